From an optimization exercise on the open Yosys and OpenROAD flow, aimed at small area; shortcuts taken in it are not production practice. Only simulation tests tie the RTL to the original design; equivalence was not proved. Runs are listed by start time; runs that overlapped did not see each other's results, and the first one shown may already differ from the original design. Not every run is shown, and edits may drop behaviour that the tests do not exercise. Power figures rest on the tool's default switching activity, not on a simulated workload.

## config.mk

```make
export PLATFORM = sky130hd
export DESIGN_NAME = hw2core
export DESIGN_NICKNAME = hw2core
export VERILOG_FILES = /design/flow/design.v
export SDC_FILE = /design/flow/constraint.sdc
export NUM_CORES = 4
export LEC_CHECK = 0
export CAP_MARGIN = 20
export CORE_MARGIN = 2
export CORE_UTILIZATION = 40
export SLEW_MARGIN = 20
```

## run.sh

```bash
#!/bin/bash
# synth_recipe.tcl (not shown) runs the flow's synth.tcl, then flattens the netlist and writes it again
# the make line also repeats each setting of config.mk as NAME=value (left out here)
make -C /OpenROAD-flow-scripts/flow DESIGN_CONFIG=/design/flow/config.mk WORK_HOME=/design/flow/orfs CLKGATE_MAP_FILE= SYNTH_SCRIPT=/design/flow/synth_recipe.tcl finish
```

## constraint.sdc

```tcl
create_clock -name core_clock -period 10.0 [get_ports {clk}]
set_input_delay 2.0000 -clock core_clock [delete_from_list [all_inputs] [get_ports {clk}]]
set_output_delay 2.0000 -clock core_clock [all_outputs]
set_load 0.01 [all_outputs]
```

## design.v

```verilog
module hw2core_seed (
    input  wire [4:0]  c,
    output wire [15:0] s,
    output wire [13:0] d
);
    wire [31:0] hot = 32'd1 << c;
    assign s[0] = |(hot & 32'h44004451);
    assign s[1] = |(hot & 32'h10011146);
    assign s[2] = |(hot & 32'h40044518);
    assign s[3] = |(hot & 32'h00111460);
    assign s[4] = |(hot & 32'h00445180);
    assign s[5] = |(hot & 32'h01114600);
    assign s[6] = |(hot & 32'h04451800);
    assign s[7] = |(hot & 32'h11146000);
    assign s[8] = |(hot & 32'h44518000);
    assign s[9] = |(hot & 32'h11460000);
    assign s[10] = |(hot & 32'h45180000);
    assign s[11] = |(hot & 32'h14600000);
    assign s[12] = |(hot & 32'h51800000);
    assign s[13] = |(hot & 32'h46000000);
    assign s[14] = |(hot & 32'h18000000);
    assign s[15] = |(hot & 32'h60000000);
    assign d[0] = |(hot & 32'h4c00ccf3);
    assign d[1] = |(hot & 32'h3803bb68);
    assign d[2] = |(hot & 32'h680e6580);
    assign d[3] = |(hot & 32'h28399600);
    assign d[4] = |(hot & 32'h28e65800);
    assign d[5] = |(hot & 32'h2b996000);
    assign d[6] = |(hot & 32'h26658000);
    assign d[7] = |(hot & 32'h19960000);
    assign d[8] = |(hot & 32'h66580000);
    assign d[9] = |(hot & 32'h19600000);
    assign d[10] = |(hot & 32'h65800000);
    assign d[11] = |(hot & 32'h16000000);
    assign d[12] = |(hot & 32'h58000000);
    assign d[13] = |(hot & 32'h60000000);
endmodule
module hw2core (
    input  wire        clk,
    input  wire        rst,      
    input  wire        start,
    input  wire [2:0]  op,
    input  wire [31:0] a,
    input  wire [31:0] b,
    output wire        busy,
    output wire        done,
    output wire [31:0] r0,
    output wire [31:0] r1
);
    localparam [3:0] S_NORM = 4'd0,    
                     S_MUL  = 4'd1,    
                     S_DIV  = 4'd2,    
                     S_DROP = 4'd3,    
                     S_INTP = 4'd4,    
                     S_SH   = 4'd5,    
                     S_LDY  = 4'd6,    
                     S_N1   = 4'd7,    
                     S_N2   = 4'd8,    
                     S_N3   = 4'd9;    
    reg        busy_q, done_q;
    reg [3:0]  st;
    reg        f;         
    reg        it;        
    reg        bw;        
    reg [5:0]  C;
    reg [31:0] H, L, M;
    reg [15:0] Y;
    assign busy = busy_q;
    assign done = done_q;
    assign r0   = L;
    assign r1   = H;
    wire [15:0] s_rom;
    wire [13:0] d_rom;
    hw2core_seed u_seed (.c(C[4:0]), .s(s_rom), .d(d_rom));
    wire st_mul  = (st == S_MUL);
    wire st_div  = (st == S_DIV);
    wire st_norm = (st == S_NORM);
    wire st_intp = (st == S_INTP);
    wire st_n1   = (st == S_N1);
    wire st_n2   = (st == S_N2);
    wire st_n3   = (st == S_N3);
    wire lmode = st_div | st_norm | st_intp;
    wire c_t  = (C[5:1] == 5'b01000);             
    wire t_i  = c_t ^ L[0] ^ bw;
    wire bw_n = (~c_t & (L[0] | bw)) | (L[0] & bw);
    wire selM = st_mul | st_n2 | st_div;
    wire selY = st_n1 | st_n3 | st_intp;
    wire g    = ((st_mul | st_n1) & L[0])
              | (st_n2 & L[0] & ~C[5])
              | (st_n3 & t_i & ~C[5])
              | (st_intp & L[31])
              | st_div;
    wire [31:0] Bsrc = (selM ? M : 32'd0) | (selY ? {16'd0, Y} : 32'd0);
    wire [31:0] Bg   = g ? Bsrc : 32'd0;
    wire        sin  = st_intp | L[31];
    wire [31:0] Aa   = lmode ? {H[30:0], sin} : H;
    wire [32:0] sum  = {1'b0, Aa} + {1'b0, Bg ^ {32{lmode}}} + {32'd0, lmode};
    wire        take = st_intp | H[31] | sum[32];
    wire [31:0] H_r = sum[32:1];
    wire [31:0] L_r = {sum[0], L[31:1]};
    wire [31:0] H_l = take ? sum[31:0] : Aa;
    wire [31:0] L_l = {L[30:0], take & st_div};
    wire Mz   = (M == 32'd0);
    wire c31  = (C == 6'd31);
    wire c15  = (C == 6'd15);
    wire c47  = (C == 6'd47);
    wire c48  = (C == 6'd48);
    wire nend = L[31] | C[5];
    wire accept = ~busy_q & start & (~op[2] | (op[1:0] == 2'd0));
    always @(posedge clk) begin
        if (rst) begin
            busy_q <= 1'b0;
            done_q <= 1'b0;
        end else if (accept) begin
            busy_q <= 1'b1;
            done_q <= 1'b0;
        end else if (busy_q) begin
            if ((st_mul & c31) | (st_div & c31) | (st_norm & nend & (f | C[5] | c31))
                | (st_n3 & c48 & it)) begin
                busy_q <= 1'b0;
                done_q <= 1'b1;
            end
        end
    end
    always @(posedge clk) begin
        if (~busy_q) begin
            if (accept) begin
                L  <= a;
                H  <= 32'd0;
                M  <= op[2] ? a : b;
                C  <= 6'd0;
                it <= 1'b0;
                f  <= (op == 3'd0) | (op == 3'd2);
                case (op)
                    3'd1, 3'd2: st <= S_MUL;
                    3'd3:       st <= S_DIV;
                    default:    st <= S_NORM;
                endcase
            end
        end else begin
            case (st)
                S_MUL: begin
                    H <= (c31 & f) ? 32'd0 : H_r;
                    L <= L_r;
                    C <= C + 6'd1;
                end
                S_DIV: begin
                    H <= (c31 & Mz) ? 32'd0 : H_l;
                    L <= (c31 & Mz) ? 32'd0 : L_l;
                    C <= C + 6'd1;
                end
                S_NORM: begin
                    if (nend) begin
                        if (f)
                            L <= {26'd0, C};
                        else if (C[5])
                            L <= 32'hFFFF_FFFF;
                        else if (c31)
                            L <= 32'h0001_0000;
                        else
                            st <= S_DROP;
                    end else begin
                        L <= L_l;
                        C <= C + 6'd1;
                    end
                end
                S_DROP: begin
                    L  <= {L[30:0], 1'b0};
                    H  <= {16'd0, s_rom};
                    Y  <= {2'd0, d_rom};
                    C  <= 6'd0;
                    st <= S_INTP;
                end
                S_INTP: begin
                    H <= H_l;
                    L <= L_l;
                    C <= c15 ? 6'd0 : C + 6'd1;
                    if (c15) st <= S_SH;
                end
                S_SH: begin
                    H <= H_r;
                    L <= L_r;
                    C <= c47 ? 6'd0 : C + 6'd1;
                    if (c47) st <= S_LDY;
                end
                S_LDY: begin
                    Y  <= L[15:0];
                    st <= S_N1;
                end
                S_N1: begin
                    H <= H_r;
                    L <= L_r;
                    C <= c31 ? 6'd0 : C + 6'd1;
                    if (c31) st <= S_N2;
                end
                S_N2: begin
                    H  <= H_r;
                    L  <= L_r;
                    bw <= 1'b0;
                    C  <= c47 ? 6'd0 : C + 6'd1;
                    if (c47) st <= S_N3;
                end
                S_N3: begin
                    H  <= H_r;
                    L  <= L_r;
                    bw <= bw_n;
                    C  <= c48 ? 6'd0 : C + 6'd1;
                    if (c48) begin
                        it <= 1'b1;
                        st <= S_LDY;
                    end
                end
                default: ;
            endcase
        end
    end
endmodule
```

==> results of run 1 <==
## metrics by stage
stage / cell area (um^2) / setup WS (ps) / power (mW)
after detailed placement: 12100 / 3270 / 1.63
after global placement: 12100 / 3420 / 1.63
final: 12700 / 3180 / 2.24
after CTS: 12700 / 3240 / 2.23
after floorplan: 10500 / 4810 / 1.34
after global routing: 12700 / 2590 / 2.36
## worst max-delay path by stage
| stage | startpoint | endpoint |
|---|---|---|
| floorplan | C[2]$_SDFFCE_PN0P_ | H[11]$_SDFFCE_PN0P_ |
| global placement | C[5]$_SDFFCE_PN0P_ | H[11]$_SDFFCE_PN0P_ |
| detailed placement | C[5]$_SDFFCE_PN0P_ | H[11]$_SDFFCE_PN0P_ |
| CTS | C[5]$_SDFFCE_PN0P_ | H[11]$_SDFFCE_PN0P_ |
| global route | C[5]$_SDFFCE_PN0P_ | H[11]$_SDFFCE_PN0P_ |
| finish | C[5]$_SDFFCE_PN0P_ | H[11]$_SDFFCE_PN0P_ |
## cells in the mapped netlist, types with 5 or more instances
cell and instances:
nor3_1 19, and2_1 9, o31ai_1 11, o21a_1 5, o221ai_1 5, mux2i_1 12, o21bai_1 7, edfxtp_1 125
o211ai_1 8, and3_1 8, a31oi_1 17, o2111ai_1 6, o21ai_0 90, nand2b_1 17, nand2_1 151, nor4_1 10
nor2_1 137, a32oi_1 7, a41oi_1 31, nand4_1 11, a211oi_1 10, a221oi_1 9, a22oi_1 20, a21o_1 16
a21oi_1 80, mux2_2 65, buf_1 8, clkbuf_1 67, o22ai_1 24, nor2b_1 11, xnor2_1 40, nand3_1 16
buf_2 7, ha_1 37, xor2_1 29, or2_2 6, inv_1 22
## where the power goes
part | internal (mW) | leakage (nW) | switching (mW)
clock network | 0.326 | 0.259 | 0.276
logic | 0.382 | 3.08 | 0.539
registers | 0.657 | 1.21 | 0.0626
total | 1.36 | 4.56 | 0.878
## worst register-to-register path, cell delays in order (launching register included)
cell and delay, ps:
edfxtp_1 680, nor2_1 210, nand3_1 110, fa_1 500, nand2_1 50, o2111ai_1 150, o21a_1 670, nor2b_1 120
buf_4 220, nand2_1 90, xnor2_1 100, ha_1 450, a21oi_1 420, o2111ai_1 200, a221oi_1 260, a21oi_1 150
o31ai_1 420, nand2_1 710, nand2_1 700, nor2_1 100, a221o_1 270
## layout make-up
| cell class | instances | area (um^2) | share of cell area |
|---|---|---|---|
| clock inverters | 14 | 123 | 0.00964 |
| clock buffers | 18 | 429 | 0.0337 |
| repair buffers | 157 | 1530 | 0.120 |
| inverters | 22 | 82.6 | 0.00649 |
| multi-input cells | 974 | 6340 | 0.499 |
| well taps | 335 | 419 | 0.0329 |
| flip-flops and latches | 127 | 3790 | 0.298 |
## routing by layer
| layer | part of all wire | vias up | track usage |
|---|---|---|---|
| met4 | 0.020 | 0 | 0.0735 |
| met1 | 0.45 | 4779 | 0.361 |
| met5 | 0 | - | 0 |
| li1 | - | 4735 | - |
| met2 | 0.45 | 470 | 0.395 |
| met3 | 0.073 | 48 | 0.0317 |
## flip-flops by register name, indices dropped and copies added, names as in the netlist
name and cells:
H 32, L 32, M 32, Y 16, C 6, st 4
busy_q 1, bw 1, done_q 1, f 1, it 1
## kinds of logic (layout without fill, tap and decap cells)
family	Yosys count	in the layout	share of synthesized area
AOI/OAI and AO/OA	381	381	0.241
xor gates and xnor gates	69	69	0.0574
adders and majority gates	40	40	0.0487
buffers and inverters	106	211	0.0400
DFF	127	127	0.360
muxes	78	78	0.0830
and+or+nand+nor	406	406	0.170
==> impl_metrics.py, run 1 <==
metrics = {
    "status": {
        "run_status": "finished clean",
    },
    "final_layout": {
        "antenna_cells": 0,
        "layout_commonest_cell": "nand2_1",
        "drive_above_1_share": 0.107,
        "stdcell_count": 1647,
        "syn2layout_area_growth_pct": 20.8,
        "fillers": 2479,
        "final_cell_mix": "151 x nand2_1, 136 x nor2_1, 134 x clkdlybuf4s50_1, 125 x edfxtp_1, 89 x o21ai_0",
        "fin_util": 0.490,
        "fin_nets": 1408,
    },
    "sta": {
        "maxSlewViolCount": 0,
        "worst_slew_pin_slew_ps": 1180,
        "setup_viol": 0,
        "hold_viol": 0,
        "worst_clock_skew_ps": 16.8,
        "timing.final.crit_share": 0.682,
        "setup_tns_ps": 0,
        "whs_ps": 496,
        "fmax_ghz": 0.147,
        "period_needed_ps": 6820,
        "rsz0062_at_grt": "no",
        "slew_headroom": 0.211,
    },
    "run": {
        "maxCapViolCount": 0,
    },
    "drt": {
        "vias_per_cell": 6.09,
        "drt-total-wl_um": 35500,
        "drc": 0,
        "wl_per_cell_um": 21.6,
        "drt_pre_antenna_iters": 5,
        "antenna_left": 0,
        "vias": 10000,
        "drtIter0Drc": 962,
    },
    "critical_path": {
        "critPathTopFamily": "compound AO/OA/AOI/OAI gates",
        "cp_num_cells": 20,
        "slowest_stage": "nand2_1",
        "critPathMaxStageDelay_ps": 710,
        "worstPathMaxFanout": 21,
        "reg2reg_slack_ps": 3180,
        "end_kind": "flop",
        "rr_endpoint": "H[11]$_SDFFCE_PN0P_",
        "reg2reg_depth": 20,
        "critPathBufInv": 1,
        "crit_chain": "nor2_1, nand3_1, fa_1, nand2_1, o2111ai_1, o21a_1, nor2b_1, buf_4, nand2_1, xnor2_1, ha_1, a21oi_1, o2111ai_1, a221oi_1, a21oi_1, o31ai_1, nand2_1, nand2_1, nor2_1, a221o_1",
        "crit_arrival_ps": 7000,
        "crit_top_cell": "nand2_1",
        "crit_type": "reg2reg",
        "crit_required_ps": 10180,
        "reg2reg_from": "C[5]$_SDFFCE_PN0P_",
        "crit_path_start_kind": "flop",
    },
    "synthesis": {
        "yosys.area.top_type_share": 0.356,
        "syn-instance-count": 1207,
        "yosysTopAreaCell": "edfxtp_1",
        "yosys_warnings": 1,
        "synthArstFlopShare": 0,
        "syn_area_um2": 10500,
        "synth_seq_area_share": 0.360,
        "synth-seq-cells": 127,
        "synthesis.nets": 1316,
        "syn_area_per_cell_um2": 8.73,
        "yosys.cell_types.count": 70,
        "synth_area_leaders": "edfxtp_1 36%, mux2_2 6.9%, nand2_1 5.4%, nor2_1 4.9%, ha_1 4.4%",
        "synth_ff_type": "edfxtp_1",
        "synth_edf_count": 125,
    },
    "power": {
        "p_per_area_nw_per_um2": 176,
        "leakage_nw": 4.56,
        "peakVddDrop_mv": 0.106,
    },
    "clocking": {
        "post_cts_resized": 0,
        "cts_tree": "built",
        "root_buffer": "clkbuf_16",
        "clk_latency_ps": 430,
        "cts_max_level": 4,
        "ctsHoldBuffers": 0,
        "cts.path.max_buffers": 2,
        "postCtsSetupBuffers": 0,
        "cts_sinks": 127,
        "cts-buffers-inserted": 17,
        "clkTransAtPathRegs_ps": 60,
    },
    "floorplan": {
        "fp.dieW_um": 166,
        "die_h_um": 166,
        "core_um2": 26000,
        "start_util": 0.405,
        "dieArea_um2": 27600,
        "ioPinCount": 136,
        "rows": 59,
    },
    "place": {
        "port_buffers": 135,
        "gp_congestion": 0.938,
        "placedCellCount": 1614,
        "dp_hpwl_um": 25900,
    },
    "grt": {
        "overflow": 0,
        "grt_pass1_wl_um": 55100,
        "antenna_found_initial": 0,
        "grt.total_usage": 0.250,
        "grt_pass1_vias": 9511,
        "grt_max_degree": 70,
    },
    "min_path": {
        "holdPathStages": 2,
        "hp-class": "reg2reg",
        "hold-path-endpoint": "done_q$_SDFFE_PP0P_",
        "min_from": "done_q$_SDFFE_PP0P_",
    },
}
==> run 2, diff against run 1 <==
--- a/design.v
+++ b/design.v
@@ -2,3 +2,3 @@
     input  wire [4:0]  c,
-    output wire [15:0] s,
+    output wire [16:0] s,
     output wire [13:0] d
@@ -22,2 +22,3 @@
     assign s[15] = |(hot & 32'h60000000);
+    assign s[16] = |(hot & 32'h80000000);
     assign d[0] = |(hot & 32'h4c00ccf3);
@@ -61,2 +62,3 @@
     reg [3:0]  st;
+    reg        cz;        
     reg        f;         
@@ -65,2 +67,3 @@
     reg [5:0]  C;
+    reg        H32;
     reg [31:0] H, L, M;
@@ -71,3 +74,3 @@
     assign r1   = H;
-    wire [15:0] s_rom;
+    wire [16:0] s_rom;
     wire [13:0] d_rom;
@@ -78,2 +81,3 @@
     wire st_intp = (st == S_INTP);
+    wire st_sh   = (st == S_SH);
     wire st_n1   = (st == S_N1);
@@ -81,3 +85,11 @@
     wire st_n3   = (st == S_N3);
-    wire lmode = st_div | st_norm | st_intp;
+    wire c0   = (C == 6'd0);
+    wire c15  = (C == 6'd15);
+    wire c31  = (C == 6'd31);
+    wire c32  = (C == 6'd32);
+    wire c33  = (C == 6'd33);
+    wire c47  = (C == 6'd47);
+    wire c48  = (C == 6'd48);
+    wire rmode = st_mul | st_sh | st_n1 | st_n2 | st_n3 | (st_div & c33);
+    wire sub   = ~rmode;
     wire c_t  = (C[5:1] == 5'b01000);             
@@ -91,19 +103,17 @@
               | (st_intp & L[31])
-              | st_div;
+              | (st_div & ~c33);
     wire [31:0] Bsrc = (selM ? M : 32'd0) | (selY ? {16'd0, Y} : 32'd0);
-    wire [31:0] Bg   = g ? Bsrc : 32'd0;
-    wire        sin  = st_intp | L[31];
-    wire [31:0] Aa   = lmode ? {H[30:0], sin} : H;
-    wire [32:0] sum  = {1'b0, Aa} + {1'b0, Bg ^ {32{lmode}}} + {32'd0, lmode};
-    wire        take = st_intp | H[31] | sum[32];
-    wire [31:0] H_r = sum[32:1];
-    wire [31:0] L_r = {sum[0], L[31:1]};
-    wire [31:0] H_l = take ? sum[31:0] : Aa;
-    wire [31:0] L_l = {L[30:0], take & st_div};
+    wire [31:0] B    = g ? Bsrc : 32'd0;
+    wire [33:0] s34  = {1'b0, H32, H} + {1'b0, sub, B ^ {32{sub}}} + {33'd0, sub};
     wire Mz   = (M == 32'd0);
-    wire c31  = (C == 6'd31);
-    wire c15  = (C == 6'd15);
-    wire c47  = (C == 6'd47);
-    wire c48  = (C == 6'd48);
+    wire take = st_intp | (s34[33] & ~(st_div & ((f & Mz) | c0)));
+    wire q    = st_div & take;
+    wire sin  = st_intp | L[31];
+    wire [31:0] H_step   = rmode ? s34[32:1]
+                         : take  ? {s34[30:0], sin} : {H[30:0], sin};
+    wire        H32_step = ~rmode & (take ? s34[31] : H[31]);
+    wire [31:0] L_step   = rmode ? {s34[0], L[31:1]} : {L[30:1], L[0] | q, 1'b0};
     wire nend = L[31] | C[5];
+    wire fin  = (st_mul & c31) | (st_div & c33) | (st_sh & c32 & (f | cz))
+              | (st_n3 & c48 & it);
     wire accept = ~busy_q & start & (~op[2] | (op[1:0] == 2'd0));
@@ -116,8 +126,5 @@
             done_q <= 1'b0;
-        end else if (busy_q) begin
-            if ((st_mul & c31) | (st_div & c31) | (st_norm & nend & (f | C[5] | c31))
-                | (st_n3 & c48 & it)) begin
-                busy_q <= 1'b0;
-                done_q <= 1'b1;
-            end
+        end else if (busy_q & fin) begin
+            busy_q <= 1'b0;
+            done_q <= 1'b1;
         end
@@ -127,8 +134,10 @@
             if (accept) begin
-                L  <= a;
-                H  <= 32'd0;
-                M  <= op[2] ? a : b;
-                C  <= 6'd0;
-                it <= 1'b0;
-                f  <= (op == 3'd0) | (op == 3'd2);
+                L   <= a;
+                H   <= 32'd0;
+                H32 <= 1'b0;
+                M   <= op[2] ? a : b;
+                C   <= 6'd0;
+                it  <= 1'b0;
+                cz  <= (op == 3'd0);
+                f   <= op[1];
                 case (op)
@@ -142,10 +151,12 @@
                 S_MUL: begin
-                    H <= (c31 & f) ? 32'd0 : H_r;
-                    L <= L_r;
-                    C <= C + 6'd1;
+                    H   <= (c31 & f) ? 32'd0 : H_step;
+                    H32 <= 1'b0;
+                    L   <= L_step;
+                    C   <= C + 6'd1;
                 end
                 S_DIV: begin
-                    H <= (c31 & Mz) ? 32'd0 : H_l;
-                    L <= (c31 & Mz) ? 32'd0 : L_l;
-                    C <= C + 6'd1;
+                    H   <= (c33 & f & Mz) ? 32'd0 : H_step;
+                    H32 <= H32_step;
+                    L   <= L_step;
+                    C   <= C + 6'd1;
                 end
@@ -153,13 +164,14 @@
                     if (nend) begin
-                        if (f)
-                            L <= {26'd0, C};
-                        else if (C[5])
-                            L <= 32'hFFFF_FFFF;
-                        else if (c31)
-                            L <= 32'h0001_0000;
-                        else
+                        if (C[5] & ~cz) begin
+                            st <= S_DIV;
+                            C  <= 6'd0;
+                        end else begin
+                            if (c31) f <= 1'b1;      
                             st <= S_DROP;
+                        end
                     end else begin
-                        L <= L_l;
-                        C <= C + 6'd1;
+                        H   <= H_step;
+                        H32 <= H32_step;
+                        L   <= L_step;
+                        C   <= C + 6'd1;
                     end
@@ -167,12 +179,14 @@
                 S_DROP: begin
-                    L  <= {L[30:0], 1'b0};
-                    H  <= {16'd0, s_rom};
-                    Y  <= {2'd0, d_rom};
-                    C  <= 6'd0;
-                    st <= S_INTP;
+                    L   <= {L[30:0], 1'b0};
+                    H   <= cz ? {25'd0, C, 1'b0} : {14'd0, s_rom, 1'b1};
+                    H32 <= 1'b0;
+                    Y   <= {2'd0, d_rom};
+                    C   <= 6'd0;
+                    st  <= (cz | f) ? S_SH : S_INTP;
                 end
                 S_INTP: begin
-                    H <= H_l;
-                    L <= L_l;
-                    C <= c15 ? 6'd0 : C + 6'd1;
+                    H   <= H_step;
+                    H32 <= H32_step;
+                    L   <= L_step;
+                    C   <= c15 ? 6'd0 : C + 6'd1;
                     if (c15) st <= S_SH;
@@ -180,6 +194,7 @@
                 S_SH: begin
-                    H <= H_r;
-                    L <= L_r;
-                    C <= c47 ? 6'd0 : C + 6'd1;
-                    if (c47) st <= S_LDY;
+                    H   <= H_step;
+                    H32 <= 1'b0;
+                    L   <= L_step;
+                    C   <= c48 ? 6'd0 : C + 6'd1;
+                    if (c48) st <= S_LDY;
                 end
@@ -190,4 +205,4 @@
                 S_N1: begin
-                    H <= H_r;
-                    L <= L_r;
+                    H <= H_step;
+                    L <= L_step;
                     C <= c31 ? 6'd0 : C + 6'd1;
@@ -196,4 +211,4 @@
                 S_N2: begin
-                    H  <= H_r;
-                    L  <= L_r;
+                    H  <= H_step;
+                    L  <= L_step;
                     bw <= 1'b0;
@@ -203,4 +218,4 @@
                 S_N3: begin
-                    H  <= H_r;
-                    L  <= L_r;
+                    H  <= H_step;
+                    L  <= L_step;
                     bw <= bw_n;
==> flow/run.sh (new file) <==
#!/bin/bash
# Standard ORFS layout, with the port buffers made from the smallest buffer
# cell instead of the resizer's default pick. Everything else is the standard flow's own
# flow (standard.sh). Full tool output goes to standard_flow.log here.
set -euo pipefail
export BUFFER_PORTS_ARGS="-buffer_cell sky130_fd_sc_hd__buf_1"
bash standard.sh finish > standard_flow.log 2>&1
==> standard.sh (new file) <==
#!/bin/bash
# synth_recipe.tcl (not shown) runs the flow's synth.tcl, then flattens the netlist and writes it again
# the make line also repeats each setting of config.mk as NAME=value (left out here)
make -C /OpenROAD-flow-scripts/flow DESIGN_CONFIG=/design/flow/config.mk WORK_HOME=/design/flow/orfs CLKGATE_MAP_FILE= SYNTH_SCRIPT=/design/flow/synth_recipe.tcl "${@:-finish}"
--- a/config.mk
+++ b/config.mk
@@ -9,3 +9,3 @@
 export CORE_MARGIN = 2
-export CORE_UTILIZATION = 40
+export CORE_UTILIZATION = 70
 export SLEW_MARGIN = 20
removed: run.sh
==> run 2 against run 1 <==
  * Power rose by 6.5%
  * Wire length fell by 12%
  * Hold slack got worse by 31 ps
  * Synthesized area fell by 3.6%
  * Flip-flop and latch count rose by 2
  * Count of clock-buffer cells in the layout rose by 1
  * Via count fell by 0.32%
  * Sequential power rose by 3.1%
  * Register-to-register slack improved by 340 ps
  * Die area fell by 44%
  * Clock skew fell by 5.7 ps
  * First-iteration DRC count rose by 40%
  * Largest cell class unchanged
  * Largest power group unchanged
  * Highest routed layer unchanged
==> impl_metrics.py, run 2 <==
metrics = {
    "status": {
        "run_status": "finished clean",
    },
    "clocking": {
        "ctsHoldBuffers": 0,
        "clkTransAtPathRegs_ps": 60,
        "cts_max_level": 4,
        "postCtsSetupBuffers": 0,
        "cts_tree": "built",
        "cts.path.max_buffers": 2,
        "cts-buffers-inserted": 17,
        "cts_sinks": 129,
        "root_buffer": "clkbuf_16",
        "clk_latency_ps": 420,
        "post_cts_resized": 0,
    },
    "grt": {
        "antenna_found_initial": 0,
        "grt.total_usage": 0.395,
        "grt_max_degree": 67,
        "grtUsageMet1": 0.575,
        "grt_pass1_vias": 8973,
        "grt_pass1_wl_um": 48500,
        "overflow": 0,
        "grt_util_met2": 0.589,
        "use_met3": 0.0623,
        "busiest_layer": "met2",
    },
    "synthesis": {
        "synth_edf_count": 127,
        "synth_most_common_cell": "nand2_1",
        "synthArstFlopShare": 0,
        "yosysTopAreaCell": "edfxtp_1",
        "synth_seq_area_share": 0.380,
        "synthesis.nets": 1268,
        "synth_area_leaders": "edfxtp_1 38%, nand2_1 6.2%, ha_1 4.8%, nor2_1 4.8%, xnor2_1 4.7%",
        "syn_area_per_cell_um2": 8.78,
        "synth_ff_type": "edfxtp_1",
        "yosys_warnings": 1,
        "yosys.area.top_type_share": 0.376,
        "syn-instance-count": 1157,
        "synth-seq-cells": 129,
        "synth_commonest_cells": "168 x nand2_1, 130 x nor2_1, 127 x edfxtp_1, 72 x a21oi_1, 68 x o21ai_0",
        "yosys.cell_types.count": 86,
        "syn_area_um2": 10200,
    },
    "floorplan": {
        "start_util": 0.707,
        "die_h_um": 124,
        "dieArea_um2": 15500,
        "rows": 44,
        "fp.dieW_um": 124,
        "core_um2": 14400,
        "ioPinCount": 136,
    },
    "critical_path": {
        "crit_path_start_kind": "flop",
        "crit_arrival_ps": 6620,
        "crit_required_ps": 10140,
        "worstPathMaxFanout": 38,
        "end_kind": "flop",
        "crit_type": "reg2reg",
    },
    "drt": {
        "wl_per_cell_um": 21.7,
        "vias": 10000,
        "drt-total-wl_um": 31300,
        "drtIter0Drc": 1348,
        "drc": 0,
        "drt_pre_antenna_iters": 9,
        "antenna_left": 0,
        "vias_per_cell": 6.94,
    },
    "final_layout": {
        "layout_commonest_cell": "nand2_1",
        "final_cell_mix": "167 x nand2_1, 134 x buf_1, 128 x nor2_1, 127 x edfxtp_1, 72 x a21oi_1",
        "syn2layout_area_growth_pct": 10.6,
        "reg_top3": "H (32), L (32), M (32)",
        "fin_util": 0.782,
        "fin_nets": 1358,
        "final_area_um2": 11200,
        "drive_above_1_share": 0.0827,
        "fillers": 1000,
        "antenna_cells": 0,
    },
    "place": {
        "dp_slack_ps": 3700,
        "port_buffers": 135,
        "gp_congestion": 0.961,
        "place_area_um2": 10700,
        "dp_hpwl_um": 22100,
    },
    "run": {
        "maxCapViolCount": 0,
    },
    "sta": {
        "hold_viol": 0,
        "setup_ws_ps": 3530,
        "period_needed_ps": 6470,
        "timing.final.crit_share": 0.647,
        "fmax_ghz": 0.154,
        "rsz0062_at_grt": "no",
        "worst_slew_pin_slew_ps": 966,
        "whs_ps": 465,
        "worst_clock_skew_ps": 11.0,
        "setup_tns_ps": 0,
        "maxSlewViolCount": 0,
        "setup_viol": 0,
        "slew_headroom": 0.351,
    },
    "power": {
        "p_per_area_nw_per_um2": 213,
        "peakVddDrop_mv": 0.129,
        "leakage_nw": 4.04,
    },
    "min_path": {
        "hp-class": "reg2reg",
    },
}
-- run 2: changes by cell type after synthesis, moves of 17 or more --
cell     change
mux2_2      -30
nand2_1     +17
o21ai_0     -22
a31oi_1     +24
a41oi_1     -29
-- run 2: routing by layer --
metal	share of wire	routed length, um
met1	0.40	12500
met2	0.44	13700
met3	0.13	3940
met4	0.039	1230
met5	0	0
-- run 2: report_power, final --
group	switching [mW]	internal, mW	total [mW]
clock network	0.237	0.362	0.598
logic	0.656	0.393	1.05
registers	0.0679	0.673	0.741
total	0.960	1.43	2.39
-- run 2: cell families after synthesis --
family,share of synthesized area
xor+xnor,0.0595
flops,0.380
simple gates,0.193
fa+ha+maj,0.0520
compound gates,0.217
buf+inv,0.0400
mux,0.0591
-- run 2: final cells by class --
type                       count  area [um^2]  share of cell area
multi-input combinational    929         5900               0.525
inverter                      20         75.1             0.00669
clock buffer                  19          433              0.0386
sequential                   129         3850               0.343
timing repair buffer         150          621              0.0553
clock inverter                10          115              0.0103
tap                          184          230              0.0205
-- run 2: worst paths after layout --
kind	start	end	slack, ps	cells after the start
worst max register to register	C[3]$_SDFFCE_PN0P_	H[2]$_SDFFCE_PN0P_	3530	22
worst min-delay path	done_q$_SDFFE_PP0P_	done_q$_SDFFE_PP0P_	460	2
worst max-delay path	C[3]$_SDFFCE_PN0P_	H[2]$_SDFFCE_PN0P_	3530	22
worst min register to register	done_q$_SDFFE_PP0P_	done_q$_SDFFE_PP0P_	460	2
-- run 2: worst max-delay path, stage by stage (launching register included) --
cell      delay, ps
edfxtp_1        350
buf_4           260
nor2_2          260
nand3_1         130
fa_1            450
nor2_1          100
a32o_1          210
a221o_2         230
and2_0          710
nand2_1         200
xnor2_1         170
ha_1            430
a21o_1          230
a21o_1          170
a21oi_1         250
o21ai_0         150
o211ai_1        180
o21ai_0         140
or3_1           610
buf_4           350
and2_1          200
a211oi_1        250
o32ai_1         140
-- run 2: metrics by stage --
step,power (mW),std cells
after floorplan,1.50,1157
after global placement,1.74,1412
after detailed placement,1.76,1412
after CTS,2.35,1441
after global routing,2.49,1441
final,2.39,1441
==> run 3, diff against run 2 <==
==> flow/run.sh (replaced) <==
#!/bin/bash
# Layout flow: the standard synthesis, then an area-oriented re-mapping of
# the combinational logic only (every flip-flop instance is kept as it is,
# same name, same cell), then the standard ORFS layout from that netlist with
# the port buffers made from the smallest buffer cell.
# Each tool's full output goes to a log file in this folder.
set -euo pipefail
W=$(pwd)
R=$W/orfs/results/$FLOW_PLATFORM/hw2core/base
LG=$W/orfs/logs/$FLOW_PLATFORM/hw2core/base
LIB=$FLOW_HOME/platforms/$FLOW_PLATFORM/lib/sky130_fd_sc_hd__tt_025C_1v80.lib
export BUFFER_PORTS_ARGS="-buffer_cell sky130_fd_sc_hd__buf_1"

bash standard.sh synth > flow_synth.log 2>&1

DU=$(grep -o -- "-dont_use [^ ]*" $LG/1_2_yosys.log | sort -u | tr '\n' ' ')
cp $R/1_2_yosys.v $W/standard_synth.v
cat > $W/resynth.ys <<EOYS
read_liberty -ignore_miss_func $LIB
read_verilog $W/standard_synth.v
hierarchy -top $FLOW_TOP
blackbox sky130_fd_sc_hd__*df* sky130_fd_sc_hd__*dl* sky130_fd_sc_hd__*sdf*
select -module $FLOW_TOP t:sky130_fd_sc_hd__*df* t:sky130_fd_sc_hd__*dl*
setattr -set keep 1
select -clear
flatten
rename -hide w:*.*
opt_clean -purge
abc -liberty $LIB $DU -script $W/flow/area.abc
opt_clean -purge
hilomap -singleton -hicell sky130_fd_sc_hd__conb_1 HI -locell sky130_fd_sc_hd__conb_1 LO
splitnets
opt_clean -purge
insbuf -buf sky130_fd_sc_hd__buf_4 A X
setattr -unset keep
stat -liberty $LIB
write_verilog -noattr -noexpr -nohex -nodec $W/resynth.v
EOYS
yosys -s $W/resynth.ys > resynth.log 2>&1
cp $W/resynth.v $R/1_2_yosys.v
touch $R/1_2_yosys.v

bash standard.sh finish > flow_layout.log 2>&1
==> flow/area.abc (new file) <==
strash
dch
map -a
topo
strash
dch
map -a
--- a/config.mk
+++ b/config.mk
@@ -9,3 +9,4 @@
 export CORE_MARGIN = 2
-export CORE_UTILIZATION = 70
+export CORE_UTILIZATION = 50
+export CTS_BUF_LIST = sky130_fd_sc_hd__clkbuf_8
 export SLEW_MARGIN = 20
==> run 3 against run 2 <==
  * Still clean
  * Wire length increased by 0.66%
  * Sequential power increased by 0.5%
  * Combinational power decreased by 21%
  * Worst setup slack got worse by 1600 ps
  * Clock skew increased by 7.8 ps
  * Critical endpoint is now H[7]$_SDFFCE_PN0P_
  * Largest cell class unchanged
  * Largest power group unchanged
==> impl_metrics.py, run 3 <==
metrics = {
    "final_layout": {
        "fin_nets": 1437,
        "drive_above_1_share": 0.0486,
        "multi_input_area_um2": 4560,
        "layout_commonest_cell": "nor2_1",
        "fillers": 1732,
        "final_cell_mix": "234 x nor2_1, 215 x nand2_1, 174 x clkinv_1, 134 x buf_1, 127 x edfxtp_1",
        "regArea_um2": 3850,
        "syn2layout_area_growth_pct": 14.6,
        "reg_top3": "H (32), L (32), M (32)",
        "antenna_cells": 0,
    },
    "clocking": {
        "cts-buffers-inserted": 17,
        "post_cts_resized": 0,
        "clkTransAtPathRegs_ps": 100,
        "cts.path.max_buffers": 2,
        "postCtsSetupBuffers": 0,
        "root_buffer": "clkbuf_8",
        "cts_sinks": 129,
        "cts_tree": "built",
        "clk_latency_ps": 460,
        "ctsHoldBuffers": 0,
        "cts_max_level": 4,
    },
    "power": {
        "switching_power_mw": 0.899,
        "p_total_mw": 2.06,
        "clkPwrFrac": 0.233,
        "switching_share": 0.437,
        "leakage_nw": 3.66,
        "p_per_area_nw_per_um2": 198,
        "p_int_mw": 1.16,
        "comb_power_share": 0.404,
        "peakVddDrop_mv": 0.0961,
        "seq_power_share": 0.362,
    },
    "place": {
        "dp_hpwl_um": 23800,
        "gp_congestion": 0.963,
        "port_buffers": 135,
    },
    "critical_path": {
        "crit_arrival_ps": 8330,
        "crit_path_start_kind": "flop",
        "reg2reg_slack_ps": 1960,
        "crit_required_ps": 10290,
        "worstPathMaxFanout": 34,
        "end_kind": "flop",
        "crit_type": "reg2reg",
    },
    "floorplan": {
        "fp.dieW_um": 139,
        "ioPinCount": 136,
        "dieArea_um2": 19200,
        "rows": 49,
        "die_h_um": 139,
        "core_um2": 17800,
        "start_util": 0.507,
    },
    "sta": {
        "rsz0062_at_grt": "no",
        "worst_clock_skew_ps": 18.8,
        "fmax_ghz": 0.124,
        "hold_viol": 0,
        "worst_slew_pin_slew_ps": 1010,
        "period_needed_ps": 8040,
        "slew_headroom": 0.323,
        "setup_viol": 0,
        "maxSlewViolCount": 0,
        "setup_tns_ps": 0,
        "timing.final.crit_share": 0.804,
    },
    "min_path": {
        "hp-class": "reg2reg",
    },
    "grt": {
        "use_met3": 0.0704,
        "grt_util_met2": 0.465,
        "grtUsageMet1": 0.503,
        "busiest_layer": "met1",
        "grt_pass1_vias": 8690,
        "grt.total_usage": 0.327,
        "grt_pass1_wl_um": 49000,
        "grt_max_degree": 65,
        "overflow": 0,
        "antenna_found_initial": 0,
    },
    "drt": {
        "antenna_left": 0,
        "drt-total-wl_um": 31500,
        "drt_pre_antenna_iters": 6,
        "drc": 0,
        "drtIter0Drc": 976,
        "wl_per_cell_um": 19.6,
        "vias": 9587,
        "vias_per_cell": 5.96,
    },
    "synthesis": {
        "syn-instance-count": 1200,
        "yosys_warnings": 1,
        "syn_area_um2": 9050,
        "syn_area_per_cell_um2": 7.54,
        "synthesis.nets": 1270,
    },
    "status": {
        "run_status": "finished clean",
    },
    "run": {
        "maxCapViolCount": 0,
    },
}
==> run 3: layout make-up <==
class,count,share of cell area
Timing Repair Buffer,149,0.0591
Clock buffer,17,0.0226
Clock inverter,15,0.0164
Tap cell,229,0.0276
Sequential cell,129,0.372
Multi-Input combinational cell,896,0.440
Inverter,174,0.0630
==> run 3: metrics by stage <==
step                setup WS, ps  utilization  cells  hold slack [ps]  instance area (um^2)
floorplan                   3170            -   1200              525                  9050
global route                1130        0.581   1609              552                 10400
detailed placement          1710        0.558   1577              488                  9960
finish                      1960        0.581   1609              503                 10400
global placement            1920        0.558   1577              476                  9960
CTS                         1650        0.581   1609              510                 10400
==> run 3: layer usage <==
metal,wire (um),vias up,part of all wire
li1,-,4538,-
met2,13100,585,0.41
met4,685,0,0.022
met5,0,-,0
met1,14300,4412,0.45
met3,3530,52,0.11
==> run 3: final timing paths <==
kind	to	from	depth (start not counted)
setup / recovery	H[7]$_SDFFCE_PN0P_	C[4]$_SDFFCE_PN0P_	25
hold / removal	done_q$_SDFFE_PP0P_	done_q$_SDFFE_PP0P_	2
setup reg to reg	H[7]$_SDFFCE_PN0P_	C[4]$_SDFFCE_PN0P_	25
hold reg to reg	done_q$_SDFFE_PP0P_	done_q$_SDFFE_PP0P_	2
==> run 3: worst max-delay path, cell delays in order (launching register included) <==
cell and delay (ps):
edfxtp_1 650, clkinv_1 560, nor2_1 360, nand3_1 180
xnor2_1 180, nor3_1 70, nor3_1 510, clkinv_1 520
nand3_1 170, o21ai_0 120, xor2_1 230, clkinv_1 90
nor2_1 280, nor2_1 100, o21ai_0 160, a31oi_1 120
o32a_2 340, o311ai_0 540, nand2_1 100, nor3_1 210
nand4_1 130, nand2_2 490, clkinv_1 990, o21ai_0 470
a21oi_1 70, o32ai_1 230
==> run 3: power by group through the flow <==
stage               sequential [mW]  clock (mW)  combinational, mW
global route                  0.752       0.505              0.919
detailed placement            0.754           0              0.806
finish                        0.745       0.480              0.831
global placement              0.755           0              0.806
CTS                           0.742       0.481              0.812
floorplan                     0.752           0              0.547
==> run 4, diff against run 3 <==
--- a/config.mk
+++ b/config.mk
@@ -10,3 +10,2 @@
 export CORE_UTILIZATION = 50
-export CTS_BUF_LIST = sky130_fd_sc_hd__clkbuf_8
 export SLEW_MARGIN = 20
==> run 4 against run 3 <==
  * Register-to-register slack about the same
  * Sequential power about the same
  * Synthesized area unchanged
  * Wire length up 0.62%
  * Final area up 1.8%
  * First-iteration DRC count up 0.92%
  * Synthesized cell count unchanged
==> impl_metrics.py, run 4 <==
metrics = {
    "status": {
        "run_status": "finished clean",
    },
    "clocking": {
        "clk_latency_ps": 430,
        "cts_max_level": 4,
        "postCtsSetupBuffers": 0,
        "clkTransAtPathRegs_ps": 70,
        "cts_tree": "built",
        "cts.path.max_buffers": 2,
        "post_cts_resized": 0,
        "root_buffer": "clkbuf_16",
        "ctsHoldBuffers": 0,
        "cts_sinks": 129,
        "cts-buffers-inserted": 17,
    },
    "floorplan": {
        "core_um2": 17800,
        "dieArea_um2": 19200,
        "start_util": 0.507,
        "die_h_um": 139,
        "ioPinCount": 136,
        "fp.dieW_um": 139,
        "rows": 49,
    },
    "place": {
        "placedCellCount": 1577,
        "dp_hpwl_um": 23800,
        "gp_congestion": 0.963,
        "port_buffers": 135,
    },
    "run": {
        "maxCapViolCount": 0,
    },
    "min_path": {
        "hp-class": "reg2reg",
    },
    "critical_path": {
        "end_kind": "flop",
        "crit_arrival_ps": 8290,
        "slowest_stage": "clkinv_1",
        "crit_top_cell": "clkinv_1",
        "crit_type": "reg2reg",
        "critPathBufInv": 4,
        "crit_path_start_kind": "flop",
        "critPathTopFamily": "simple AND/OR/NAND/NOR gates",
        "critPathMaxStageDelay_ps": 970,
        "worstPathMaxFanout": 34,
        "crit_required_ps": 10250,
    },
    "final_layout": {
        "stdcell_count": 1609,
        "fin_nets": 1437,
        "fin_util": 0.592,
        "syn2layout_area_growth_pct": 16.7,
        "reg_top3": "H (32), L (32), M (32)",
        "final_cell_mix": "234 x nor2_1, 215 x nand2_1, 174 x clkinv_1, 134 x buf_1, 127 x edfxtp_1",
        "layout_commonest_cell": "nor2_1",
        "drive_above_1_share": 0.0486,
        "antenna_cells": 0,
    },
    "grt": {
        "grt.total_usage": 0.328,
        "grt_pass1_wl_um": 49100,
        "antenna_found_initial": 0,
        "grt_max_degree": 65,
        "overflow": 0,
        "grt_pass1_vias": 8644,
    },
    "drt": {
        "vias_per_cell": 5.91,
        "drt-total-wl_um": 31700,
        "drc": 0,
        "wl_per_cell_um": 19.7,
        "antenna_left": 0,
        "vias": 9508,
        "drt_pre_antenna_iters": 5,
        "drtIter0Drc": 985,
    },
    "sta": {
        "setup_tns_ps": 0,
        "setup_viol": 0,
        "rsz0062_at_grt": "no",
        "worst_clock_skew_ps": 12.4,
        "worst_slew_pin_slew_ps": 980,
        "whs_ps": 496,
        "maxSlewViolCount": 0,
        "fmax_ghz": 0.124,
        "timing.final.crit_share": 0.805,
        "slew_headroom": 0.343,
        "period_needed_ps": 8050,
        "hold_viol": 0,
    },
    "synthesis": {
        "syn-instance-count": 1200,
        "yosys_warnings": 1,
        "synthesis.nets": 1270,
        "syn_area_um2": 9050,
        "syn_area_per_cell_um2": 7.54,
    },
    "power": {
        "clkPwrFrac": 0.292,
        "switching_share": 0.414,
        "p_int_mw": 1.30,
        "p_total_mw": 2.23,
        "comb_power_share": 0.373,
        "switching_power_mw": 0.922,
        "peakVddDrop_mv": 0.131,
        "p_per_area_nw_per_um2": 211,
        "leakage_nw": 3.75,
        "seq_power_share": 0.335,
    },
}
## run 4: layout make-up
class                      count  area (um^2)
tap                          229          287
fill                        1711         7280
timing repair buffer         149          613
inverter                     174          653
clock buffer                  17          425
multi-input combinational    896         4560
clock inverter                15          170
sequential                   129         3850
## run 4: path summary, 6_finish.rpt
path | from | endpoint | slack (ps) | cells past startpoint
worst max-delay path | C[4]$_SDFFCE_PN0P_ | H[7]$_SDFFCE_PN0P_ | 1950 | 25
worst min-delay path | done_q$_SDFFE_PP0P_ | done_q$_SDFFE_PP0P_ | 500 | 2
worst max register to register | C[4]$_SDFFCE_PN0P_ | H[7]$_SDFFCE_PN0P_ | 1950 | 25
worst min register to register | done_q$_SDFFE_PP0P_ | done_q$_SDFFE_PP0P_ | 500 | 2
## run 4: through the flow
step | setup slack (ps) | cell area, um^2
6_report | 1950 | 10600
5_1_grt | 1110 | 10600
4_1_cts | 1610 | 10600
3_5_place_dp | 1710 | 9960
3_3_place_gp | 1920 | 9960
2_1_floorplan | 3170 | 9050
## run 4: metal layers
layer,share of wire,track usage,vias to the layer above
met5,0,0,-
met4,0.017,0.0859,0
met3,0.11,0.0729,43
met2,0.42,0.467,576
met1,0.46,0.506,4357
li1,-,-,4532
## run 4: tightest hold or removal path, delay by kind of cell (launching register included)
| kind | cells | cell delay, ps |
|---|---|---|
| AND/OR/NAND/NOR | 1 | 70 |
| flip-flops | 1 | 330 |
| AO/OA/AOI/OAI | 1 | 60 |
## run 4: power groups by stage
stage	sequential [mW]	combinational (mW)	clock (mW)
floorplan	0.752	0.547	0
global placement	0.755	0.806	0
detailed placement	0.754	0.806	0
CTS	0.743	0.812	0.648
global route	0.753	0.920	0.672
finish	0.745	0.831	0.650
==> run 5, diff against run 4 <==
--- a/design.v
+++ b/design.v
@@ -107,4 +107,3 @@
     wire [33:0] s34  = {1'b0, H32, H} + {1'b0, sub, B ^ {32{sub}}} + {33'd0, sub};
-    wire Mz   = (M == 32'd0);
-    wire take = st_intp | (s34[33] & ~(st_div & ((f & Mz) | c0)));
+    wire take = st_intp | (s34[33] & ~(st_div & (f | c0)));
     wire q    = st_div & take;
@@ -157,3 +156,4 @@
                 S_DIV: begin
-                    H   <= (c33 & f & Mz) ? 32'd0 : H_step;
+                    if (c0) f <= f & s34[33];
+                    H   <= (c33 & f) ? 32'd0 : H_step;
                     H32 <= H32_step;
--- a/config.mk
+++ b/config.mk
@@ -10,2 +10,3 @@
 export CORE_UTILIZATION = 50
+export CTS_BUF_LIST = sky130_fd_sc_hd__clkbuf_8
 export SLEW_MARGIN = 20
==> run 5 against run 4 <==
  * Flip-flop and latch count stayed put
  * Count of clock-buffer cells in the layout stayed put
  * Synthesized cell count is 4.4% lower
  * Register-to-register slack worse by 620 ps
  * Synthesized area is 2.7% lower
  * First-iteration DRC count is 14% higher
  * Combinational power is 8.2% higher
  * Critical path type unchanged
  * Sequential share of layout area is 1.7 points higher
  * Die area is 2.6% lower
  * Clock skew is 4.2 ps higher
==> impl_metrics.py, run 5 <==
metrics = {
    "clocking": {
        "root_buffer": "clkbuf_8",
        "post_cts_resized": 0,
        "cts_sinks": 129,
        "clkTransAtPathRegs_ps": 90,
        "cts_tree": "built",
        "cts_max_level": 4,
        "ctsHoldBuffers": 0,
        "cts-buffers-inserted": 17,
        "cts.path.max_buffers": 2,
        "clk_latency_ps": 450,
        "postCtsSetupBuffers": 0,
    },
    "critical_path": {
        "reg2reg_slack_ps": 1330,
        "critPathTopFamily": "simple AND/OR/NAND/NOR gates",
        "crit_type": "reg2reg",
        "reg2reg_from": "C[2]$_SDFFCE_PN0P_",
        "critPathBufInv": 12,
        "crit_path_start": "C[2]$_SDFFCE_PN0P_",
        "slowest_stage": "edfxtp_1",
        "critPathMaxStageDelay_ps": 630,
        "crit_arrival_ps": 8930,
        "crit_path_start_kind": "flop",
        "crit_required_ps": 10260,
        "worstPathMaxFanout": 32,
        "end_kind": "flop",
    },
    "power": {
        "p_per_area_nw_per_um2": 208,
        "peakVddDrop_mv": 0.0945,
        "comb_power_share": 0.428,
        "p_int_mw": 1.15,
        "clkPwrFrac": 0.209,
        "switching_power_mw": 0.954,
        "switching_share": 0.454,
        "seq_power_share": 0.363,
        "leakage_nw": 3.57,
    },
    "sta": {
        "period_needed_ps": 8670,
        "hold_viol": 0,
        "slew_headroom": 0.381,
        "setup_tns_ps": 0,
        "worst_slew_pin_slew_ps": 929,
        "fmax_ghz": 0.115,
        "maxSlewViolCount": 0,
        "rsz0062_at_grt": "no",
        "setup_viol": 0,
        "timing.final.crit_share": 0.867,
        "worst_clock_skew_ps": 16.6,
    },
    "drt": {
        "wl_per_cell_um": 19.1,
        "drt_pre_antenna_iters": 7,
        "vias": 9196,
        "drt-total-wl_um": 29700,
        "drtIter0Drc": 1123,
        "vias_per_cell": 5.92,
        "antenna_left": 0,
        "drc": 0,
    },
    "synthesis": {
        "synthesis.nets": 1217,
        "syn-instance-count": 1147,
        "syn_area_per_cell_um2": 7.68,
        "syn_area_um2": 8810,
        "yosys_warnings": 1,
    },
    "grt": {
        "overflow": 0,
        "antenna_found_initial": 0,
        "grt_pass1_wl_um": 45600,
        "grt_max_degree": 65,
        "grt_pass1_vias": 8183,
        "grt.total_usage": 0.323,
    },
    "final_layout": {
        "final_cell_mix": "235 x nor2_1, 233 x nand2_1, 152 x clkinv_1, 134 x buf_1, 127 x edfxtp_1",
        "drive_above_1_share": 0.0467,
        "syn2layout_area_growth_pct": 14.7,
        "reg_top3": "H (32), L (32), M (32)",
        "antenna_cells": 0,
        "multi_input_area_um2": 4400,
        "fin_util": 0.586,
        "fillers": 1622,
        "regArea_um2": 3850,
        "layout_commonest_cell": "nor2_1",
        "fin_nets": 1385,
    },
    "floorplan": {
        "ioPinCount": 136,
        "die_h_um": 137,
        "fp.dieW_um": 137,
        "start_util": 0.511,
        "rows": 48,
        "dieArea_um2": 18700,
        "core_um2": 17200,
    },
    "run": {
        "maxCapViolCount": 0,
    },
    "place": {
        "gp_congestion": 1.03,
        "dp_hpwl_um": 22500,
        "port_buffers": 135,
    },
    "status": {
        "run_status": "finished clean",
    },
    "min_path": {
        "min_from": "done_q$_SDFFE_PP0P_",
        "hp-class": "reg2reg",
    },
}
-- run 5: power by group through the flow --
stage	clock (mW)	combinational, mW	sequential [mW]
final	0.438	0.899	0.762
after detailed placement	0	0.879	0.771
after CTS	0.441	0.883	0.759
after global routing	0.463	0.994	0.769
after floorplan	0	0.607	0.763
after global placement	0	0.882	0.772
-- run 5: worst register-to-register path, delay by kind of cell, from the launching register on --
family	cells	cell delay, ps
flip-flops	1	630
buffers and inverters	12	1710
AO/OA/AOI/OAI	8	1530
AND/OR/NAND/NOR	27	4640
-- run 5: routing by layer --
metal | up-vias | wire length [um] | GRT usage
met5 | - | 0 | 0
li1 | 4334 | - | -
met3 | 58 | 3010 | 0.0552
met2 | 574 | 12500 | 0.458
met1 | 4230 | 13400 | 0.492
met4 | 0 | 762 | 0.116
-- run 5: path summary, 6_finish.rpt --
check | to | depth (start not counted)
max | H[7]$_SDFFCE_PN0P_ | 47
min | done_q$_SDFFE_PP0P_ | 2
max reg2reg | H[7]$_SDFFCE_PN0P_ | 47
min reg2reg | done_q$_SDFFE_PP0P_ | 2
-- run 5: layout make-up --
class | instances | area share
multi-input cells | 865 | 0.436
flip-flops and latches | 129 | 0.381
repair buffers | 150 | 0.0614
inverters | 152 | 0.0565
well taps | 225 | 0.0279
clock buffers | 17 | 0.0232
clock inverters | 15 | 0.0140
-- run 5: per-stage QoR --
stage               power [mW]  cell area, um^2  std cells  worst slack [ps]  hold slack (ps)
detailed placement        1.65             9730       1521              1580              481
CTS                       2.08            10100       1553              1550              501
floorplan                 1.37             8810       1147              1740              525
finish                    2.10            10100       1553              1330              496
global placement          1.65             9730       1521              1930              480
global route              2.23            10100       1553               389              556
==> run 6, diff against run 5 <==
--- a/flow/run.sh
+++ b/flow/run.sh
@@ -4,3 +4,3 @@
 # same name, same cell), then the standard ORFS layout from that netlist with
-# the port buffers made from the smallest buffer cell.
+# the port buffers made from the smallest buffer cell and a lighter clock tree.
 # Each tool's full output goes to a log file in this folder.
@@ -12,2 +12,5 @@
 export BUFFER_PORTS_ARGS="-buffer_cell sky130_fd_sc_hd__buf_1"
+# clock tree: clkbuf_8 above the leaves, clkbuf_4 at the register clusters,
+# no dummy balancing loads
+export CTS_ARGS="-sink_clustering_enable -repair_clock_nets -buf_list sky130_fd_sc_hd__clkbuf_8 -root_buf sky130_fd_sc_hd__clkbuf_8 -sink_clustering_buffer sky130_fd_sc_hd__clkbuf_4 -dont_use_dummy_load"
 
==> run 6 against run 5 <==
  * Die area did not move
  * Clock skew rose by 21 ps
  * Utilization fell by 0.82 points
  * Power fell by 4.9%
  * Non-clock buffer count did not move
  * Critical path depth did not move
  * Combinational power barely moved
  * Largest power group unchanged
  * Maximum frequency fell by 0.12%
  * Clock power fell by 24%
  * Count of clock-buffer cells in the layout did not move
  * Via count fell by 0.76%
  * Wire length fell by 0.21%
  * Still clean
==> impl_metrics.py, run 6 <==
metrics = {
    "sta": {
        "slew_headroom": 0.374,
        "worst_clock_skew_ps": 37.8,
        "worst_slew_pin_slew_ps": 939,
        "timing.final.crit_share": 0.868,
        "rsz0062_at_grt": "no",
        "period_needed_ps": 8680,
        "setup_tns_ps": 0,
        "setup_viol": 0,
        "maxSlewViolCount": 0,
        "hold_viol": 0,
        "fmax_ghz": 0.115,
    },
    "final_layout": {
        "reg_top3": "H (32), L (32), M (32)",
        "drive_above_1_share": 0.0358,
        "final_cell_mix": "235 x nor2_1, 233 x nand2_1, 152 x clkinv_1, 134 x buf_1, 127 x edfxtp_1",
        "fillers": 1624,
        "layout_commonest_cell": "nor2_1",
        "antenna_cells": 0,
        "syn2layout_area_growth_pct": 13.1,
        "fin_nets": 1385,
        "stdcell_count": 1538,
    },
    "floorplan": {
        "core_um2": 17200,
        "rows": 48,
        "ioPinCount": 136,
        "die_h_um": 137,
        "dieArea_um2": 18700,
        "start_util": 0.511,
        "fp.dieW_um": 137,
    },
    "drt": {
        "wl_per_cell_um": 19.3,
        "vias": 9126,
        "drc": 0,
        "antenna_left": 0,
        "vias_per_cell": 5.93,
        "drt-total-wl_um": 29600,
        "drt_pre_antenna_iters": 7,
        "drtIter0Drc": 1170,
    },
    "status": {
        "run_status": "finished clean",
    },
    "clocking": {
        "clk_latency_ps": 450,
        "cts-buffers-inserted": 17,
        "post_cts_resized": 0,
        "ctsHoldBuffers": 0,
        "root_buffer": "clkbuf_8",
        "cts_tree": "built",
        "clkTransAtPathRegs_ps": 70,
        "cts_sinks": 129,
        "postCtsSetupBuffers": 0,
        "cts.path.max_buffers": 2,
        "cts_max_level": 4,
    },
    "place": {
        "port_buffers": 135,
        "placedCellCount": 1521,
        "dp_hpwl_um": 22500,
        "gp_congestion": 1.03,
    },
    "power": {
        "peakVddDrop_mv": 0.0931,
        "leakage_nw": 3.51,
        "p_per_area_nw_per_um2": 201,
    },
    "synthesis": {
        "synthesis.nets": 1217,
        "syn_area_per_cell_um2": 7.68,
        "yosys_warnings": 1,
        "syn_area_um2": 8810,
        "syn-instance-count": 1147,
    },
    "critical_path": {
        "slowest_stage": "edfxtp_1",
        "worstPathMaxFanout": 32,
        "critPathMaxStageDelay_ps": 620,
        "crit_type": "reg2reg",
        "crit_required_ps": 10240,
        "end_kind": "flop",
        "crit_arrival_ps": 8920,
        "crit_path_start_kind": "flop",
    },
    "grt": {
        "grt_pass1_wl_um": 45500,
        "overflow": 0,
        "grt_pass1_vias": 8171,
        "grt_max_degree": 65,
        "antenna_found_initial": 0,
        "grt.total_usage": 0.323,
    },
    "min_path": {
        "hp-class": "reg2reg",
    },
    "run": {
        "maxCapViolCount": 0,
    },
}
## run 6: final timing paths
kind | startpoint | end | slack [ps] | depth (start not counted)
setup / recovery | C[2]$_SDFFCE_PN0P_ | H[7]$_SDFFCE_PN0P_ | 1320 | 47
hold / removal | done_q$_SDFFE_PP0P_ | done_q$_SDFFE_PP0P_ | 490 | 2
setup reg to reg | C[2]$_SDFFCE_PN0P_ | H[7]$_SDFFCE_PN0P_ | 1320 | 47
hold reg to reg | done_q$_SDFFE_PP0P_ | done_q$_SDFFE_PP0P_ | 490 | 2
## run 6: power breakdown
group / switching, mW / total [mW] / internal (mW) / leakage [nW]
clock: 0.185 / 0.335 / 0.150 / 0.122
combinational: 0.624 / 0.900 / 0.276 / 2.15
sequential: 0.0751 / 0.762 / 0.687 / 1.24
total: 0.884 / 2.00 / 1.11 / 3.51
## run 6: metrics by stage
stage / total power, mW / utilization / instance area (um^2) / setup slack [ps] / hold slack, ps
final: 2.00 / 0.578 / 9960 / 1320 / 491
after global routing: 2.12 / 0.578 / 9960 / 376 / 551
after CTS: 1.98 / 0.578 / 9960 / 1550 / 496
after detailed placement: 1.65 / 0.564 / 9730 / 1580 / 481
after global placement: 1.65 / 0.564 / 9730 / 1930 / 480
after floorplan: 1.37 / - / 8810 / 1740 / 525
## run 6: area by class of cell
class	instances	area (um^2)	area share
Inverter	152	571	0.0573
Clock buffer	17	234	0.0235
Tap cell	225	282	0.0283
Sequential cell	129	3850	0.387
Multi-Input combinational cell	865	4400	0.442
Timing Repair Buffer	150	621	0.0623
## run 6: critical path: cells and delay by family, from the launching register on
family | cells | cell delay, ps
and+or+nand+nor | 27 | 4600
DFF | 1 | 620
buffers and inverters | 12 | 1720
AOI/OAI and AO/OA | 8 | 1510
## run 6: routing by layer
metal | global-route usage | up-vias | wire length [um]
met1 | 0.488 | 4180 | 13400
li1 | - | 4330 | -
met3 | 0.0615 | 54 | 2970
met5 | 0 | - | 0
met2 | 0.458 | 562 | 12500
met4 | 0.116 | 0 | 758
==> run 7, diff against run 6 <==
--- a/flow/run.sh
+++ b/flow/run.sh
@@ -3,4 +3,5 @@
 # the combinational logic only (every flip-flop instance is kept as it is,
-# same name, same cell), then the standard ORFS layout from that netlist with
-# the port buffers made from the smallest buffer cell and a lighter clock tree.
+# same name, same cell; several ABC area scripts are tried and the smallest
+# netlist is kept), then the standard ORFS layout from that netlist, with the
+# port buffers made from the smallest buffer cell.
 # Each tool's full output goes to a log file in this folder.
@@ -15,3 +16,2 @@
 export CTS_ARGS="-sink_clustering_enable -repair_clock_nets -buf_list sky130_fd_sc_hd__clkbuf_8 -root_buf sky130_fd_sc_hd__clkbuf_8 -sink_clustering_buffer sky130_fd_sc_hd__clkbuf_4 -dont_use_dummy_load"
-
 bash standard.sh synth > flow_synth.log 2>&1
@@ -20,3 +20,5 @@
 cp $R/1_2_yosys.v $W/standard_synth.v
-cat > $W/resynth.ys <<EOYS
+for S in $W/flow/remap_*.abc; do
+  N=$(basename $S .abc)
+  cat > $W/$N.ys <<EOYS
 read_liberty -ignore_miss_func $LIB
@@ -31,3 +33,3 @@
 opt_clean -purge
-abc -liberty $LIB $DU -script $W/flow/area.abc
+abc -liberty $LIB $DU -script $S
 opt_clean -purge
@@ -38,7 +40,17 @@
 setattr -unset keep
-stat -liberty $LIB
-write_verilog -noattr -noexpr -nohex -nodec $W/resynth.v
+tee -o $W/$N.area stat -liberty $LIB
+write_verilog -noattr -noexpr -nohex -nodec $W/$N.v
 EOYS
-yosys -s $W/resynth.ys > resynth.log 2>&1
-cp $W/resynth.v $R/1_2_yosys.v
+  yosys -s $W/$N.ys > $W/$N.log 2>&1 &
+done
+wait
+BEST=""; BA=""
+for S in $W/flow/remap_*.abc; do
+  N=$(basename $S .abc)
+  A=$(grep "Chip area" $W/$N.area | awk '{print $NF}')
+  echo "$N $A" >> $W/remap_areas.txt
+  if [[ -z "$BA" ]] || awk -v a="$A" -v b="$BA" 'BEGIN{exit !(a<b)}'; then BEST=$N; BA=$A; fi
+done
+echo "kept $BEST $BA" >> $W/remap_areas.txt
+cp $W/$BEST.v $R/1_2_yosys.v
 touch $R/1_2_yosys.v
==> flow/remap_s1.abc (new file) <==
strash
dch
map -a
topo
strash
dch
map -a
==> flow/remap_s11.abc (new file) <==
strash
ifraig
resub -K 8 -N 2
refactor -z
dc2
dch -f
map -a
topo
strash
dc2
dch -f
map -a
topo
strash
dch -f
map -a
==> flow/remap_s13.abc (new file) <==
strash
resub -K 8 -N 2
refactor -z
dc2
dch -f
map -a
topo
strash
resub -K 8 -N 2
refactor -z
dc2
dch -f
map -a
topo
strash
resub -K 8 -N 2
dc2
dch -f
map -a
==> flow/remap_s7.abc (new file) <==
strash
dc2
dch -f
map -a
topo
strash
dc2
dch -f
map -a
topo
strash
dc2
dch -f
map -a
topo
strash
dc2
dch -f
map -a
==> flow/remap_s8.abc (new file) <==
strash
resub -K 8 -N 2
refactor -z
dc2
dch -f
map -a
topo
strash
dc2
dch -f
map -a
==> flow/remap_s9.abc (new file) <==
strash
resub -K 8 -N 2
refactor -z
rewrite -z
dc2
dch -f
map -a
topo
strash
resub -K 8
dc2
dch -f
map -a
topo
strash
dch -f
map -a
removed: flow/area.abc
==> run 7 against run 6 <==
  * First-iteration DRC count decreased by 9.8%
  * Sequential power increased by 11%
  * Register-to-register slack got worse by 340 ps
  * Synthesized cell count decreased by 3.1%
  * Still clean on timing, DRC and antenna
  * Cell count decreased by 2.7%
==> impl_metrics.py, run 7 <==
metrics = {
    "grt": {
        "grt_pass1_vias": 7806,
        "grt.total_usage": 0.310,
        "grt_max_degree": 65,
        "overflow": 0,
        "grt_pass1_wl_um": 43500,
        "antenna_found_initial": 1,
    },
    "sta": {
        "worst_slew_pin_slew_ps": 1020,
        "period_needed_ps": 9020,
        "slew_headroom": 0.318,
        "maxSlewViolCount": 0,
        "fmax_ghz": 0.111,
        "timing.final.crit_share": 0.902,
        "worst_clock_skew_ps": 29.2,
        "setup_viol": 0,
        "rsz0062_at_grt": "no",
        "hold_viol": 0,
        "setup_tns_ps": 0,
    },
    "floorplan": {
        "start_util": 0.514,
        "fp.dieW_um": 135,
        "dieArea_um2": 18200,
        "rows": 47,
        "ioPinCount": 136,
        "die_h_um": 135,
        "core_um2": 16700,
    },
    "clocking": {
        "ctsHoldBuffers": 0,
        "clk_latency_ps": 440,
        "cts_sinks": 129,
        "cts_tree": "built",
        "cts.path.max_buffers": 2,
        "root_buffer": "clkbuf_8",
        "clkTransAtPathRegs_ps": 70,
        "cts-buffers-inserted": 17,
        "cts_max_level": 4,
    },
    "drt": {
        "drtIter0Drc": 1055,
        "vias_per_cell": 5.88,
        "vias": 8799,
        "drt_pre_antenna_iters": 5,
        "wl_per_cell_um": 18.5,
        "drt-total-wl_um": 27700,
        "drc": 0,
        "antenna_left": 0,
    },
    "place": {
        "gp_congestion": 1.01,
        "port_buffers": 135,
        "dp_hpwl_um": 21100,
    },
    "power": {
        "leakage_nw": 3.54,
        "peakVddDrop_mv": 0.134,
        "p_per_area_nw_per_um2": 273,
        "p_total_mw": 2.66,
    },
    "final_layout": {
        "reg_top3": "H (32), L (32), M (32)",
        "antenna_cells": 0,
        "fin_nets": 1349,
        "final_cell_mix": "284 x nand2_1, 174 x nor2_1, 135 x buf_1, 127 x edfxtp_1, 121 x clkinv_1",
        "drive_above_1_share": 0.0407,
        "syn2layout_area_growth_pct": 13.6,
        "layout_commonest_cell": "nand2_1",
        "fillers": 1630,
    },
    "critical_path": {
        "end_kind": "flop",
        "worstPathMaxFanout": 20,
        "crit_type": "reg2reg",
        "crit_required_ps": 10250,
        "crit_path_start_kind": "flop",
        "reg2reg_slack_ps": 980,
        "reg2reg_depth": 52,
        "crit_arrival_ps": 9270,
        "slowest_stage": "edfxtp_1",
        "critPathMaxStageDelay_ps": 480,
        "rr_endpoint": "H[5]$_SDFFCE_PN0P_",
        "reg2reg_from": "C[0]$_SDFFCE_PN0P_",
        "crit_top_cell": "nand2_1",
    },
    "min_path": {
        "hp-class": "reg2reg",
        "min_from": "done_q$_SDFFE_PP0P_",
        "holdPathStages": 2,
        "hold-path-endpoint": "done_q$_SDFFE_PP0P_",
    },
    "run": {
        "maxCapViolCount": 0,
    },
    "synthesis": {
        "synthesis.nets": 1181,
        "syn_area_um2": 8590,
        "yosys_warnings": 1,
        "syn-instance-count": 1111,
        "syn_area_per_cell_um2": 7.73,
    },
    "status": {
        "run_status": "finished clean",
    },
}
[run 7: final cells by class]
cell class,count,area [um^2],area share
multi-input combinational,859,4320,0.442
sequential,129,3850,0.395
timing repair buffer,150,619,0.0635
inverter,122,462,0.0473
tap,220,275,0.0282
clock buffer,17,234,0.0240
[run 7: power by group]
group          switching (mW)  internal (mW)  total [mW]
Sequential              0.106          0.738       0.844
Clock                   0.179          0.150       0.328
Combinational            1.01          0.481        1.49
[run 7: stage by stage]
step	worst slack [ps]	cell area, um^2	hold slack (ps)	utilization	instances
after global placement	1450	9510	477	0.570	1480
after floorplan	570	8590	510	-	1111
after detailed placement	1010	9510	490	0.570	1480
after CTS	1010	9750	499	0.584	1497
after global routing	112	9760	561	0.584	1497
final	981	9760	495	0.584	1497
[run 7: worst max path at each step]
stage	startpoint	endpoint	slack, ps
6_report	C[0]$_SDFFCE_PN0P_	H[5]$_SDFFCE_PN0P_	980
5_1_grt	C[0]$_SDFFCE_PN0P_	H[18]$_SDFFCE_PN0P_	110
4_1_cts	C[0]$_SDFFCE_PN0P_	H[10]$_SDFFCE_PN0P_	1010
3_5_place_dp	C[0]$_SDFFCE_PN0P_	H[10]$_SDFFCE_PN0P_	1010
3_3_place_gp	C[0]$_SDFFCE_PN0P_	H[10]$_SDFFCE_PN0P_	1450
2_1_floorplan	C[1]$_SDFFCE_PN0P_	H[14]$_SDFFCE_PN0P_	570
[run 7: layer usage]
layer,global-route usage,up-vias,routed length (um)
met4,0.0880,0,534
li1,-,4169,-
met1,0.488,4031,12700
met3,0.0435,37,2820
met2,0.443,562,11700
met5,0,-,0
[run 7: repair_timing]
item,in CTS,in global routing
gates resized for setup,0,2
endpoints found under the setup margin,0,30
setup buffers,0,0
[run 7: worst max-delay path, delay by kind of cell (launching register included)]
kind / cells / cell delay [ps]
AND/OR/NAND/NOR: 29 / 3840
XOR/XNOR: 1 / 170
AO/OA/AOI/OAI: 14 / 2870
flip-flops: 1 / 480
buffers and inverters: 8 / 1440
==> run 8, diff against run 7 <==
--- a/design.v
+++ b/design.v
@@ -50,12 +50,11 @@
 );
-    localparam [3:0] S_NORM = 4'd0,    
-                     S_MUL  = 4'd1,    
-                     S_DIV  = 4'd2,    
-                     S_DROP = 4'd3,    
-                     S_INTP = 4'd4,    
-                     S_SH   = 4'd5,    
-                     S_LDY  = 4'd6,    
-                     S_N1   = 4'd7,    
-                     S_N2   = 4'd8,    
-                     S_N3   = 4'd9;    
+    localparam [3:0] S_NORM = 4'b0000,   
+                     S_DROP = 4'b0001,   
+                     S_DIV  = 4'b0010,   
+                     S_INTP = 4'b0100,   
+                     S_SH   = 4'b1000,   
+                     S_MUL  = 4'b1010,   
+                     S_N2   = 4'b1011,   
+                     S_N1   = 4'b1100,   
+                     S_N3   = 4'b1101;   
     reg        busy_q, done_q;
@@ -77,10 +76,7 @@
     hw2core_seed u_seed (.c(C[4:0]), .s(s_rom), .d(d_rom));
-    wire st_mul  = (st == S_MUL);
-    wire st_div  = (st == S_DIV);
-    wire st_norm = (st == S_NORM);
-    wire st_intp = (st == S_INTP);
-    wire st_sh   = (st == S_SH);
-    wire st_n1   = (st == S_N1);
-    wire st_n2   = (st == S_N2);
-    wire st_n3   = (st == S_N3);
+    wire st_div  = ~st[3] & st[1];
+    wire st_intp = ~st[3] & st[2];
+    wire st_sh   = st[3] & ~st[2] & ~st[1];
+    wire st_mul  = st[3] & st[1] & ~st[0];
+    wire st_n3   = st[3] & st[2] & st[0];
     wire c0   = (C == 6'd0);
@@ -92,3 +88,3 @@
     wire c48  = (C == 6'd48);
-    wire rmode = st_mul | st_sh | st_n1 | st_n2 | st_n3 | (st_div & c33);
+    wire rmode = st[3] | (st_div & c33);
     wire sub   = ~rmode;
@@ -97,9 +93,6 @@
     wire bw_n = (~c_t & (L[0] | bw)) | (L[0] & bw);
-    wire selM = st_mul | st_n2 | st_div;
-    wire selY = st_n1 | st_n3 | st_intp;
-    wire g    = ((st_mul | st_n1) & L[0])
-              | (st_n2 & L[0] & ~C[5])
-              | (st_n3 & t_i & ~C[5])
-              | (st_intp & L[31])
-              | (st_div & ~c33);
+    wire selM = st[1];
+    wire selY = st[2];
+    wire g    = st[3] ? ((st[2] | st[1]) & ~C[5] & (st_n3 ? t_i : L[0]))
+                      : ((st_intp & L[31]) | (st_div & ~c33));
     wire [31:0] Bsrc = (selM ? M : 32'd0) | (selY ? {16'd0, Y} : 32'd0);
@@ -198,7 +191,6 @@
                     C   <= c48 ? 6'd0 : C + 6'd1;
-                    if (c48) st <= S_LDY;
-                end
-                S_LDY: begin
-                    Y  <= L[15:0];
-                    st <= S_N1;
+                    if (c48) begin
+                        Y  <= L_step[15:0];
+                        st <= S_N1;
+                    end
                 end
@@ -224,3 +216,4 @@
                         it <= 1'b1;
-                        st <= S_LDY;
+                        Y  <= L_step[15:0];
+                        st <= S_N1;
                     end
--- a/flow/run.sh
+++ b/flow/run.sh
@@ -15,3 +15,3 @@
 # no dummy balancing loads
-export CTS_ARGS="-sink_clustering_enable -repair_clock_nets -buf_list sky130_fd_sc_hd__clkbuf_8 -root_buf sky130_fd_sc_hd__clkbuf_8 -sink_clustering_buffer sky130_fd_sc_hd__clkbuf_4 -dont_use_dummy_load"
+export CTS_ARGS="-sink_clustering_enable -repair_clock_nets -buf_list sky130_fd_sc_hd__clkbuf_8 -root_buf sky130_fd_sc_hd__clkbuf_8 -sink_clustering_size 32 -sink_clustering_max_diameter 200 -dont_use_dummy_load"
 bash standard.sh synth > flow_synth.log 2>&1
==> run 8 against run 7 <==
  * Still clean on timing, DRC and antenna
  * Global-route usage shrank 0.30 points
  * First-iteration DRC count shrank 18%
  * Clock power rose by 2%
  * Maximum frequency grew 3.3%
  * Hold slack improved by 17 ps
  * Synthesized cell count down 1.5%
==> impl_metrics.py, run 8 <==
metrics = {
    "sta": {
        "fmax_ghz": 0.115,
        "rsz0062_at_grt": "no",
        "period_needed_ps": 8730,
        "worst_clock_skew_ps": 33.7,
        "hold_viol": 0,
        "setup_tns_ps": 0,
        "timing.final.crit_share": 0.873,
        "maxSlewViolCount": 0,
        "setup_viol": 0,
        "slew_headroom": 0.281,
        "worst_slew_pin_slew_ps": 1080,
    },
    "grt": {
        "grt_pass1_wl_um": 42700,
        "grt_max_degree": 65,
        "grt.total_usage": 0.307,
        "grt_pass1_vias": 7861,
        "antenna_found_initial": 0,
        "overflow": 0,
    },
    "clocking": {
        "cts_tree": "built",
        "cts-buffers-inserted": 17,
        "clkTransAtPathRegs_ps": 80,
        "cts.path.max_buffers": 2,
        "ctsHoldBuffers": 0,
        "cts_sinks": 129,
        "cts_max_level": 4,
        "root_buffer": "clkbuf_8",
        "clk_latency_ps": 460,
    },
    "drt": {
        "wl_per_cell_um": 18.6,
        "drt-total-wl_um": 27500,
        "vias": 8617,
        "antenna_left": 0,
        "vias_per_cell": 5.82,
        "drt_pre_antenna_iters": 5,
        "drc": 0,
        "drtIter0Drc": 866,
    },
    "critical_path": {
        "crit_path_start_kind": "flop",
        "end_kind": "flop",
        "worstPathMaxFanout": 20,
        "crit_type": "reg2reg",
        "crit_top_cell": "nand2_1",
        "slowest_stage": "edfxtp_1",
        "critPathMaxStageDelay_ps": 520,
        "crit_required_ps": 10290,
        "crit_arrival_ps": 9030,
    },
    "final_layout": {
        "layout_commonest_cell": "nand2_1",
        "fin_nets": 1333,
        "fin_util": 0.585,
        "final_area_um2": 9770,
        "syn2layout_area_growth_pct": 13.7,
        "antenna_cells": 0,
        "drive_above_1_share": 0.0515,
        "final_cell_mix": "211 x nand2_1, 207 x nor2_1, 134 x buf_1, 129 x clkinv_1, 127 x edfxtp_1",
        "reg_top3": "H (32), L (32), M (32)",
        "fillers": 1601,
    },
    "min_path": {
        "hp-class": "reg2reg",
    },
    "place": {
        "gp_congestion": 0.996,
        "dp_hpwl_um": 20500,
        "port_buffers": 135,
        "place_area_um2": 9500,
    },
    "floorplan": {
        "fp.dieW_um": 135,
        "dieArea_um2": 18200,
        "core_um2": 16700,
        "rows": 47,
        "die_h_um": 135,
        "start_util": 0.514,
        "ioPinCount": 136,
    },
    "power": {
        "leakage_nw": 3.53,
        "p_per_area_nw_per_um2": 282,
        "peakVddDrop_mv": 0.156,
    },
    "synthesis": {
        "syn-instance-count": 1094,
        "synthesis.nets": 1164,
        "syn_area_per_cell_um2": 7.85,
        "yosys_warnings": 1,
        "syn_area_um2": 8590,
    },
    "status": {
        "run_status": "finished clean",
    },
    "run": {
        "maxCapViolCount": 0,
    },
}
==> run 8: timing repair <==
item                                    CTS  global route
gates resized for setup                   0             4
setup buffers                             0             4
endpoints found under the setup margin    0            32
==> run 8: power breakdown <==
| part | switching [mW] | internal (mW) |
|---|---|---|
| clock | 0.184 | 0.149 |
| sequential | 0.125 | 0.764 |
| combinational | 1.04 | 0.497 |
| total | 1.34 | 1.41 |
==> run 8: final cells by class <==
cell class / count / area, um^2 / area share
Multi-Input combinational cell: 833 / 4280 / 0.438
Sequential cell: 129 / 3850 / 0.394
Timing Repair Buffer: 151 / 628 / 0.0643
Inverter: 131 / 495 / 0.0507
Tap cell: 220 / 275 / 0.0282
Clock buffer: 17 / 234 / 0.0239
==> run 8: per-layer routing <==
metal / vias up / wire, um / global-route usage
met5: - / 0 / 0
met4: 0 / 546 / 0.0938
met3: 46 / 2360 / 0.0556
met2: 410 / 11900 / 0.445
met1: 4002 / 12700 / 0.467
li1: 4159 / - / -
==> run 8: final timing paths <==
path	cells past startpoint	from	end	slack [ps]
max	55	C[4]$_SDFFCE_PN0P_	H[11]$_SDFFCE_PN0P_	1270
max reg2reg	55	C[4]$_SDFFCE_PN0P_	H[11]$_SDFFCE_PN0P_	1270
min reg2reg	2	done_q$_SDFFE_PP0P_	done_q$_SDFFE_PP0P_	510
min	2	done_q$_SDFFE_PP0P_	done_q$_SDFFE_PP0P_	510
==> run 8: per-stage QoR <==
| step | hold slack [ps] | cells | worst slack [ps] | power, mW |
|---|---|---|---|---|
| 2_1_floorplan | 510 | 1094 | 337 | 1.95 |
| 3_3_place_gp | 481 | 1460 | 932 | 2.40 |
| 3_5_place_dp | 501 | 1460 | 559 | 2.40 |
| 4_1_cts | 512 | 1477 | 510 | 2.73 |
| 5_1_grt | 548 | 1481 | 110 | 2.97 |
| 6_report | 512 | 1481 | 1270 | 2.75 |
==> run 8: critical path: cells and delay by family, from the launching register on <==
family	cells	cell delay [ps]
AOI/OAI and AO/OA	13	2550
xor gates and xnor gates	2	360
buffers and inverters	5	1200
and+or+nand+nor	35	3910
DFF	1	520
==> run 9, diff against run 8 <==
==> flow/run.sh (replaced) <==
#!/bin/bash
# Layout flow: the standard synthesis, then an area-oriented re-mapping of
# the combinational logic only (every flip-flop instance is kept as it is,
# same name, same cell). Several ABC area scripts are tried and the smallest
# netlist is kept; this is repeated on its own result until two rounds in a
# row no longer shrink it. The standard ORFS layout then runs from that netlist, with the
# port buffers made from the smallest buffer cell and a lighter clock tree.
# Each tool's full output goes to a log file in this folder.
set -euo pipefail
W=$(pwd)
R=$W/orfs/results/$FLOW_PLATFORM/hw2core/base
LG=$W/orfs/logs/$FLOW_PLATFORM/hw2core/base
LIB=$FLOW_HOME/platforms/$FLOW_PLATFORM/lib/sky130_fd_sc_hd__tt_025C_1v80.lib
export BUFFER_PORTS_ARGS="-buffer_cell sky130_fd_sc_hd__buf_1"
# clock tree: clkbuf_8 buffers, no dummy balancing loads
export CTS_ARGS="-sink_clustering_enable -repair_clock_nets -buf_list sky130_fd_sc_hd__clkbuf_8 -root_buf sky130_fd_sc_hd__clkbuf_8 -sink_clustering_buffer sky130_fd_sc_hd__clkbuf_4 -dont_use_dummy_load"

bash standard.sh synth > flow_synth.log 2>&1

DU=$(grep -o -- "-dont_use [^ ]*" $LG/1_2_yosys.log | sort -u | tr '\n' ' ')
cp $R/1_2_yosys.v $W/standard_synth.v
cp $W/standard_synth.v $W/round_in.v

remap() {  # $1 = ABC script; writes $W/<name>.v and <name>.area
  local N=$(basename $1 .abc)
  cat > $W/$N.ys <<EOYS
read_liberty -ignore_miss_func $LIB
read_verilog $W/round_in.v
hierarchy -top $FLOW_TOP
blackbox sky130_fd_sc_hd__*df* sky130_fd_sc_hd__*dl* sky130_fd_sc_hd__*sdf*
select -module $FLOW_TOP t:sky130_fd_sc_hd__*df* t:sky130_fd_sc_hd__*dl*
setattr -set keep 1
select -clear
flatten
rename -hide w:*.*
opt_clean -purge
abc -liberty $LIB $DU -script $1
opt_clean -purge
hilomap -singleton -hicell sky130_fd_sc_hd__conb_1 HI -locell sky130_fd_sc_hd__conb_1 LO
splitnets
opt_clean -purge
insbuf -buf sky130_fd_sc_hd__buf_4 A X
setattr -unset keep
tee -o $W/$N.area stat -liberty $LIB
write_verilog -noattr -noexpr -nohex -nodec $W/$N.v
EOYS
  yosys -s $W/$N.ys > $W/$N.$ROUND.log 2>&1
}

GBEST=""; GA=""; STALL=0
for ROUND in 1 2 3 4 5 6 7 8; do
  for S in $W/flow/remap_s*.abc; do remap $S & done
  wait
  # &deepsyn (time-limited) runs two at a time
  for S in $W/flow/remap_d*.abc; do remap $S & done
  wait
  BEST=""; BA=""
  for S in $W/flow/remap_*.abc; do
    N=$(basename $S .abc)
    [[ -f $W/$N.area ]] || continue
    A=$(grep "Chip area" $W/$N.area | awk '{print $NF}')
    rm -f $W/$N.area
    echo "round $ROUND $N $A" >> $W/remap_areas.txt
    if [[ -z "$BA" ]] || awk -v a="$A" -v b="$BA" 'BEGIN{exit !(a<b)}'; then BEST=$N; BA=$A; fi
  done
  echo "round $ROUND best $BEST $BA" >> $W/remap_areas.txt
  cp $W/$BEST.v $W/round_in.v
  if [[ -z "$GA" ]] || awk -v a="$BA" -v b="$GA" 'BEGIN{exit !(a<b-1)}'; then
    GA=$BA; cp $W/$BEST.v $W/global_best.v; STALL=0
  else
    STALL=$((STALL+1))
    # stop after two rounds without a smaller netlist
    if [[ $STALL -ge 2 ]]; then break; fi
  fi
done
echo "kept $GA" >> $W/remap_areas.txt
cp $W/global_best.v $W/round_in.v
cp $W/round_in.v $R/1_2_yosys.v
touch $R/1_2_yosys.v

bash standard.sh finish > flow_layout.log 2>&1
==> flow/remap_d1.abc (new file) <==
strash
&get -n
&deepsyn -T 20
&put
dch -f
map -a
==> flow/remap_d2.abc (new file) <==
strash
&get -n
&deepsyn -T 20 -S 7
&put
dch -f
map -a
==> flow/remap_s14.abc (new file) <==
strash
ifraig
resub -K 8 -N 2
refactor -z
dc2
dch -f
map -a
topo
strash
ifraig
resub -K 8 -N 2
dc2
dch -f
map -a
==> flow/remap_s15.abc (new file) <==
strash
resub -K 6 -N 2
rewrite -z
resub -K 8 -N 2
refactor -z
resub -K 10 -N 2
dc2
dch -f
map -a
topo
strash
dch -f
map -a
==> flow/remap_s16.abc (new file) <==
strash
dc2
resub -K 8 -N 2
dch -f
map -a
topo
strash
resub -K 8 -N 2
refactor -z
dch -f
map -a
topo
strash
dc2
dch -f
map -a
==> flow/remap_s17.abc (new file) <==
strash
ifraig
dc2
dch -f
map -a
topo
strash
ifraig
resub -K 8 -N 2
refactor -z
dc2
dch -f
map -a
topo
strash
dch -f
map -a
==> flow/remap_s18.abc (new file) <==
strash
balance
resub -K 8 -N 2
refactor -z
balance
dc2
dch -f
map -a
topo
strash
resub -K 8 -N 2
dc2
dch -f
map -a
==> flow/remap_s19.abc (new file) <==
strash
resub -K 8 -N 2
refactor -z
dc2
dch -f
map -a
topo
strash
resub -K 8 -N 2
refactor -z
dc2
dch -f
map -a
topo
strash
resub -K 8 -N 2
refactor -z
dc2
dch -f
map -a
topo
strash
dch -f
map -a
==> run 9 against run 8 <==
  * Utilization rose by 2.7 points
  * Clock skew is 8.1 ps lower
  * Sequential power decreased by 15%
  * Global-route usage fell by 0.35 points
  * Clock power hardly changed
  * Power down 30%
  * Largest cell class unchanged
  * Highest routed layer unchanged
==> impl_metrics.py, run 9 <==
metrics = {
    "status": {
        "run_status": "finished clean",
    },
    "critical_path": {
        "reg2reg_depth": 75,
        "rr_endpoint": "H[5]$_SDFFCE_PN0P_",
        "critPathMaxStageDelay_ps": 400,
        "crit_path_start_kind": "flop",
        "slowest_stage": "edfxtp_1",
        "end_kind": "flop",
        "reg2reg_slack_ps": 750,
        "crit_required_ps": 10310,
        "crit_top_cell": "nand2_1",
        "worstPathMaxFanout": 15,
        "crit_type": "reg2reg",
        "reg2reg_from": "C[1]$_SDFFCE_PN0P_",
        "crit_arrival_ps": 9560,
    },
    "floorplan": {
        "dieArea_um2": 16900,
        "rows": 46,
        "ioPinCount": 136,
        "start_util": 0.505,
        "fp.dieW_um": 130,
        "core_um2": 15700,
        "die_h_um": 130,
    },
    "drt": {
        "drt_pre_antenna_iters": 6,
        "vias": 7901,
        "drt-total-wl_um": 25700,
        "vias_per_cell": 5.73,
        "antenna_left": 0,
        "drtIter0Drc": 604,
        "wl_per_cell_um": 18.6,
        "drc": 0,
    },
    "clocking": {
        "ctsHoldBuffers": 0,
        "cts.path.max_buffers": 2,
        "cts_tree": "built",
        "root_buffer": "clkbuf_8",
        "clkTransAtPathRegs_ps": 70,
        "cts_sinks": 129,
        "cts-buffers-inserted": 17,
        "cts_max_level": 4,
        "clk_latency_ps": 450,
    },
    "sta": {
        "slew_headroom": 0.319,
        "fmax_ghz": 0.108,
        "setup_viol": 0,
        "worst_slew_pin_slew_ps": 1010,
        "maxSlewViolCount": 0,
        "whs_ps": 496,
        "period_needed_ps": 9250,
        "worst_clock_skew_ps": 25.7,
        "timing.final.crit_share": 0.925,
        "setup_ws_ps": 755,
        "hold_viol": 0,
    },
    "run": {
        "maxCapViolCount": 0,
    },
    "grt": {
        "grtUsageMet1": 0.479,
        "overflow": 0,
        "antenna_found_initial": 0,
        "busiest_layer": "met1",
        "use_met3": 0.0541,
        "grt_util_met2": 0.423,
        "grt_pass1_vias": 6889,
        "grt_max_degree": 66,
        "grt.total_usage": 0.304,
        "grt_pass1_wl_um": 38900,
    },
    "place": {
        "placedCellCount": 1349,
        "dp_hpwl_um": 18900,
        "port_buffers": 135,
        "dp_slack_ps": -61.7,
        "gp_congestion": 1.00,
    },
    "power": {
        "peakVddDrop_mv": 0.110,
        "p_total_mw": 1.93,
        "p_per_area_nw_per_um2": 201,
        "leakage_nw": 3.57,
    },
    "final_layout": {
        "reg_top3": "H (32), L (32), M (32)",
        "regArea_um2": 3850,
        "layout_commonest_cell": "nand2_1",
        "multi_input_area_um2": 3940,
        "stdcell_count": 1379,
        "drive_above_1_share": 0.113,
        "syn2layout_area_growth_pct": 21.1,
        "fin_nets": 1235,
        "final_cell_mix": "228 x nand2_1, 142 x nor2_1, 134 x buf_1, 127 x edfxtp_1, 90 x clkinv_1",
        "fillers": 1418,
        "antenna_cells": 0,
    },
    "min_path": {
        "hold-path-endpoint": "done_q$_SDFFE_PP0P_",
        "holdPathStages": 2,
        "hp-class": "reg2reg",
        "min_from": "done_q$_SDFFE_PP0P_",
    },
    "synthesis": {
        "syn_area_per_cell_um2": 8.27,
        "syn_area_um2": 7940,
        "syn-instance-count": 960,
        "yosys_warnings": 1,
        "synthesis.nets": 1030,
    },
}
==> run 9: timing repair <==
item | 4_1_cts | 5_1_grt
pin swaps | 0 | 20
setup buffers | 0 | 10
resized for setup | 2 | 51
cloned | 0 | 2
setup endpoints to repair | 11 | 34
==> run 9: how the worst max path moves through the flow <==
stage                                  start  slack (ps)                  end  cells past startpoint
after floorplan           C[1]$_SDFFCE_PN0P_          70  H[12]$_SDFFCE_PN0P_                     73
after global placement    C[1]$_SDFFCE_PN0P_         380  H[12]$_SDFFCE_PN0P_                     76
after detailed placement  C[1]$_SDFFCE_PN0P_         -60  H[12]$_SDFFCE_PN0P_                     74
after CTS                 C[1]$_SDFFCE_PN0P_          20   H[8]$_SDFFCE_PN0P_                     76
after global routing      C[1]$_SDFFCE_PN0P_         -90   H[5]$_SDFFCE_PN0P_                     75
final                     C[1]$_SDFFCE_PN0P_         750   H[5]$_SDFFCE_PN0P_                     75
==> run 9: area by class of cell <==
cell class / instances / share of cell area
Clock buffer: 17 / 0.0243
Inverter: 93 / 0.0364
Multi-Input combinational cell: 738 / 0.409
Sequential cell: 129 / 0.401
Tap cell: 216 / 0.0281
Timing Repair Buffer: 186 / 0.101
==> run 9: metrics by stage <==
step / instance area (um^2) / setup TNS, ps / utilization
final: 9620 / 0 / 0.612
after global routing: 9620 / -1230 / 0.612
after CTS: 9290 / 0 / 0.591
after detailed placement: 9050 / -272 / 0.576
after global placement: 9050 / 0 / 0.576
after floorplan: 7950 / 0 / -
==> run 9: worst max-delay path, delay by kind of cell (launching register included) <==
kind            cells  cell delay (ps)
xor+xnor            1              110
simple gates       42             4740
buf+inv             7              810
flops               1              400
compound gates     25             3020
==> run 9: layer usage <==
| metal | part of all wire | wire [um] | vias up |
|---|---|---|---|
| met3 | 0.094 | 2410 | 44 |
| met1 | 0.46 | 11800 | 3635 |
| met5 | 0 | 0 | - |
| met2 | 0.42 | 10900 | 422 |
| met4 | 0.023 | 582 | 0 |
| li1 | - | - | 3800 |
==> run 9: where the power goes <==
part / switching [mW] / internal [mW]
sequential: 0.0598 / 0.691
clock: 0.181 / 0.149
combinational: 0.541 / 0.308
total: 0.782 / 1.15
==> run 10, diff against run 9 <==
--- a/design.v
+++ b/design.v
@@ -65,2 +65,4 @@
     reg        bw;        
+    reg        dl;        
+    reg        tc;        
     reg [5:0]  C;
@@ -85,10 +87,8 @@
     wire c32  = (C == 6'd32);
-    wire c33  = (C == 6'd33);
     wire c47  = (C == 6'd47);
     wire c48  = (C == 6'd48);
-    wire rmode = st[3] | (st_div & c33);
+    wire rmode = st[3] | (st_div & dl);
     wire sub   = ~rmode;
-    wire c_t  = (C[5:1] == 5'b01000);             
-    wire t_i  = c_t ^ L[0] ^ bw;
-    wire bw_n = (~c_t & (L[0] | bw)) | (L[0] & bw);
+    wire t_i  = tc ^ L[0] ^ bw;
+    wire bw_n = (~tc & (L[0] | bw)) | (L[0] & bw);
     wire selM = st[1];
@@ -96,3 +96,3 @@
     wire g    = st[3] ? ((st[2] | st[1]) & ~C[5] & (st_n3 ? t_i : L[0]))
-                      : ((st_intp & L[31]) | (st_div & ~c33));
+                      : ((st_intp & L[31]) | (st_div & ~dl));
     wire [31:0] Bsrc = (selM ? M : 32'd0) | (selY ? {16'd0, Y} : 32'd0);
@@ -108,3 +108,3 @@
     wire nend = L[31] | C[5];
-    wire fin  = (st_mul & c31) | (st_div & c33) | (st_sh & c32 & (f | cz))
+    wire fin  = (st_mul & c31) | (st_div & dl) | (st_sh & c32 & (f | cz))
               | (st_n3 & c48 & it);
@@ -132,2 +132,3 @@
                 it  <= 1'b0;
+                dl  <= 1'b0;
                 cz  <= (op == 3'd0);
@@ -150,3 +151,4 @@
                     if (c0) f <= f & s34[33];
-                    H   <= (c33 & f) ? 32'd0 : H_step;
+                    H   <= (dl & f) ? 32'd0 : H_step;
+                    dl  <= c32;
                     H32 <= H32_step;
@@ -206,2 +208,3 @@
                     bw <= 1'b0;
+                    tc <= 1'b0;
                     C  <= c47 ? 6'd0 : C + 6'd1;
@@ -213,2 +216,3 @@
                     bw <= bw_n;
+                    tc <= (C == 6'd15) | (C == 6'd16);
                     C  <= c48 ? 6'd0 : C + 6'd1;
==> run 10 against run 9 <==
  * Still clean
  * Sequential share of layout area rose by 0.53 points
  * Hold slack got worse by 13 ps
  * Synthesized cell count fell by 2.3%
  * Wire length rose by 6.9%
  * Count of clock-buffer cells in the layout did not move
  * Die area rose by 1.8%
  * Final area rose by 0.22%
  * Combinational power fell by 3.7%
  * Critical path depth did not move
  * Worst setup slack improved by 5.5 ps
  * Maximum frequency barely moved
  * Largest cell class is now sequential cells
  * Largest power group unchanged
==> impl_metrics.py, run 10 <==
metrics = {
    "clocking": {
        "cts_sinks": 131,
        "cts_max_level": 4,
        "cts_tree": "built",
        "cts.path.max_buffers": 2,
        "root_buffer": "clkbuf_8",
        "clkTransAtPathRegs_ps": 70,
        "clk_latency_ps": 460,
        "cts-buffers-inserted": 17,
    },
    "grt": {
        "antenna_found_initial": 0,
        "overflow": 0,
        "grt_max_degree": 65,
        "grt.total_usage": 0.318,
        "grt_pass1_wl_um": 42600,
        "grt_pass1_vias": 7482,
    },
    "drt": {
        "vias": 7867,
        "drt-total-wl_um": 27400,
        "drt_pre_antenna_iters": 5,
        "antenna_left": 0,
        "drc": 0,
        "vias_per_cell": 5.82,
        "wl_per_cell_um": 20.3,
        "drtIter0Drc": 661,
    },
    "place": {
        "port_buffers": 135,
        "gp_congestion": 0.968,
        "place_area_um2": 9180,
        "dp_hpwl_um": 20000,
    },
    "final_layout": {
        "drive_above_1_share": 0.128,
        "layout_commonest_cell": "nand2_1",
        "final_area_um2": 9640,
        "fin_nets": 1207,
        "regArea_um2": 3910,
        "final_cell_mix": "165 x nand2_1, 134 x buf_1, 129 x edfxtp_1, 123 x clkinv_1, 115 x nor2_1",
        "syn2layout_area_growth_pct": 19.3,
        "fillers": 1449,
        "reg_top3": "H (32), L (32), M (32)",
        "fin_util": 0.609,
        "antenna_cells": 0,
        "multi_input_area_um2": 3880,
    },
    "sta": {
        "maxSlewViolCount": 0,
        "whs_ps": 484,
        "worst_clock_skew_ps": 21.9,
        "worst_slew_pin_slew_ps": 1010,
        "timing.final.crit_share": 0.924,
        "slew_headroom": 0.324,
        "hold_viol": 0,
        "period_needed_ps": 9240,
        "fmax_ghz": 0.108,
        "setup_viol": 0,
    },
    "power": {
        "leakage_nw": 3.39,
        "p_total_mw": 1.93,
        "p_per_area_nw_per_um2": 201,
        "peakVddDrop_mv": 0.147,
    },
    "critical_path": {
        "critPathMaxStageDelay_ps": 400,
        "critPathBufInv": 8,
        "crit_path_start_kind": "flop",
        "critPathTopFamily": "simple AND/OR/NAND/NOR gates",
        "crit_arrival_ps": 9440,
        "crit_type": "reg2reg",
        "crit_required_ps": 10200,
        "slowest_stage": "edfxtp_1",
        "crit_top_cell": "nand2_1",
        "end_kind": "flop",
        "worstPathMaxFanout": 5,
    },
    "floorplan": {
        "core_um2": 15800,
        "rows": 46,
        "fp.dieW_um": 131,
        "dieArea_um2": 17200,
        "die_h_um": 131,
        "start_util": 0.511,
        "ioPinCount": 136,
    },
    "synthesis": {
        "syn-instance-count": 938,
        "synthesis.nets": 1008,
        "syn_area_per_cell_um2": 8.62,
        "yosys_warnings": 1,
        "syn_area_um2": 8080,
    },
    "status": {
        "run_status": "finished clean",
    },
    "min_path": {
        "hp-class": "reg2reg",
    },
    "run": {
        "maxCapViolCount": 0,
    },
}
==> run 10: power breakdown <==
part | leakage (nW) | switching [mW] | total, mW | internal (mW)
Combinational | 2.01 | 0.530 | 0.818 | 0.288
Sequential | 1.27 | 0.0757 | 0.779 | 0.704
Clock | 0.122 | 0.187 | 0.336 | 0.149
==> run 10: path summary, 6_finish.rpt <==
path | startpoint | endpoint | slack, ps | depth (start not counted)
setup / recovery | tc$_DFFE_PP_ | H[13]$_SDFFCE_PN0P_ | 760 | 75
setup reg to reg | tc$_DFFE_PP_ | H[13]$_SDFFCE_PN0P_ | 760 | 75
hold / removal | done_q$_SDFFE_PP0P_ | done_q$_SDFFE_PP0P_ | 480 | 2
hold reg to reg | done_q$_SDFFE_PP0P_ | done_q$_SDFFE_PP0P_ | 480 | 2
==> run 10: through the flow <==
| stage | cells | setup slack [ps] | TNS [ps] |
|---|---|---|---|
| 5_1_grt | 1351 | -119 | -916 |
| 6_report | 1351 | 760 | 0 |
| 4_1_cts | 1345 | 40.3 | 0 |
| 3_5_place_dp | 1327 | -234 | -3740 |
| 2_1_floorplan | 938 | 57.2 | 0 |
| 3_3_place_gp | 1327 | 233 | 0 |
==> run 10: what timing repair did <==
item	in CTS	in global routing
setup buffers	1	6
gates resized for setup	5	60
pin swaps	2	26
endpoints found under the setup margin	32	34
hold buffers	0	0
==> run 10: worst reg2reg max path, delay by kind of cell, from the launching register on <==
family / cells / cell delay [ps]
XOR/XNOR: 2 / 330
buffers and inverters: 8 / 670
adder cells (fa/ha/maj): 2 / 490
flip-flops: 1 / 400
AO/OA/AOI/OAI: 25 / 3090
AND/OR/NAND/NOR: 38 / 4000
==> run 10: area by class of cell <==
| cell class | instances | share of cell area |
|---|---|---|
| flip-flops and latches | 131 | 0.406 |
| multi-input cells | 678 | 0.403 |
| inverters | 129 | 0.0502 |
| clock buffers | 17 | 0.0243 |
| repair buffers | 180 | 0.0889 |
| well taps | 216 | 0.0280 |
==> run 10: per-layer routing <==
layer,share of wire,wire length (um),GRT usage,up-vias
li1,-,-,-,3691
met3,0.062,1690,0.0498,50
met5,0,0,0,-
met1,0.42,11600,0.420,3772
met2,0.49,13400,0.531,354
met4,0.027,753,0.118,0
==> run 11, diff against run 10 <==
--- a/config.mk
+++ b/config.mk
@@ -11,2 +11,3 @@
 export CTS_BUF_LIST = sky130_fd_sc_hd__clkbuf_8
+export GPL_TIMING_DRIVEN = 0
 export SLEW_MARGIN = 20
==> run 11 against run 10 <==
  * Still clean
  * Power increased by 1.9%
  * First-iteration DRC count increased by 4.8%
  * Combinational power increased by 4.5%
  * Flip-flop and latch count unchanged
  * Utilization increased by 1.3 points
  * Global-route usage decreased by 0.10 points
  * Worst setup slack got worse by 140 ps
  * Critical path depth increased by 2
  * Via count decreased by 0.32%
  * Cell count unchanged
  * Count of clock-buffer cells in the layout unchanged
  * Sequential share of layout area decreased by 0.86 points
  * Highest routed layer unchanged
==> impl_metrics.py, run 11 <==
metrics = {
    "status": {
        "run_status": "finished clean",
    },
    "synthesis": {
        "syn_area_per_cell_um2": 8.62,
        "synthesis.nets": 1008,
        "yosys_warnings": 1,
        "syn-instance-count": 938,
        "syn_area_um2": 8080,
    },
    "place": {
        "placedCellCount": 1296,
        "port_buffers": 135,
        "gp_congestion": 0.966,
        "dp_hpwl_um": 18700,
    },
    "grt": {
        "antenna_found_initial": 0,
        "grt_pass1_vias": 7459,
        "overflow": 0,
        "grt_max_degree": 65,
        "grt.total_usage": 0.317,
        "grt_pass1_wl_um": 41800,
    },
    "final_layout": {
        "reg_top3": "H (32), L (32), M (32)",
        "fin_nets": 1207,
        "fin_util": 0.622,
        "antenna_cells": 0,
        "drive_above_1_share": 0.141,
        "final_cell_mix": "159 x nand2_1, 134 x buf_1, 129 x edfxtp_1, 120 x clkinv_1, 112 x nor2_1",
        "stdcell_count": 1351,
        "syn2layout_area_growth_pct": 21.9,
        "layout_commonest_cell": "nand2_1",
    },
    "critical_path": {
        "reg2reg_from": "st[2]$_SDFFCE_PN0P_",
        "rr_endpoint": "H[31]$_SDFFCE_PN0P_",
        "worstPathMaxFanout": 7,
        "crit_arrival_ps": 9560,
        "crit_path_start_kind": "flop",
        "critPathTopFamily": "simple AND/OR/NAND/NOR gates",
        "slowest_stage": "edfxtp_1",
        "crit_required_ps": 10180,
        "crit_type": "reg2reg",
        "reg2reg_depth": 77,
        "reg2reg_slack_ps": 620,
        "critPathBufInv": 10,
        "crit_top_cell": "nand2_1",
        "critPathMaxStageDelay_ps": 450,
        "end_kind": "flop",
    },
    "run": {
        "maxCapViolCount": 0,
    },
    "power": {
        "peakVddDrop_mv": 0.130,
        "switching_share": 0.410,
        "comb_power_share": 0.434,
        "switching_power_mw": 0.808,
        "p_per_area_nw_per_um2": 200,
        "leakage_nw": 3.45,
        "clkPwrFrac": 0.170,
        "seq_power_share": 0.396,
        "p_int_mw": 1.16,
    },
    "drt": {
        "drt-total-wl_um": 27600,
        "wl_per_cell_um": 20.4,
        "drt_pre_antenna_iters": 5,
        "drtIter0Drc": 693,
        "drc": 0,
        "antenna_left": 0,
        "vias_per_cell": 5.80,
        "vias": 7842,
    },
    "min_path": {
        "min_from": "done_q$_SDFFE_PP0P_",
        "holdPathStages": 2,
        "hold-path-endpoint": "done_q$_SDFFE_PP0P_",
        "hp-class": "reg2reg",
    },
    "clocking": {
        "cts-buffers-inserted": 17,
        "cts_tree": "built",
        "ctsHoldBuffers": 0,
        "cts.path.max_buffers": 2,
        "cts_max_level": 4,
        "root_buffer": "clkbuf_8",
        "cts_sinks": 131,
        "clk_latency_ps": 450,
        "clkTransAtPathRegs_ps": 70,
    },
    "floorplan": {
        "start_util": 0.511,
        "die_h_um": 131,
        "rows": 46,
        "dieArea_um2": 17200,
        "core_um2": 15800,
        "ioPinCount": 136,
        "fp.dieW_um": 131,
    },
    "sta": {
        "fmax_ghz": 0.107,
        "hold_viol": 0,
        "setup_viol": 0,
        "worst_slew_pin_slew_ps": 1000,
        "maxSlewViolCount": 0,
        "whs_ps": 466,
        "timing.final.crit_share": 0.938,
        "period_needed_ps": 9380,
        "slew_headroom": 0.326,
        "worst_clock_skew_ps": 26.9,
        "rsz0062_at_grt": "yes",
    },
}
run 11: metal layers:
metal	wire, um	part of all wire	vias up	global-route usage
li1	-	-	3725	-
met2	12800	0.46	391	0.501
met4	779	0.028	0	0.120
met3	2210	0.080	53	0.0679
met5	0	0	-	0
met1	11800	0.43	3673	0.431
run 11: power by group through the flow:
stage          clock network (mW)  registers [mW]  logic [mW]
5_1_grt                     0.359           0.789       0.930
3_3_place_gp                    0           0.793       0.697
4_1_cts                     0.338           0.777       0.783
3_5_place_dp                    0           0.788       0.712
2_1_floorplan                   0           0.788       0.478
6_report                    0.335           0.781       0.855
run 11: stage by stage:
step	setup slack, ps	TNS (ps)	power [mW]	instance area (um^2)
after global routing	-125	-914	2.08	9850
after global placement	-2820	-88540	1.49	8890
after CTS	24.2	0	1.90	9660
after detailed placement	-2480	-74630	1.50	9060
after floorplan	57.2	0	1.27	8110
final	619	0	1.97	9850
run 11: timing repair:
| item | 4_1_cts | 5_1_grt |
|---|---|---|
| endpoints found under the hold margin | 0 | 0 |
| setup endpoints to repair | 34 | 34 |
| resized for setup | 43 | 41 |
| setup buffers | 24 | 10 |
| pin swaps | 17 | 27 |
| gates cloned | 3 | 0 |
run 11: how the worst max path moves through the flow:
stage,startpoint,endpoint,slack [ps],depth (start not counted)
6_report,st[2]$_SDFFCE_PN0P_,H[31]$_SDFFCE_PN0P_,620,77
5_1_grt,tc$_DFFE_PP_,H[13]$_SDFFCE_PN0P_,-120,78
4_1_cts,st[2]$_SDFFCE_PN0P_,H[13]$_SDFFCE_PN0P_,20,78
3_5_place_dp,st[2]$_SDFFCE_PN0P_,H[22]$_SDFFCE_PN0P_,-2480,77
3_3_place_gp,st[2]$_SDFFCE_PN0P_,H[16]$_SDFFCE_PN0P_,-2820,77
2_1_floorplan,st[2]$_SDFFCE_PN0P_,H[22]$_SDFFCE_PN0P_,60,77
run 11: worst reg2reg max path, delay by kind of cell (launching register included):
| family | cells | cell delay, ps |
|---|---|---|
| fa+ha+maj | 2 | 470 |
| buf+inv | 10 | 930 |
| flops | 1 | 450 |
| compound gates | 25 | 3080 |
| simple gates | 39 | 4030 |
| xor+xnor | 1 | 160 |
run 11: cell type report:
class / instances / area, um^2
Inverter: 129 / 500
Multi-Input combinational cell: 681 / 3990
Fill cell: 1453 / 5980
Tap cell: 216 / 270
Timing Repair Buffer: 177 / 946
Sequential cell: 131 / 3920
Clock buffer: 17 / 234
==> run 12, diff against run 11 <==
--- a/design.v
+++ b/design.v
@@ -65,4 +65,2 @@
     reg        bw;        
-    reg        dl;        
-    reg        tc;        
     reg [5:0]  C;
@@ -87,8 +85,10 @@
     wire c32  = (C == 6'd32);
+    wire c33  = (C == 6'd33);
     wire c47  = (C == 6'd47);
     wire c48  = (C == 6'd48);
-    wire rmode = st[3] | (st_div & dl);
+    wire rmode = st[3] | (st_div & c33);
     wire sub   = ~rmode;
-    wire t_i  = tc ^ L[0] ^ bw;
-    wire bw_n = (~tc & (L[0] | bw)) | (L[0] & bw);
+    wire c_t  = (C[5:1] == 5'b01000);             
+    wire t_i  = c_t ^ L[0] ^ bw;
+    wire bw_n = (~c_t & (L[0] | bw)) | (L[0] & bw);
     wire selM = st[1];
@@ -96,3 +96,3 @@
     wire g    = st[3] ? ((st[2] | st[1]) & ~C[5] & (st_n3 ? t_i : L[0]))
-                      : ((st_intp & L[31]) | (st_div & ~dl));
+                      : ((st_intp & L[31]) | (st_div & ~c33));
     wire [31:0] Bsrc = (selM ? M : 32'd0) | (selY ? {16'd0, Y} : 32'd0);
@@ -108,3 +108,3 @@
     wire nend = L[31] | C[5];
-    wire fin  = (st_mul & c31) | (st_div & dl) | (st_sh & c32 & (f | cz))
+    wire fin  = (st_mul & c31) | (st_div & c33) | (st_sh & c32 & (f | cz))
               | (st_n3 & c48 & it);
@@ -132,3 +132,2 @@
                 it  <= 1'b0;
-                dl  <= 1'b0;
                 cz  <= (op == 3'd0);
@@ -151,4 +150,3 @@
                     if (c0) f <= f & s34[33];
-                    H   <= (dl & f) ? 32'd0 : H_step;
-                    dl  <= c32;
+                    H   <= (c33 & f) ? 32'd0 : H_step;
                     H32 <= H32_step;
@@ -208,3 +206,2 @@
                     bw <= 1'b0;
-                    tc <= 1'b0;
                     C  <= c47 ? 6'd0 : C + 6'd1;
@@ -216,3 +213,2 @@
                     bw <= bw_n;
-                    tc <= (C == 6'd15) | (C == 6'd16);
                     C  <= c48 ? 6'd0 : C + 6'd1;
--- a/flow/run.sh
+++ b/flow/run.sh
@@ -4,4 +4,4 @@
 # same name, same cell). Several ABC area scripts are tried and the smallest
-# netlist is kept; this is repeated on its own result until two rounds in a
-# row no longer shrink it. The standard ORFS layout then runs from that netlist, with the
+# netlist is kept; this is repeated on its own result while it keeps
+# shrinking. The standard ORFS layout then runs from that netlist, with the
 # port buffers made from the smallest buffer cell and a lighter clock tree.
@@ -49,8 +49,5 @@
 
-GBEST=""; GA=""; STALL=0
+PREV=""
 for ROUND in 1 2 3 4 5 6 7 8; do
-  for S in $W/flow/remap_s*.abc; do remap $S & done
-  wait
-  # &deepsyn (time-limited) runs two at a time
-  for S in $W/flow/remap_d*.abc; do remap $S & done
+  for S in $W/flow/remap_*.abc; do remap $S & done
   wait
@@ -59,5 +56,3 @@
     N=$(basename $S .abc)
-    [[ -f $W/$N.area ]] || continue
     A=$(grep "Chip area" $W/$N.area | awk '{print $NF}')
-    rm -f $W/$N.area
     echo "round $ROUND $N $A" >> $W/remap_areas.txt
@@ -66,13 +61,8 @@
   echo "round $ROUND best $BEST $BA" >> $W/remap_areas.txt
+  # stop once a round no longer shrinks the netlist
+  if [[ -n "$PREV" ]] && ! awk -v a="$BA" -v b="$PREV" 'BEGIN{exit !(a<b-1)}'; then break; fi
   cp $W/$BEST.v $W/round_in.v
-  if [[ -z "$GA" ]] || awk -v a="$BA" -v b="$GA" 'BEGIN{exit !(a<b-1)}'; then
-    GA=$BA; cp $W/$BEST.v $W/global_best.v; STALL=0
-  else
-    STALL=$((STALL+1))
-    # stop after two rounds without a smaller netlist
-    if [[ $STALL -ge 2 ]]; then break; fi
-  fi
+  PREV=$BA
 done
-echo "kept $GA" >> $W/remap_areas.txt
-cp $W/global_best.v $W/round_in.v
+echo "kept $PREV" >> $W/remap_areas.txt
 cp $W/round_in.v $R/1_2_yosys.v
removed: flow/remap_d1.abc
removed: flow/remap_d2.abc
==> run 12 against run 11 <==
  * First-iteration DRC count rose by 40%
  * Still clean
  * Synthesized cell count is 3.9% higher
  * Highest routed layer unchanged
  * Clock skew increased by 2.9 ps
  * Largest cell class unchanged
  * Maximum frequency increased by 2.2%
  * Cell count is 0.89% higher
  * Register-to-register slack better by 200 ps
  * Critical endpoint is now H[13]$_SDFFCE_PN0P_
  * Die area increased by 0.61%
  * Global-route usage decreased by 1.2 points
  * Clock power about the same
  * Largest power group is now sequential cells
==> impl_metrics.py, run 12 <==
metrics = {
    "status": {
        "run_status": "finished clean",
    },
    "floorplan": {
        "start_util": 0.512,
        "fp.dieW_um": 132,
        "dieArea_um2": 17300,
        "ioPinCount": 136,
        "rows": 46,
        "core_um2": 15900,
        "die_h_um": 132,
    },
    "sta": {
        "hold_viol": 0,
        "timing.final.crit_share": 0.918,
        "setup_ws_ps": 821,
        "fmax_ghz": 0.109,
        "worst_clock_skew_ps": 29.8,
        "setup_tns_ps": 0,
        "setup_viol": 0,
        "period_needed_ps": 9180,
        "slew_headroom": 0.434,
        "worst_slew_pin_slew_ps": 849,
        "maxSlewViolCount": 0,
    },
    "final_layout": {
        "final_cell_mix": "200 x nand2_1, 138 x nor2_1, 134 x buf_1, 127 x edfxtp_1, 97 x clkinv_1",
        "layout_commonest_cell": "nand2_1",
        "drive_above_1_share": 0.0872,
        "multi_input_area_um2": 4040,
        "fin_nets": 1219,
        "stdcell_count": 1363,
        "fillers": 1491,
        "reg_top3": "H (32), L (32), M (32)",
        "syn2layout_area_growth_pct": 17.6,
        "antenna_cells": 0,
        "regArea_um2": 3850,
    },
    "grt": {
        "antenna_found_initial": 0,
        "grt_pass1_wl_um": 40900,
        "grt_max_degree": 45,
        "grt_pass1_vias": 7276,
        "overflow": 0,
        "grt.total_usage": 0.305,
    },
    "drt": {
        "drt_pre_antenna_iters": 8,
        "wl_per_cell_um": 19.1,
        "antenna_left": 0,
        "vias_per_cell": 5.82,
        "vias": 7928,
        "drtIter0Drc": 968,
        "drt-total-wl_um": 26000,
        "drc": 0,
    },
    "critical_path": {
        "end_kind": "flop",
        "worstPathMaxFanout": 23,
        "crit_end": "H[13]$_SDFFCE_PN0P_",
        "crit_type": "reg2reg",
        "crit_arrival_ps": 9360,
        "crit_path_start": "st[2]$_SDFFCE_PN0P_",
        "reg2reg_depth": 59,
        "crit_top_cell": "nand2_1",
        "rr_endpoint": "H[13]$_SDFFCE_PN0P_",
        "slowest_stage": "edfxtp_1",
        "crit_path_start_kind": "flop",
        "critPathMaxStageDelay_ps": 480,
        "reg2reg_from": "st[2]$_SDFFCE_PN0P_",
        "reg2reg_slack_ps": 820,
        "crit_required_ps": 10180,
    },
    "power": {
        "peakVddDrop_mv": 0.0878,
        "p_per_area_nw_per_um2": 187,
        "leakage_nw": 3.43,
    },
    "clocking": {
        "cts.path.max_buffers": 2,
        "cts_max_level": 4,
        "root_buffer": "clkbuf_8",
        "cts-buffers-inserted": 17,
        "cts_tree": "built",
        "clk_latency_ps": 450,
        "cts_sinks": 129,
        "clkTransAtPathRegs_ps": 60,
    },
    "synthesis": {
        "syn_area_per_cell_um2": 8.34,
        "syn-instance-count": 975,
        "synthesis.nets": 1045,
        "yosys_warnings": 1,
        "syn_area_um2": 8140,
    },
    "min_path": {
        "hp-class": "reg2reg",
    },
    "place": {
        "placedCellCount": 1333,
        "gp_congestion": 0.979,
        "dp_hpwl_um": 19300,
        "port_buffers": 135,
        "dp_slack_ps": -1170,
    },
    "run": {
        "maxCapViolCount": 0,
    },
}
[run 12: how the worst min path moves through the flow]
stage                             start                   to  slack, ps  cells after the start
floorplan           done_q$_SDFFE_PP0P_  done_q$_SDFFE_PP0P_        560                      2
finish              done_q$_SDFFE_PP0P_  done_q$_SDFFE_PP0P_        530                      2
CTS                 done_q$_SDFFE_PP0P_  done_q$_SDFFE_PP0P_        530                      2
detailed placement  done_q$_SDFFE_PP0P_  done_q$_SDFFE_PP0P_        510                      2
global placement    done_q$_SDFFE_PP0P_  done_q$_SDFFE_PP0P_        500                      2
global route        done_q$_SDFFE_PP0P_  done_q$_SDFFE_PP0P_        590                      2
[run 12: per-layer routing]
| metal | global-route usage | wire, um | vias to the layer above |
|---|---|---|---|
| li1 | - | - | 3783 |
| met1 | 0.447 | 11800 | 3716 |
| met2 | 0.451 | 11500 | 388 |
| met3 | 0.0606 | 2130 | 41 |
| met4 | 0.106 | 552 | 0 |
| met5 | 0 | 0 | - |
[run 12: cell type report]
class | instances | share of cell area
Multi-Input combinational cell | 738 | 0.422
Sequential cell | 129 | 0.403
Timing Repair Buffer | 155 | 0.0779
Inverter | 108 | 0.0441
Tap cell | 216 | 0.0282
Clock buffer | 17 | 0.0245
[run 12: per-stage QoR]
stage,total power [mW],utilization,instance area [um^2],hold slack (ps)
after detailed placement,1.42,0.574,9110,515
after CTS,1.76,0.592,9400,528
after floorplan,1.20,-,8140,555
final,1.79,0.602,9570,534
after global routing,1.90,0.602,9570,592
after global placement,1.41,0.561,8920,499
[run 12: worst max-delay path: cells and delay by family (launching register included)]
family                   cells  cell delay, ps
AO/OA/AOI/OAI               21            3470
AND/OR/NAND/NOR             30            3230
adder cells (fa/ha/maj)      3             960
buffers and inverters        5             760
flip-flops                   1             480
[run 12: timing repair]
action,in CTS,in global routing
gates cloned,0,0
endpoints found under the setup margin,34,34
hold buffers,0,0
pin swaps,1,7
setup buffers,3,10
gates resized for setup,8,30
[run 12: power breakdown]
part | internal, mW | switching [mW] | total (mW)
clock | 0.149 | 0.186 | 0.335
combinational | 0.242 | 0.469 | 0.711
sequential | 0.680 | 0.0620 | 0.742
==> run 13, diff against run 12 <==
--- a/config.mk
+++ b/config.mk
@@ -7,3 +7,3 @@
 export LEC_CHECK = 0
-export CAP_MARGIN = 20
+export CAP_MARGIN = 5
 export CORE_MARGIN = 2
@@ -11,3 +11,2 @@
 export CTS_BUF_LIST = sky130_fd_sc_hd__clkbuf_8
-export GPL_TIMING_DRIVEN = 0
-export SLEW_MARGIN = 20
+export SLEW_MARGIN = 5
==> run 13 against run 12 <==
  * Combinational power down 1%
  * Sequential power about the same
  * Worst setup slack gained 56 ps
  * Clock skew grew 3.3 ps
  * Register-to-register slack better by 60 ps
  * Die area did not move
  * Critical path type unchanged
  * Critical endpoint is now H[31]$_SDFFCE_PN0P_
  * Highest routed layer unchanged
==> impl_metrics.py, run 13 <==
metrics = {
    "status": {
        "run_status": "finished clean",
    },
    "sta": {
        "maxSlewViolCount": 0,
        "period_needed_ps": 9120,
        "worst_clock_skew_ps": 33.1,
        "timing.final.crit_share": 0.912,
        "hold_viol": 0,
        "slew_headroom": 0.222,
        "fmax_ghz": 0.110,
        "whs_ps": 547,
        "worst_slew_pin_slew_ps": 1170,
        "setup_viol": 0,
    },
    "final_layout": {
        "final_cell_mix": "200 x nand2_1, 144 x nor2_1, 134 x buf_1, 127 x edfxtp_1, 104 x clkinv_1",
        "fin_nets": 1229,
        "drive_above_1_share": 0.0769,
        "layout_commonest_cell": "nand2_1",
        "final_area_um2": 9450,
        "syn2layout_area_growth_pct": 16.2,
        "fillers": 1506,
        "antenna_cells": 0,
        "reg_top3": "H (32), L (32), M (32)",
    },
    "clocking": {
        "cts_tree": "built",
        "cts_sinks": 129,
        "clkTransAtPathRegs_ps": 70,
        "root_buffer": "clkbuf_8",
        "cts.path.max_buffers": 2,
        "ctsHoldBuffers": 0,
        "clk_latency_ps": 450,
        "cts_max_level": 4,
        "cts-buffers-inserted": 17,
    },
    "grt": {
        "grt_max_degree": 52,
        "grt.total_usage": 0.319,
        "grt_pass1_vias": 7513,
        "grt_pass1_wl_um": 42700,
        "antenna_found_initial": 0,
        "overflow": 0,
    },
    "synthesis": {
        "syn-instance-count": 975,
        "syn_area_um2": 8140,
        "syn_area_per_cell_um2": 8.34,
        "synthesis.nets": 1045,
        "yosys_warnings": 1,
    },
    "floorplan": {
        "dieArea_um2": 17300,
        "die_h_um": 132,
        "core_um2": 15900,
        "fp.dieW_um": 132,
        "rows": 46,
        "ioPinCount": 136,
        "start_util": 0.512,
    },
    "place": {
        "dp_hpwl_um": 20600,
        "port_buffers": 135,
        "place_area_um2": 9100,
        "gp_congestion": 1.05,
    },
    "power": {
        "leakage_nw": 3.42,
        "p_per_area_nw_per_um2": 188,
        "peakVddDrop_mv": 0.0971,
    },
    "run": {
        "maxCapViolCount": 0,
    },
    "critical_path": {
        "critPathMaxStageDelay_ps": 460,
        "slowest_stage": "edfxtp_1",
        "crit_required_ps": 10260,
        "crit_arrival_ps": 9380,
        "end_kind": "flop",
        "worstPathMaxFanout": 10,
        "crit_type": "reg2reg",
        "crit_top_cell": "nand2_1",
        "critPathTopFamily": "compound AO/OA/AOI/OAI gates",
        "critPathBufInv": 4,
        "crit_path_start_kind": "flop",
    },
    "drt": {
        "wl_per_cell_um": 20.2,
        "antenna_left": 0,
        "drt-total-wl_um": 27700,
        "vias_per_cell": 5.93,
        "drc": 0,
        "vias": 8144,
        "drt_pre_antenna_iters": 5,
        "drtIter0Drc": 836,
    },
    "min_path": {
        "hp-class": "reg2reg",
    },
}
==> run 13: layout make-up <==
| cell class | count | area (um^2) | area share |
|---|---|---|---|
| well taps | 216 | 270 | 0.0286 |
| clock buffers | 17 | 234 | 0.0248 |
| flip-flops and latches | 129 | 3850 | 0.408 |
| repair buffers | 165 | 733 | 0.0776 |
| multi-input cells | 738 | 3950 | 0.418 |
| inverters | 108 | 412 | 0.0436 |
==> run 13: power breakdown <==
group | internal, mW | total [mW] | switching, mW
sequential | 0.681 | 0.742 | 0.0612
clock | 0.149 | 0.335 | 0.185
combinational | 0.233 | 0.704 | 0.471
total | 1.06 | 1.78 | 0.718
==> run 13: what timing repair did <==
item                       in CTS  in global routing
gates resized for setup         0                 20
setup buffers                   0                  6
setup endpoints to repair       0                 33
==> run 13: stage by stage <==
stage	std cells	power (mW)	TNS [ps]	setup WS (ps)	utilization
after floorplan	975	1.20	0	154	-
after global placement	1350	1.43	0	487	0.573
after detailed placement	1350	1.42	0	158	0.573
after CTS	1367	1.76	0	115	0.588
after global routing	1373	1.89	-64.0	-29.5	0.595
final	1373	1.78	0	878	0.595
==> run 13: per-layer routing <==
metal | vias up | part of all wire | global-route usage
met5 | - | 0 | 0
met4 | 0 | 0.019 | 0.0779
met3 | 53 | 0.090 | 0.0617
met2 | 457 | 0.45 | 0.495
met1 | 3841 | 0.44 | 0.463
li1 | 3793 | - | -
==> run 13: path summary, 6_finish.rpt <==
path	slack (ps)	cells after the start	from	endpoint
max reg2reg	880	58	C[1]$_SDFFCE_PN0P_	H[31]$_SDFFCE_PN0P_
max	880	58	C[1]$_SDFFCE_PN0P_	H[31]$_SDFFCE_PN0P_
min reg2reg	550	2	done_q$_SDFFE_PP0P_	done_q$_SDFFE_PP0P_
min	550	2	done_q$_SDFFE_PP0P_	done_q$_SDFFE_PP0P_
==> run 13: worst min-delay path, stage by stage (launching register included) <==
cell	delay (ps)
dfxtp_1	350
a22oi_1	90
nor2_1	80
==> run 14, diff against run 13 <==
--- a/design.v
+++ b/design.v
@@ -65,2 +65,4 @@
     reg        bw;        
+    reg        dl;        
+    reg        tc;        
     reg [5:0]  C;
@@ -85,10 +87,8 @@
     wire c32  = (C == 6'd32);
-    wire c33  = (C == 6'd33);
     wire c47  = (C == 6'd47);
     wire c48  = (C == 6'd48);
-    wire rmode = st[3] | (st_div & c33);
+    wire rmode = st[3] | (st_div & dl);
     wire sub   = ~rmode;
-    wire c_t  = (C[5:1] == 5'b01000);             
-    wire t_i  = c_t ^ L[0] ^ bw;
-    wire bw_n = (~c_t & (L[0] | bw)) | (L[0] & bw);
+    wire t_i  = tc ^ L[0] ^ bw;
+    wire bw_n = (~tc & (L[0] | bw)) | (L[0] & bw);
     wire selM = st[1];
@@ -96,3 +96,3 @@
     wire g    = st[3] ? ((st[2] | st[1]) & ~C[5] & (st_n3 ? t_i : L[0]))
-                      : ((st_intp & L[31]) | (st_div & ~c33));
+                      : ((st_intp & L[31]) | (st_div & ~dl));
     wire [31:0] Bsrc = (selM ? M : 32'd0) | (selY ? {16'd0, Y} : 32'd0);
@@ -108,3 +108,3 @@
     wire nend = L[31] | C[5];
-    wire fin  = (st_mul & c31) | (st_div & c33) | (st_sh & c32 & (f | cz))
+    wire fin  = (st_mul & c31) | (st_div & dl) | (st_sh & c32 & (f | cz))
               | (st_n3 & c48 & it);
@@ -132,2 +132,3 @@
                 it  <= 1'b0;
+                dl  <= 1'b0;
                 cz  <= (op == 3'd0);
@@ -150,3 +151,4 @@
                     if (c0) f <= f & s34[33];
-                    H   <= (c33 & f) ? 32'd0 : H_step;
+                    H   <= (dl & f) ? 32'd0 : H_step;
+                    dl  <= c32;
                     H32 <= H32_step;
@@ -206,2 +208,3 @@
                     bw <= 1'b0;
+                    tc <= 1'b0;
                     C  <= c47 ? 6'd0 : C + 6'd1;
@@ -213,2 +216,3 @@
                     bw <= bw_n;
+                    tc <= (C == 6'd15) | (C == 6'd16);
                     C  <= c48 ? 6'd0 : C + 6'd1;
--- a/flow/run.sh
+++ b/flow/run.sh
@@ -4,4 +4,4 @@
 # same name, same cell). Several ABC area scripts are tried and the smallest
-# netlist is kept; this is repeated on its own result while it keeps
-# shrinking. The standard ORFS layout then runs from that netlist, with the
+# netlist is kept; this is repeated on its own result until two rounds in a
+# row no longer shrink it. The standard ORFS layout then runs from that netlist, with the
 # port buffers made from the smallest buffer cell and a lighter clock tree.
@@ -49,5 +49,8 @@
 
-PREV=""
+GBEST=""; GA=""; STALL=0
 for ROUND in 1 2 3 4 5 6 7 8; do
-  for S in $W/flow/remap_*.abc; do remap $S & done
+  for S in $W/flow/remap_s*.abc; do remap $S & done
+  wait
+  # &deepsyn (time-limited) runs two at a time
+  for S in $W/flow/remap_d*.abc; do remap $S & done
   wait
@@ -56,3 +59,5 @@
     N=$(basename $S .abc)
+    [[ -f $W/$N.area ]] || continue
     A=$(grep "Chip area" $W/$N.area | awk '{print $NF}')
+    rm -f $W/$N.area
     echo "round $ROUND $N $A" >> $W/remap_areas.txt
@@ -61,8 +66,13 @@
   echo "round $ROUND best $BEST $BA" >> $W/remap_areas.txt
-  # stop once a round no longer shrinks the netlist
-  if [[ -n "$PREV" ]] && ! awk -v a="$BA" -v b="$PREV" 'BEGIN{exit !(a<b-1)}'; then break; fi
   cp $W/$BEST.v $W/round_in.v
-  PREV=$BA
+  if [[ -z "$GA" ]] || awk -v a="$BA" -v b="$GA" 'BEGIN{exit !(a<b-1)}'; then
+    GA=$BA; cp $W/$BEST.v $W/global_best.v; STALL=0
+  else
+    STALL=$((STALL+1))
+    # stop after two rounds without a smaller netlist
+    if [[ $STALL -ge 2 ]]; then break; fi
+  fi
 done
-echo "kept $PREV" >> $W/remap_areas.txt
+echo "kept $GA" >> $W/remap_areas.txt
+cp $W/global_best.v $W/round_in.v
 cp $W/round_in.v $R/1_2_yosys.v
==> flow/remap_d1.abc (new file) <==
strash
&get -n
&deepsyn -T 20
&put
dch -f
map -a
==> flow/remap_d2.abc (new file) <==
strash
&get -n
&deepsyn -T 20 -S 7
&put
dch -f
map -a
==> run 14 against run 13 <==
  * Count of clock-buffer cells in the layout stayed put
  * Die area is 0.61% lower
  * Flip-flop and latch count up 2
  * Highest routed layer unchanged
  * Synthesized area shrank 0.63%
  * Synthesized cell count down 3.8%
==> impl_metrics.py, run 14 <==
metrics = {
    "synthesis": {
        "yosys_warnings": 1,
        "syn_area_um2": 8080,
        "syn_area_per_cell_um2": 8.62,
        "synthesis.nets": 1008,
        "syn-instance-count": 938,
    },
    "critical_path": {
        "crit_required_ps": 10200,
        "slowest_stage": "edfxtp_1",
        "end_kind": "flop",
        "critPathBufInv": 8,
        "crit_arrival_ps": 9440,
        "reg2reg_slack_ps": 760,
        "crit_path_start_kind": "flop",
        "crit_top_cell": "nand2_1",
        "worstPathMaxFanout": 5,
        "crit_type": "reg2reg",
        "critPathTopFamily": "simple AND/OR/NAND/NOR gates",
        "critPathMaxStageDelay_ps": 400,
    },
    "place": {
        "placedCellCount": 1327,
        "gp_congestion": 0.968,
        "port_buffers": 135,
        "place_area_um2": 9180,
        "dp_slack_ps": -234,
        "dp_hpwl_um": 20000,
    },
    "status": {
        "run_status": "finished clean",
    },
    "clocking": {
        "clk_latency_ps": 460,
        "cts_tree": "built",
        "cts_sinks": 131,
        "root_buffer": "clkbuf_8",
        "cts-buffers-inserted": 17,
        "clkTransAtPathRegs_ps": 70,
        "cts.path.max_buffers": 2,
        "cts_max_level": 4,
        "ctsHoldBuffers": 0,
    },
    "final_layout": {
        "fillers": 1449,
        "reg_top3": "H (32), L (32), M (32)",
        "multi_input_area_um2": 3880,
        "fin_nets": 1207,
        "final_area_um2": 9640,
        "drive_above_1_share": 0.128,
        "stdcell_count": 1351,
        "antenna_cells": 0,
        "regArea_um2": 3910,
        "final_cell_mix": "165 x nand2_1, 134 x buf_1, 129 x edfxtp_1, 123 x clkinv_1, 115 x nor2_1",
        "syn2layout_area_growth_pct": 19.3,
        "layout_commonest_cell": "nand2_1",
    },
    "sta": {
        "maxSlewViolCount": 0,
        "worst_clock_skew_ps": 21.9,
        "slew_headroom": 0.324,
        "worst_slew_pin_slew_ps": 1010,
        "fmax_ghz": 0.108,
        "whs_ps": 484,
        "timing.final.crit_share": 0.924,
        "setup_ws_ps": 760,
        "period_needed_ps": 9240,
        "setup_viol": 0,
        "hold_viol": 0,
    },
    "drt": {
        "vias": 7867,
        "vias_per_cell": 5.82,
        "antenna_left": 0,
        "wl_per_cell_um": 20.3,
        "drc": 0,
        "drt_pre_antenna_iters": 5,
        "drtIter0Drc": 661,
        "drt-total-wl_um": 27400,
    },
    "min_path": {
        "hp-class": "reg2reg",
    },
    "floorplan": {
        "die_h_um": 131,
        "start_util": 0.511,
        "core_um2": 15800,
        "ioPinCount": 136,
        "rows": 46,
        "dieArea_um2": 17200,
        "fp.dieW_um": 131,
    },
    "power": {
        "p_per_area_nw_per_um2": 201,
        "peakVddDrop_mv": 0.147,
        "p_total_mw": 1.93,
        "leakage_nw": 3.39,
    },
    "grt": {
        "grt.total_usage": 0.318,
        "grt_pass1_wl_um": 42600,
        "antenna_found_initial": 0,
        "grt_pass1_vias": 7482,
        "grt_max_degree": 65,
        "overflow": 0,
    },
    "run": {
        "maxCapViolCount": 0,
    },
}
## run 14: area by class of cell
cell class / count / area share
Sequential cell: 131 / 0.406
Multi-Input combinational cell: 678 / 0.403
Timing Repair Buffer: 180 / 0.0889
Inverter: 129 / 0.0502
Tap cell: 216 / 0.0280
Clock buffer: 17 / 0.0243
## run 14: metrics by stage
stage	setup TNS [ps]	utilization
after global placement	0	0.580
after floorplan	0	-
after CTS	0	0.596
after global routing	-916	0.609
final	0	0.609
after detailed placement	-3740	0.580
## run 14: final timing paths
path                  startpoint             endpoint  depth (start not counted)
min          done_q$_SDFFE_PP0P_  done_q$_SDFFE_PP0P_                          2
min reg2reg  done_q$_SDFFE_PP0P_  done_q$_SDFFE_PP0P_                          2
max                 tc$_DFFE_PP_  H[13]$_SDFFCE_PN0P_                         75
max reg2reg         tc$_DFFE_PP_  H[13]$_SDFFCE_PN0P_                         75
## run 14: report_power, final
part | switching (mW) | internal (mW)
registers | 0.0757 | 0.704
logic | 0.530 | 0.288
clock network | 0.187 | 0.149
total | 0.793 | 1.14
## run 14: worst reg2reg max path: cells and delay by family (launching register included)
kind | cells | cell delay, ps
fa+ha+maj | 2 | 490
flops | 1 | 400
xor+xnor | 2 | 330
buf+inv | 8 | 670
simple gates | 38 | 4000
compound gates | 25 | 3090
## run 14: timing repair
item,4_1_cts,5_1_grt
endpoints found under the setup margin,32,34
pin swaps,2,26
setup buffers,1,6
gates cloned,0,0
gates resized for setup,5,60
## run 14: metal layers
layer  GRT usage  routed length (um)
met4       0.118                 753
met2       0.531               13400
met1       0.420               11600
met5           0                   0
met3      0.0498                1690

-- re-timing with driven ports --
Ports are ideal in the flow. The routed layouts listed here were re-timed in OpenROAD. Step 1, drivers: a clkbuf_16 drives clk and a buf_2 each remaining input, both assumed. Step 2 moves the port delays by t, midway between the first and last clock arrival at a register: inputs arrive t later, outputs are due t later. That takes back most of the time a late clock gives input paths. a / b / c = no drivers / after step 1 / after step 2; a / b = the first two.
run | t, ns | setup slack, ns | hold WS [ns] | clock arrival spread, ns | pins driven straight from the clock port
run 1 | 0.474 | 3.180 / 3.180 / 3.180 | 0.496 / 0.496 / 0.496 | 0.017 / 0.017 | 1
run 2 | 0.461 | 3.525 / 3.525 / 3.525 | 0.465 / 0.465 / 0.465 | 0.011 / 0.011 | 1
run 3 | 0.484 | 1.957 / 1.957 / 1.957 | 0.503 / 0.503 / 0.503 | 0.019 / 0.019 | 1
run 4 | 0.463 | 1.950 / 1.950 / 1.950 | 0.496 / 0.496 / 0.496 | 0.013 / 0.013 | 1
run 5 | 0.487 | 1.332 / 1.332 / 1.332 | 0.496 / 0.496 / 0.496 | 0.016 / 0.017 | 1
run 6 | 0.472 | 1.321 / 1.321 / 1.321 | 0.491 / 0.491 / 0.491 | 0.038 / 0.038 | 1
run 7 | 0.464 | 0.981 / 0.981 / 0.981 | 0.495 / 0.495 / 0.495 | 0.029 / 0.029 | 1
run 8 | 0.480 | 1.268 / 1.268 / 1.268 | 0.512 / 0.512 / 0.512 | 0.034 / 0.033 | 1
run 9 | 0.475 | 0.755 / 0.755 / 0.755 | 0.496 / 0.496 / 0.496 | 0.026 / 0.026 | 1
run 10 | 0.491 | 0.760 / 0.760 / 0.760 | 0.484 / 0.484 / 0.484 | 0.021 / 0.022 | 1
run 11 | 0.476 | 0.619 / 0.619 / 0.619 | 0.466 / 0.466 / 0.466 | 0.027 / 0.027 | 1
run 12 | 0.474 | 0.821 / 0.821 / 0.821 | 0.534 / 0.534 / 0.534 | 0.031 / 0.032 | 1
run 13 | 0.481 | 0.878 / 0.878 / 0.878 | 0.547 / 0.547 / 0.547 | 0.033 / 0.033 | 1
run 14 | 0.491 | 0.760 / 0.760 / 0.760 | 0.484 / 0.484 / 0.484 | 0.021 / 0.022 | 1
After both steps every run listed still meets setup and hold.
